Context: an optimization exercise on an open-source flow, tuned for a short achievable clock period and few clock cycles. The choices shown serve that exercise and are no tape-out recipe. In this exercise RTL edits were held to simulation tests only and were not proved equivalent to the original. The runs stand in the order in which they began. Some may have run side by side, so a run need not build on the results above it, and the first need not be the original design. Not every run is shown, and edits may drop behaviour that the tests do not exercise. Power figures rest on the tool's default switching activity, not on a simulated workload.

### flow/run.sh
#!/bin/bash
# synth_recipe.tcl (not shown) runs the flow's synth.tcl, then flattens the netlist and writes it again
# the make line also repeats each setting of config.mk as NAME=value (left out here)
make -C /OpenROAD-flow-scripts/flow DESIGN_CONFIG=/design/flow/config.mk WORK_HOME=/design/flow/orfs CLKGATE_MAP_FILE= SYNTH_SCRIPT=/design/flow/synth_recipe.tcl finish
### flow/config.mk
export PLATFORM = sky130hd
export DESIGN_NAME = dcpu16_core
export DESIGN_NICKNAME = dcpu16_core
export VERILOG_FILES = /design/flow/design.v
export SDC_FILE = /design/flow/constraint.sdc
export NUM_CORES = 4
export LEC_CHECK = 0
export CAP_MARGIN = 20
export CORE_MARGIN = 2
export CORE_UTILIZATION = 30
export PLACE_DENSITY = 0.5
export SLEW_MARGIN = 20
### flow/constraint.sdc
create_clock -name core_clock -period 10.0 [get_ports {clk}]
set_input_delay 2.0000 -clock core_clock [delete_from_list [all_inputs] [get_ports {clk}]]
set_output_delay 2.0000 -clock core_clock [all_outputs]
set_load 0.01 [all_outputs]
### flow/design.v
module dcpu16_core (
    input  wire        clk,
    input  wire        rst,           
    output reg         mem_req,
    output reg         mem_we,
    output reg  [15:0] mem_addr,
    output reg  [15:0] mem_wdata,
    input  wire        mem_ack,
    input  wire [15:0] mem_rdata,
    input  wire        irq_valid,
    input  wire [15:0] irq_msg,
    input  wire [15:0] hw_count,
    output wire        dev_req,
    output wire        dev_hwi,       
    output wire [15:0] dev_index,
    input  wire        dev_ack,
    input  wire [31:0] dev_id,
    input  wire [31:0] dev_mfr,
    input  wire [15:0] dev_ver,
    output wire        fault,
    output reg  [1:0]  fault_kind     
);
    localparam S_BOUND = 5'd0,  S_DLV1 = 5'd1,  S_DLV2 = 5'd2,  S_FETCH = 5'd3,
               S_RESA  = 5'd4,  S_RESB = 5'd5,  S_DEC  = 5'd6,  S_RDA   = 5'd7,
               S_RDB   = 5'd8,  S_EXEC = 5'd9,  S_DIV  = 5'd10, S_WB    = 5'd11,
               S_JSR   = 5'd12, S_RFI1 = 5'd13, S_RFI2 = 5'd14, S_DEV   = 5'd15,
               S_FAULT = 5'd16;
    localparam K_REG = 3'd0, K_MEM = 3'd1, K_STK = 3'd2, K_PEEK = 3'd3,
               K_SP  = 3'd4, K_PC  = 3'd5, K_EX  = 3'd6, K_LIT  = 3'd7;
    localparam OP_SET = 5'h01, OP_ADD = 5'h02, OP_SUB = 5'h03, OP_MUL = 5'h04,
               OP_MLI = 5'h05, OP_DIV = 5'h06, OP_DVI = 5'h07, OP_MOD = 5'h08,
               OP_MDI = 5'h09, OP_AND = 5'h0a, OP_BOR = 5'h0b, OP_XOR = 5'h0c,
               OP_SHR = 5'h0d, OP_ASR = 5'h0e, OP_SHL = 5'h0f, OP_IFB = 5'h10,
               OP_IFC = 5'h11, OP_IFE = 5'h12, OP_IFN = 5'h13, OP_IFG = 5'h14,
               OP_IFA = 5'h15, OP_IFL = 5'h16, OP_IFU = 5'h17, OP_ADX = 5'h1a,
               OP_SBX = 5'h1b, OP_STI = 5'h1e, OP_STD = 5'h1f;
    localparam SP_JSR = 5'h01, SP_INT = 5'h08, SP_IAG = 5'h09, SP_IAS = 5'h0a,
               SP_RFI = 5'h0b, SP_IAQ = 5'h0c, SP_HWN = 5'h10, SP_HWQ = 5'h11,
               SP_HWI = 5'h12;
    reg [15:0] x [0:7];              
    reg [15:0] pc, sp, ex, ia;
    reg        skipping, iq, fq;
    reg [4:0]  state;
    reg [15:0] ir;
    reg [2:0]  a_kind, b_kind;
    reg [15:0] a_val, b_val;         
    reg        b_bound;              
    reg [15:0] av, bv;               
    reg [15:0] res, ex_res;          
    reg [15:0] msg;                  
    localparam QDEPTH = 16;
    reg [15:0] q_mem [0:QDEPTH-1];
    reg [3:0]  q_rd, q_wr;
    reg [4:0]  q_cnt;
    reg [31:0] dv_n;                 
    reg [31:0] dv_q;                 
    reg [15:0] dv_r;                 
    reg [15:0] dv_rem16;             
    reg [15:0] dv_d;                 
    reg [4:0]  dv_cnt;
    reg        dv_neg_q, dv_neg_r;
    wire [4:0] op    = ir[4:0];
    wire [4:0] bcode = ir[9:5];
    wire [5:0] acode = ir[15:10];
    wire       is_special = (op == 5'h00);
    wire [4:0] sop   = bcode;
    wire is_cond = !is_special && (op[4:3] == 2'b10);
    wire is_div  = !is_special && (op == OP_DIV || op == OP_DVI || op == OP_MOD || op == OP_MDI);
    reg unsupported;
    always @(*) begin
        if (is_special)
            unsupported = !(sop == SP_JSR || sop == SP_INT || sop == SP_IAG || sop == SP_IAS ||
                            sop == SP_RFI || sop == SP_IAQ || sop == SP_HWN || sop == SP_HWQ ||
                            sop == SP_HWI);
        else
            unsupported = (op == 5'h18 || op == 5'h19 || op == 5'h1c || op == 5'h1d);
    end
    function automatic needs_nw(input [5:0] c);
        needs_nw = (c[5:3] == 3'b010) || c == 6'h1a || c == 6'h1e || c == 6'h1f;
    endfunction
    wire a_nw = needs_nw(acode);
    wire b_nw = needs_nw({1'b0, bcode});
    wire reads_a = is_special ? (sop != SP_IAG && sop != SP_HWN && sop != SP_RFI) : 1'b1;
    wire reads_b = !is_special && !(op == OP_SET || op == OP_STI || op == OP_STD);
    function automatic [15:0] hval(input [2:0] k, input [15:0] v);
        case (k)
            K_REG:   hval = x[v[2:0]];
            K_SP:    hval = sp;
            K_PC:    hval = pc;
            K_EX:    hval = ex;
            default: hval = v;        
        endcase
    endfunction
    wire a_is_mem = (a_kind == K_MEM) || (a_kind == K_STK) || (a_kind == K_PEEK);
    wire b_is_mem = (b_kind == K_MEM) || (b_kind == K_STK) || (b_kind == K_PEEK);
    wire       wb_a      = is_special;
    wire [2:0] wb_kind   = wb_a ? a_kind : b_kind;
    wire [15:0] wb_val   = wb_a ? a_val  : b_val;
    wire       wb_is_mem = wb_a ? a_is_mem : b_is_mem;
    wire [16:0] add_s = {1'b0, bv} + {1'b0, av};
    wire [16:0] sub_d = {1'b0, bv} - {1'b0, av};
    wire [17:0] adx_s = {2'b0, bv} + {2'b0, av} + {2'b0, ex};
    wire [16:0] sbx_t2 = {1'b0, sub_d[15:0]} + {1'b0, ex};
    wire        sbx_under = sub_d[16];
    wire        sbx_over  = sbx_t2[16];
    wire [31:0] mul_u = bv * av;
    wire signed [31:0] mul_s = $signed(bv) * $signed(av);
    wire [31:0] shr_t = {bv, 16'h0000} >> av;
    wire signed [31:0] asr_t = $signed({bv, 16'h0000}) >>> av;
    wire [31:0] shl_t = {16'h0000, bv} << av;
    reg [15:0] alu_res, alu_ex;
    reg        alu_wex;               
    always @(*) begin
        alu_res = av;
        alu_ex  = 16'h0000;
        alu_wex = 1'b0;
        case (op)
            OP_SET: alu_res = av;
            OP_ADD: begin alu_res = add_s[15:0]; alu_ex = {15'h0, add_s[16]}; alu_wex = 1'b1; end
            OP_SUB: begin alu_res = sub_d[15:0]; alu_ex = {16{sub_d[16]}};    alu_wex = 1'b1; end
            OP_MUL: begin alu_res = mul_u[15:0]; alu_ex = mul_u[31:16];       alu_wex = 1'b1; end
            OP_MLI: begin alu_res = mul_s[15:0]; alu_ex = mul_s[31:16];       alu_wex = 1'b1; end
            OP_AND: alu_res = bv & av;
            OP_BOR: alu_res = bv | av;
            OP_XOR: alu_res = bv ^ av;
            OP_SHR: begin alu_res = shr_t[31:16]; alu_ex = shr_t[15:0]; alu_wex = 1'b1; end
            OP_ASR: begin alu_res = asr_t[31:16]; alu_ex = asr_t[15:0]; alu_wex = 1'b1; end
            OP_SHL: begin alu_res = shl_t[15:0];  alu_ex = shl_t[31:16]; alu_wex = 1'b1; end
            OP_ADX: begin alu_res = adx_s[15:0]; alu_ex = (adx_s[17:16] != 2'b00) ? 16'h0001 : 16'h0000; alu_wex = 1'b1; end
            OP_SBX: begin
                alu_res = sbx_t2[15:0];
                alu_ex  = (sbx_under && !sbx_over) ? 16'hffff :
                          (sbx_over && !sbx_under) ? 16'h0001 : 16'h0000;
                alu_wex = 1'b1;
            end
            OP_STI, OP_STD: alu_res = av;
            OP_DIV, OP_DVI: begin alu_res = 16'h0000; alu_ex = 16'h0000; alu_wex = 1'b1; end
            OP_MOD, OP_MDI: alu_res = 16'h0000;
            default: ;
        endcase
    end
    reg cond_ok;
    always @(*) begin
        case (op)
            OP_IFB:  cond_ok = (bv & av) != 16'h0000;
            OP_IFC:  cond_ok = (bv & av) == 16'h0000;
            OP_IFE:  cond_ok = bv == av;
            OP_IFN:  cond_ok = bv != av;
            OP_IFG:  cond_ok = bv > av;
            OP_IFA:  cond_ok = $signed(bv) > $signed(av);
            OP_IFL:  cond_ok = bv < av;
            OP_IFU:  cond_ok = $signed(bv) < $signed(av);
            default: cond_ok = 1'b1;
        endcase
    end
    wire [16:0] dv_sh   = {dv_r, dv_n[31]};
    wire        dv_ge   = dv_sh >= {1'b0, dv_d};
    wire [16:0] dv_next = dv_ge ? (dv_sh - {1'b0, dv_d}) : dv_sh;
    wire        dv_signed = (op == OP_DVI) || (op == OP_MDI);
    wire [15:0] b_mag = (dv_signed && bv[15]) ? (16'h0000 - bv) : bv;
    wire [15:0] a_mag = (dv_signed && av[15]) ? (16'h0000 - av) : av;
    wire [31:0] dq    = {dv_q[30:0], dv_ge};           
    wire [15:0] dq_hi = dv_neg_q ? (16'h0000 - dq[31:16]) : dq[31:16];
    wire [15:0] dq_lo = dv_neg_q ? (16'h0000 - dq[15:0])  : dq[15:0];
    wire [15:0] dr    = dv_neg_r ? (16'h0000 - dv_rem16)    : dv_rem16;
    always @(*) begin
        mem_req   = 1'b0;
        mem_we    = 1'b0;
        mem_addr  = pc;
        mem_wdata = 16'h0000;
        case (state)
            S_DLV1: begin mem_req = 1'b1; mem_we = 1'b1; mem_addr = sp - 16'd1; mem_wdata = pc; end
            S_DLV2: begin mem_req = 1'b1; mem_we = 1'b1; mem_addr = sp - 16'd1; mem_wdata = x[0]; end
            S_FETCH: begin mem_req = 1'b1; mem_addr = pc; end
            S_RESA: begin mem_req = a_nw; mem_addr = pc; end
            S_RESB: begin mem_req = !is_special && b_nw; mem_addr = pc; end
            S_RDA: begin
                mem_req  = reads_a && a_is_mem;
                mem_addr = (a_kind == K_MEM) ? a_val : sp;
            end
            S_RDB: begin
                mem_req  = reads_b && b_is_mem;
                mem_addr = (b_kind == K_MEM) ? b_val : (b_kind == K_STK) ? sp - 16'd1 : sp;
            end
            S_WB: begin
                mem_req   = wb_is_mem;
                mem_we    = 1'b1;
                mem_wdata = res;
                if (wb_kind == K_MEM)
                    mem_addr = wb_val;
                else if (wb_kind == K_STK)
                    mem_addr = wb_a ? sp : (b_bound ? b_val : sp - 16'd1);
                else
                    mem_addr = sp;
            end
            S_JSR: begin mem_req = 1'b1; mem_we = 1'b1; mem_addr = sp - 16'd1; mem_wdata = pc; end
            S_RFI1, S_RFI2: begin mem_req = 1'b1; mem_addr = sp; end
            default: ;
        endcase
    end
    assign dev_req   = (state == S_DEV);
    assign dev_hwi   = (sop == SP_HWI);
    assign dev_index = av;
    assign fault = (state == S_FAULT);
    wire q_full  = (q_cnt == QDEPTH);
    wire q_empty = (q_cnt == 5'd0);
    wire int_enq = (state == S_EXEC) && is_special && (sop == SP_INT) && fq && iq;
    wire q_push  = (state != S_FAULT) && (irq_valid || int_enq);
    wire [15:0] q_push_msg = int_enq ? av : irq_msg;
    wire q_pop   = (state == S_BOUND) && !skipping && !iq && !q_empty;
    wire q_overflow = q_push && q_full && !q_pop;
    always @(posedge clk) begin
        if (rst) begin
            q_rd  <= 4'd0;
            q_wr  <= 4'd0;
            q_cnt <= 5'd0;
        end else begin
            if (q_push && !q_overflow) begin
                q_mem[q_wr] <= q_push_msg;
                q_wr <= q_wr + 4'd1;
            end
            if (q_pop)
                q_rd <= q_rd + 4'd1;
            q_cnt <= q_cnt + ((q_push && !q_overflow) ? 5'd1 : 5'd0) - (q_pop ? 5'd1 : 5'd0);
        end
    end
    integer i;
    always @(posedge clk) begin
        if (rst) begin
            for (i = 0; i < 8; i = i + 1)
                x[i] <= 16'h0000;
            pc         <= 16'h0000;
            sp         <= 16'h0000;
            ex         <= 16'h0000;
            ia         <= 16'h0000;
            skipping   <= 1'b0;
            iq         <= 1'b0;
            fq         <= 1'b0;
            state      <= S_BOUND;
            fault_kind <= 2'd0;
            ir         <= 16'h0000;
            a_kind     <= K_LIT;
            b_kind     <= K_LIT;
            a_val      <= 16'h0000;
            b_val      <= 16'h0000;
            b_bound    <= 1'b0;
            av         <= 16'h0000;
            bv         <= 16'h0000;
            res        <= 16'h0000;
            ex_res     <= 16'h0000;
            msg        <= 16'h0000;
            dv_n       <= 32'h0;
            dv_q       <= 32'h0;
            dv_r       <= 16'h0;
            dv_rem16   <= 16'h0;
            dv_d       <= 16'h0;
            dv_cnt     <= 5'd0;
            dv_neg_q   <= 1'b0;
            dv_neg_r   <= 1'b0;
        end else begin
            if (q_overflow && state != S_FAULT) begin
                fault_kind <= 2'd2;
                state      <= S_FAULT;
            end else case (state)
            S_BOUND: begin
                b_bound <= 1'b0;
                if (q_pop && ia != 16'h0000) begin
                    msg   <= q_mem[q_rd];
                    state <= S_DLV1;
                end else begin
                    state <= S_FETCH;
                end
            end
            S_DLV1: if (mem_ack) begin
                iq    <= 1'b1;
                sp    <= sp - 16'd1;
                state <= S_DLV2;
            end
            S_DLV2: if (mem_ack) begin
                sp    <= sp - 16'd1;
                x[0]  <= msg;
                pc    <= ia;
                state <= S_BOUND;
            end
            S_FETCH: if (mem_ack) begin
                ir    <= mem_rdata;
                pc    <= pc + 16'd1;
                state <= S_RESA;
            end
            S_RESA: if (!a_nw || mem_ack) begin
                if (a_nw)
                    pc <= pc + 16'd1;
                a_val <= 16'h0000;
                casez (acode)
                    6'b000???: begin a_kind <= K_REG; a_val <= {13'h0, acode[2:0]}; end
                    6'b001???: begin a_kind <= K_MEM; a_val <= x[acode[2:0]]; end
                    6'b010???: begin a_kind <= K_MEM; a_val <= x[acode[2:0]] + mem_rdata; end
                    6'h18:     a_kind <= K_STK;
                    6'h19:     a_kind <= K_PEEK;
                    6'h1a:     begin a_kind <= K_MEM; a_val <= sp + mem_rdata; end
                    6'h1b:     a_kind <= K_SP;
                    6'h1c:     a_kind <= K_PC;
                    6'h1d:     a_kind <= K_EX;
                    6'h1e:     begin a_kind <= K_MEM; a_val <= mem_rdata; end
                    6'h1f:     begin a_kind <= K_LIT; a_val <= mem_rdata; end
                    default:   begin a_kind <= K_LIT; a_val <= {10'h0, acode} - 16'h0021; end
                endcase
                state <= S_RESB;
            end
            S_RESB: if (is_special) begin
                state <= S_DEC;
            end else if (!b_nw || mem_ack) begin
                if (b_nw)
                    pc <= pc + 16'd1;
                b_val <= 16'h0000;
                casez (bcode)
                    5'b00???: begin b_kind <= K_REG; b_val <= {13'h0, bcode[2:0]}; end
                    5'b01???: begin b_kind <= K_MEM; b_val <= x[bcode[2:0]]; end
                    5'b10???: begin b_kind <= K_MEM; b_val <= x[bcode[2:0]] + mem_rdata; end
                    5'h18:    b_kind <= K_STK;
                    5'h19:    b_kind <= K_PEEK;
                    5'h1a:    begin b_kind <= K_MEM; b_val <= sp + mem_rdata; end
                    5'h1b:    b_kind <= K_SP;
                    5'h1c:    b_kind <= K_PC;
                    5'h1d:    b_kind <= K_EX;
                    5'h1e:    begin b_kind <= K_MEM; b_val <= mem_rdata; end
                    default:  begin b_kind <= K_LIT; b_val <= mem_rdata; end
                endcase
                state <= S_DEC;
            end
            S_DEC: begin
                if (unsupported) begin
                    fault_kind <= 2'd1;
                    state      <= S_FAULT;
                end else if (skipping) begin
                    skipping <= is_cond;
                    state    <= S_BOUND;
                end else begin
                    state <= S_RDA;
                end
            end
            S_RDA: begin
                if (!reads_a) begin
                    state <= S_RDB;
                end else if (!a_is_mem) begin
                    av    <= hval(a_kind, a_val);
                    state <= S_RDB;
                end else if (mem_ack) begin
                    av <= mem_rdata;
                    if (a_kind == K_STK) begin
                        a_kind <= K_MEM;         
                        a_val  <= sp;
                        sp     <= sp + 16'd1;
                    end
                    state <= S_RDB;
                end
            end
            S_RDB: begin
                if (!reads_b) begin
                    state <= S_EXEC;
                end else if (!b_is_mem) begin
                    bv    <= hval(b_kind, b_val);
                    state <= S_EXEC;
                end else if (mem_ack) begin
                    bv <= mem_rdata;
                    if (b_kind == K_STK) begin
                        b_val   <= sp - 16'd1;   
                        b_bound <= 1'b1;
                        sp      <= sp - 16'd1;
                    end
                    state <= S_EXEC;
                end
            end
            S_EXEC: begin
                state <= S_BOUND;
                if (!is_special) begin
                    if (is_cond) begin
                        skipping <= !cond_ok;
                    end else if (is_div && av != 16'h0000) begin
                        dv_n     <= {b_mag, 16'h0000};
                        dv_d     <= a_mag;
                        dv_q     <= 32'h0;
                        dv_r     <= 16'h0;
                        dv_cnt   <= 5'd0;
                        dv_neg_q <= dv_signed && (bv[15] ^ av[15]);
                        dv_neg_r <= dv_signed && bv[15];
                        state    <= S_DIV;
                    end else begin
                        res    <= alu_res;
                        ex_res <= alu_ex;
                        state  <= S_WB;
                    end
                end else begin
                    case (sop)
                        SP_JSR: state <= S_JSR;
                        SP_INT: begin
                            if (!(fq && iq) && ia != 16'h0000) begin
                                msg   <= av;
                                state <= S_DLV1;
                            end
                        end
                        SP_IAG: begin res <= ia; state <= S_WB; end
                        SP_IAS: ia <= av;
                        SP_RFI: begin iq <= 1'b0; state <= S_RFI1; end
                        SP_IAQ: fq <= (av != 16'h0000);
                        SP_HWN: begin res <= hw_count; state <= S_WB; end
                        SP_HWQ, SP_HWI: begin
                            if (av >= hw_count) begin
                                fault_kind <= 2'd3;
                                state      <= S_FAULT;
                            end else begin
                                state <= S_DEV;
                            end
                        end
                        default: ;
                    endcase
                end
            end
            S_DIV: begin
                dv_n   <= {dv_n[30:0], 1'b0};
                dv_r   <= dv_next[15:0];
                dv_q   <= {dv_q[30:0], dv_ge};
                dv_cnt <= dv_cnt + 5'd1;
                if (dv_cnt == 5'd15)
                    dv_rem16 <= dv_next[15:0];
                if (dv_cnt == 5'd31) begin
                    if (op == OP_DIV || op == OP_DVI) begin
                        res    <= dq_hi;
                        ex_res <= dq_lo;
                    end else begin
                        res <= dr;
                    end
                    state <= S_WB;
                end
            end
            S_WB: if (!wb_is_mem || mem_ack) begin
                case (wb_kind)
                    K_REG: x[wb_val[2:0]] <= res;
                    K_SP:  sp <= res;
                    K_PC:  pc <= res;
                    K_EX:  ex <= res;
                    K_STK: begin
                        if (wb_a)
                            sp <= sp + 16'd1;
                        else if (!b_bound)
                            sp <= sp - 16'd1;
                    end
                    default: ;
                endcase
                if (!is_special) begin
                    if (alu_wex || (is_div && (op == OP_DIV || op == OP_DVI)))
                        ex <= ex_res;
                    if (op == OP_STI || op == OP_STD) begin
                        x[6] <= ((wb_kind == K_REG && wb_val[2:0] == 3'd6) ? res : x[6]) +
                                ((op == OP_STI) ? 16'h0001 : 16'hffff);
                        x[7] <= ((wb_kind == K_REG && wb_val[2:0] == 3'd7) ? res : x[7]) +
                                ((op == OP_STI) ? 16'h0001 : 16'hffff);
                    end
                end
                state <= S_BOUND;
            end
            S_JSR: if (mem_ack) begin
                sp    <= sp - 16'd1;
                pc    <= av;
                state <= S_BOUND;
            end
            S_RFI1: if (mem_ack) begin
                x[0]  <= mem_rdata;
                sp    <= sp + 16'd1;
                state <= S_RFI2;
            end
            S_RFI2: if (mem_ack) begin
                pc    <= mem_rdata;
                sp    <= sp + 16'd1;
                state <= S_BOUND;
            end
            S_DEV: if (dev_ack) begin
                if (sop == SP_HWQ) begin
                    x[0] <= dev_id[15:0];
                    x[1] <= dev_id[31:16];
                    x[2] <= dev_ver;
                    x[3] <= dev_mfr[15:0];
                    x[4] <= dev_mfr[31:16];
                end
                state <= S_BOUND;
            end
            default: state <= S_FAULT;    
            endcase
        end
    end
endmodule
==> run_summary.xml, run 1 <==
<?xml version="1.0" encoding="UTF-8"?>
<metrics>
  <group name="setup_path">
    <metric name="worstSetupEndpointType" unit="">flip-flop</metric>
    <metric name="crit_fanout" unit="">21</metric>
    <metric name="start_kind" unit="">flip-flop</metric>
    <metric name="worstPathRequired" unit="ns">10.51</metric>
    <metric name="critical_path.reg2reg.startpoint" unit="">av[4]$_SDFFE_PP0P_</metric>
    <metric name="worst_ep_arrival_time" unit="ns">8.89</metric>
    <metric name="timing.critical_path.from" unit="">av[4]$_SDFFE_PP0P_</metric>
    <metric name="category_of_the_most_critical_setup_path" unit="">flip-flop to flip-flop</metric>
  </group>
  <group name="placement">
    <metric name="hpwl" unit="mm">257</metric>
    <metric name="buffer_ports.inserted" unit="">187</metric>
    <metric name="finalWeightedCongestion" unit="">1.03</metric>
    <metric name="dpl_worst_slack" unit="ns">1.95</metric>
  </group>
  <group name="global_routing">
    <metric name="m3_gr_usage" unit="%">6.12</metric>
    <metric name="vias_in_the_first_global_route" unit="">62320</metric>
    <metric name="grt_first_pass_wirelength" unit="mm">481</metric>
    <metric name="overflow" unit="">0</metric>
    <metric name="gr-usage-met2" unit="%">42.1</metric>
    <metric name="largest_net_degree_at_the_start_of_global_routing" unit="">97</metric>
    <metric name="grt.busiest_layer" unit="">met2</metric>
    <metric name="antenna_found_initial" unit="">39</metric>
    <metric name="global_route.usage.met1" unit="%">38.8</metric>
    <metric name="grt_usage" unit="%">28.3</metric>
  </group>
  <group name="yosys">
    <metric name="synth.area.top_cells" unit="">sky130_fd_sc_hd__edfxtp_1 17%, sky130_fd_sc_hd__fa_1 11%, sky130_fd_sc_hd__dfxtp_1 9.8%</metric>
    <metric name="synthCells" unit="">7702</metric>
    <metric name="yosysTopAreaCellShare" unit="%">16.6</metric>
    <metric name="synth.most_common_cell" unit="">sky130_fd_sc_hd__nor2_1</metric>
    <metric name="syn_area" unit="um^2">69500</metric>
    <metric name="post_synth_num_cell_types" unit="">101</metric>
    <metric name="synth_area_per_cell" unit="um^2">9.02</metric>
    <metric name="synth_seq_area_share" unit="%">26.4</metric>
    <metric name="asyncSetResetFlopFracSynth" unit="%">0</metric>
    <metric name="synth_ff_type" unit="">sky130_fd_sc_hd__edfxtp_1</metric>
    <metric name="post_synth_most_frequent_cells" unit="">802 x sky130_fd_sc_hd__nor2_1, 699 x sky130_fd_sc_hd__nand2_1, 634 x sky130_fd_sc_hd__inv_1</metric>
    <metric name="synth_seq_cells" unit="">724</metric>
    <metric name="mappedNetlistNets" unit="">8595</metric>
    <metric name="yosysWarnings" unit="">1</metric>
    <metric name="synth_enable_flop_cells" unit="">384</metric>
    <metric name="synth.largest_area_cell" unit="">sky130_fd_sc_hd__edfxtp_1</metric>
  </group>
  <group name="clock_tree">
    <metric name="cts_inserted_buffers" unit="">88</metric>
    <metric name="post_cts.resized_instances" unit="">0</metric>
    <metric name="cts_setup_buffers" unit="">0</metric>
    <metric name="holdBufCountCts" unit="">0</metric>
    <metric name="tritoncts" unit="">done</metric>
    <metric name="number_of_buffers_between_clock_root_and_the_deepest_sink" unit="">3</metric>
    <metric name="clk_transition_reported_paths" unit="ns">0.08</metric>
    <metric name="cts_max_level" unit="">3</metric>
    <metric name="cts_sinks" unit="">724</metric>
    <metric name="cts-root-buf" unit="">sky130_fd_sc_hd__clkbuf_16</metric>
    <metric name="worstSkewPairLatency" unit="ns">0.77</metric>
  </group>
  <group name="finish">
    <metric name="final_core_area_utilization" unit="%">34.1</metric>
    <metric name="area_delta_synth_final" unit="%">12.9</metric>
    <metric name="nets" unit="">8587</metric>
    <metric name="drive_above_1_share" unit="%">11.3</metric>
  </group>
  <group name="timing">
    <metric name="fin_setup_tns" unit="ns">0</metric>
    <metric name="fin_crit_sh" unit="%">83.8</metric>
    <metric name="fmax" unit="MHz">119</metric>
    <metric name="setup_repair_after_global_routing_missed_its_margin" unit="">false</metric>
    <metric name="max_slew_margin" unit="%">15.7</metric>
    <metric name="finalHoldWorstSlack" unit="ns">0.460</metric>
    <metric name="final-max-slew-violation-count" unit="">0</metric>
    <metric name="fin_skew" unit="ns">0.0987</metric>
    <metric name="setup-violations-final" unit="">0</metric>
    <metric name="layout_min_cycle_time" unit="ns">8.38</metric>
    <metric name="tightest_slew" unit="ns">1.26</metric>
    <metric name="worst_slack" unit="ns">1.62</metric>
    <metric name="hold_viol_final" unit="">0</metric>
  </group>
  <group name="route">
    <metric name="routed_via_density" unit="">6.02</metric>
    <metric name="detailedRoute.firstPassIterationCount" unit="">9</metric>
    <metric name="wl" unit="mm">343</metric>
    <metric name="total_via_count_in_the_routed_design" unit="">65032</metric>
    <metric name="wire_per_inst" unit="um">31.8</metric>
    <metric name="drt_drc_violations_left" unit="">0</metric>
    <metric name="drt-initial-drc-count" unit="">8620</metric>
    <metric name="ant_nets" unit="">0</metric>
  </group>
  <group name="floorplanning">
    <metric name="core_region_area" unit="um^2">230000</metric>
    <metric name="start_util" unit="%">30.2</metric>
    <metric name="core.rowCount" unit="">176</metric>
    <metric name="floorplan.die_area" unit="um^2">235000</metric>
    <metric name="die_width" unit="um">485</metric>
    <metric name="io_count" unit="">188</metric>
    <metric name="die_y" unit="um">485</metric>
  </group>
  <group name="power">
    <metric name="intPower" unit="mW">6.63</metric>
    <metric name="fin_total_pwr" unit="mW">10.8</metric>
    <metric name="power.clock.fraction" unit="%">32.7</metric>
    <metric name="power.net_switching" unit="mW">4.12</metric>
    <metric name="comb_power_share" unit="%">35.3</metric>
    <metric name="worst_ir_drop_vdd" unit="mV">0.163</metric>
    <metric name="power.switching_fraction" unit="%">38.3</metric>
    <metric name="power.static_leakage" unit="nW">29.5</metric>
    <metric name="powerDensity" unit="nW/um^2">137</metric>
    <metric name="seqPwrFrac" unit="%">32.0</metric>
  </group>
  <group name="hold_path">
    <metric name="min_path_type" unit="">flip-flop to flip-flop</metric>
    <metric name="hold_path_startpoint" unit="">dv_d[15]$_SDFFE_PP0P_</metric>
  </group>
  <group name="outcome">
    <metric name="run_status" unit="">complete, no violations</metric>
  </group>
  <group name="run">
    <metric name="max_cap_violations" unit="">0</metric>
  </group>
</metrics>
==> sequential cells by signal, summed over array words and instances, names as in the netlist, 5 cells and up, named ones only <==
name / flops
av: 16
dv_rem16: 16
pc: 16
dv_cnt: 5
q_mem: 256
res: 16
x: 128
state: 5
a_val: 16
bv: 16
ex_res: 16
ir: 16
q_cnt: 5
ex: 16
ia: 16
b_val: 16
dv_q: 31
dv_n: 16
dv_r: 16
msg: 16
dv_d: 16
sp: 16
==> worst paths after layout <==
kind,to,depth (start not counted),slack (ns)
worst min register to register,dv_d[15]$_SDFFE_PP0P_,2,0.46
worst max-delay path,res[12]$_SDFFE_PP0P_,22,1.62
worst max register to register,res[12]$_SDFFE_PP0P_,22,1.62
worst min-delay path,dv_d[15]$_SDFFE_PP0P_,2,0.46
==> area by class of cell <==
type | count | area [um^2]
fillers | 23618 | 152000
diodes | 11 | 27.5
clock buffers | 119 | 2440
well taps | 3026 | 3790
repair buffers | 473 | 4020
inverters | 653 | 2450
flip-flops and latches | 724 | 18400
multi-input cells | 5754 | 46700
clock inverters | 42 | 668
==> power groups by stage <==
stage / clock [mW] / combinational [mW] / sequential, mW
floorplan: 0 / 2.35 / 3.35
global placement: 0 / 3.68 / 3.49
detailed placement: 0 / 3.69 / 3.49
CTS: 3.56 / 3.71 / 3.43
global route: 3.67 / 4.01 / 3.45
finish: 3.52 / 3.79 / 3.44
==> critical path, cell delays in order, from the launching register on <==
cell and delay, ns:
sky130_fd_sc_hd__dfxtp_4 0.43, sky130_fd_sc_hd__inv_2 0.21, sky130_fd_sc_hd__buf_4 0.57, sky130_fd_sc_hd__nor2_1 0.15, sky130_fd_sc_hd__fa_1 0.55, sky130_fd_sc_hd__inv_1 0.05
sky130_fd_sc_hd__fa_1 0.42, sky130_fd_sc_hd__inv_1 0.06, sky130_fd_sc_hd__ha_1 0.18, sky130_fd_sc_hd__inv_1 0.07, sky130_fd_sc_hd__fa_1 0.54, sky130_fd_sc_hd__inv_1 0.06
sky130_fd_sc_hd__fa_1 0.55, sky130_fd_sc_hd__fa_1 0.41, sky130_fd_sc_hd__ha_1 0.27, sky130_fd_sc_hd__nor3_1 0.39, sky130_fd_sc_hd__a21boi_0 0.84, sky130_fd_sc_hd__o21ai_0 0.43
sky130_fd_sc_hd__xnor2_1 0.72, sky130_fd_sc_hd__o2111ai_1 0.26, sky130_fd_sc_hd__o311ai_0 0.59, sky130_fd_sc_hd__buf_4 0.23, sky130_fd_sc_hd__a21oi_1 0.11
==> metal layers <==
| layer | routed length, um | vias to the layer above |
|---|---|---|
| met5 | 131 | - |
| met4 | 18800 | 18 |
| met3 | 33500 | 687 |
| met2 | 146000 | 3718 |
| met1 | 145000 | 32747 |
| li1 | - | 27862 |
==> cell families (layout without fill, tap and decap cells) <==
group | after synthesis | after routing | share of synthesized area (%)
AOI/OAI and AO/OA | 2011 | 2011 | 19.5
adders and majority gates | 760 | 760 | 17.9
other | 0 | 11 | 0
DFF | 724 | 724 | 26.4
xor gates and xnor gates | 296 | 296 | 3.74
buffers and inverters | 1224 | 1287 | 6.78
and+or+nand+nor | 2237 | 2237 | 14.6
muxes | 450 | 450 | 11.0
==> per-stage QoR <==
step                instance area (um^2)  std cells
finish                             78400      10802
global route                       78400      10792
CTS                                78400      10791
detailed placement                 75300      10630
global placement                   75200      10628
floorplan                          69500       7702
==> placed cells by master (no fill, tap or decap), types with 186 or more instances in the layout <==
cell type / n
sky130_fd_sc_hd__clkdlybuf4s50_1: 186
sky130_fd_sc_hd__xnor2_1: 199
sky130_fd_sc_hd__ha_1: 367
sky130_fd_sc_hd__inv_1: 633
sky130_fd_sc_hd__edfxtp_1: 384
sky130_fd_sc_hd__o21ai_0: 405
sky130_fd_sc_hd__nand2_1: 695
sky130_fd_sc_hd__buf_4: 286
sky130_fd_sc_hd__fa_1: 393
sky130_fd_sc_hd__a21oi_1: 463
sky130_fd_sc_hd__nor2_1: 779
sky130_fd_sc_hd__dfxtp_1: 320
sky130_fd_sc_hd__mux4_2: 244
Testbench counts, summed over its fixed seeds: cycles 358,380.
==> run 2, diff against run 1 <==
==> flow/design.v (replaced) <==
module dcpu16_core (
    input  wire        clk,
    input  wire        rst,           
    output reg         mem_req,
    output reg         mem_we,
    output reg  [15:0] mem_addr,
    output reg  [15:0] mem_wdata,
    input  wire        mem_ack,
    input  wire [15:0] mem_rdata,
    input  wire        irq_valid,
    input  wire [15:0] irq_msg,
    input  wire [15:0] hw_count,
    output wire        dev_req,
    output wire        dev_hwi,       
    output wire [15:0] dev_index,
    input  wire        dev_ack,
    input  wire [31:0] dev_id,
    input  wire [31:0] dev_mfr,
    input  wire [15:0] dev_ver,
    output wire        fault,
    output reg  [1:0]  fault_kind     
);
    localparam S_F    = 5'd0,   
               S_AN   = 5'd1,   
               S_BN   = 5'd2,   
               S_RA   = 5'd3,   
               S_RB   = 5'd4,   
               S_X    = 5'd5,   
               S_W    = 5'd6,   
               S_DIV  = 5'd7,   
               S_JSR  = 5'd8,   
               S_DLV1 = 5'd9,   
               S_DLV2 = 5'd10,  
               S_RFI1 = 5'd11,  
               S_RFI2 = 5'd12,  
               S_HW   = 5'd13,  
               S_DEV  = 5'd14,  
               S_FAULT= 5'd15,
               S_DVS  = 5'd16,  
               S_INT  = 5'd17,  
               S_MUL  = 5'd18,  
               S_DV2  = 5'd19,  
               S_SPX  = 5'd20;  
    localparam OP_SET = 5'h01, OP_ADD = 5'h02, OP_SUB = 5'h03, OP_MUL = 5'h04,
               OP_MLI = 5'h05, OP_DIV = 5'h06, OP_DVI = 5'h07, OP_MOD = 5'h08,
               OP_MDI = 5'h09, OP_AND = 5'h0a, OP_BOR = 5'h0b, OP_XOR = 5'h0c,
               OP_SHR = 5'h0d, OP_ASR = 5'h0e, OP_SHL = 5'h0f, OP_IFB = 5'h10,
               OP_IFC = 5'h11, OP_IFE = 5'h12, OP_IFN = 5'h13, OP_IFG = 5'h14,
               OP_IFA = 5'h15, OP_IFL = 5'h16, OP_IFU = 5'h17, OP_ADX = 5'h1a,
               OP_SBX = 5'h1b, OP_STI = 5'h1e, OP_STD = 5'h1f;
    localparam SP_JSR = 5'h01, SP_INT = 5'h08, SP_IAG = 5'h09, SP_IAS = 5'h0a,
               SP_RFI = 5'h0b, SP_IAQ = 5'h0c, SP_HWN = 5'h10, SP_HWQ = 5'h11,
               SP_HWI = 5'h12;
    reg [15:0] x [0:7];              
    reg [15:0] pc, sp, ex, ia;
    reg [15:0] spm1;                 
    reg [15:0] spp1;                 
    reg        skipping, iq, fq;
    reg [4:0]  state;
    reg [20:0] sh;                   
    reg        w_a;                  
    reg        wd_ia, wd_hw, wd_av;  
    reg        xp;                   
    reg        x_div;                
    reg [15:0] ir;
    reg [15:0] opa, opb;             
    reg [15:0] aadr, badr;           
    reg        pf_v;                 
    reg [15:0] pf_w;
    reg        f_dropped;            
    reg        b_bound;              
    reg [15:0] res, ex_res;          
    reg [15:0] msg;                  
    reg [15:0] hw_r;                 
    reg        hw_ok;                
    localparam QDEPTH = 16;
    reg [15:0] q_mem [0:QDEPTH-1];
    reg [3:0]  q_rd, q_wr;
    reg [4:0]  q_cnt;
    reg [31:0] dv_n;                 
    reg [31:0] dv_q;                 
    reg [15:0] dv_r;                 
    reg [15:0] dv_rem16;             
    reg [15:0] dv_d;                 
    reg [5:0]  dv_cnt;               
    reg        dv_setup;             
    reg        dv_neg_q, dv_neg_r;
    function automatic [20:0] f_oh(input [4:0] st);
        f_oh = 21'h1 << st;
    endfunction
    function automatic f_nw(input [5:0] c);
        f_nw = (c[5:3] == 3'b010) || c == 6'h1a || c == 6'h1e || c == 6'h1f;
    endfunction
    function automatic f_mem(input [5:0] c);
        f_mem = (c[5:3] == 3'b001) || (c[5:3] == 3'b010) || c == 6'h18 || c == 6'h19 ||
                c == 6'h1a || c == 6'h1e;
    endfunction
    function automatic f_unsup(input [15:0] w);
        if (w[4:0] == 5'h00)
            f_unsup = !(w[9:5] == SP_JSR || w[9:5] == SP_INT || w[9:5] == SP_IAG ||
                        w[9:5] == SP_IAS || w[9:5] == SP_RFI || w[9:5] == SP_IAQ ||
                        w[9:5] == SP_HWN || w[9:5] == SP_HWQ || w[9:5] == SP_HWI);
        else
            f_unsup = (w[4:0] == 5'h18 || w[4:0] == 5'h19 || w[4:0] == 5'h1c || w[4:0] == 5'h1d);
    endfunction
    wire [15:0] fw      = (state == S_DEV) ? pf_w : mem_rdata;
    wire        fw_spc  = (fw[4:0] == 5'h00);
    wire        fw_anw  = f_nw(fw[15:10]);
    wire        fw_bnw  = !fw_spc && f_nw({1'b0, fw[9:5]});
    wire        fw_cond = !fw_spc && (fw[4:3] == 2'b10);
    wire [4:0] op    = ir[4:0];
    wire [4:0] bcode = ir[9:5];
    wire [5:0] acode = ir[15:10];
    wire       is_special = (op == 5'h00);
    wire [4:0] sop   = bcode;
    wire       a_nw  = f_nw(acode);
    wire       b_nw  = !is_special && f_nw({1'b0, bcode});
    wire       a_mem = f_mem(acode);
    wire       b_mem = !is_special && f_mem({1'b0, bcode});
    wire       reads_a = is_special ? !(sop == SP_IAG || sop == SP_HWN || sop == SP_RFI) : 1'b1;
    wire       reads_b = !is_special && !(op == OP_SET || op == OP_STI || op == OP_STD);
    wire       need_ra = reads_a && a_mem;
    wire       need_rb = reads_b && b_mem;
    wire       is_cond = !is_special && (op[4:3] == 2'b10);
    wire       is_div  = !is_special && (op == OP_DIV || op == OP_DVI || op == OP_MOD || op == OP_MDI);
    wire       writes_a = is_special && (sop == SP_IAG || sop == SP_HWN);
    wire       mem_dest = (!is_special && !is_cond && b_mem) || (writes_a && a_mem);
    wire       fast_op = (op == OP_ADD || op == OP_SUB || op == OP_AND || op == OP_BOR ||
                          op == OP_XOR || op == OP_SET || op == OP_STI || op == OP_STD);
    wire       w_av    = !is_special && (op == OP_SET || op == OP_STI || op == OP_STD);
    wire       op_wex  = !is_special && (op == OP_ADD || op == OP_SUB || op == OP_MUL ||
                          op == OP_MLI || op == OP_DIV || op == OP_DVI || op == OP_SHR ||
                          op == OP_ASR || op == OP_SHL || op == OP_ADX || op == OP_SBX);
    wire       a_stk   = (acode == 6'h18);
    wire       b_stk   = (bcode == 5'h18);
    wire [5:0] dcode   = is_special ? acode : {1'b0, bcode};
    wire       set_pc_fast = !is_special && op == OP_SET && bcode == 5'h1c &&
                             (need_ra || acode == 6'h1f);
    function automatic [15:0] lit_small(input [5:0] c);
        lit_small = {10'h0, c} - 16'h0021;
    endfunction
    wire [15:0] av_h = opa;
    function automatic [5:0] f_seq(input [15:0] w, input [2:0] p);
        reg spc, anw, bnw, amem, bmem, rda, rdb, cond, dv, fst, spf;
        reg [4:0] o, s;
        reg [5:0] ac, bc;
        reg [5:0] t;
        begin
            o = w[4:0]; s = w[9:5]; ac = w[15:10]; bc = {1'b0, w[9:5]};
            spc  = (o == 5'h00);
            anw  = f_nw(ac);
            bnw  = !spc && f_nw(bc);
            amem = f_mem(ac);
            bmem = !spc && f_mem(bc);
            rda  = amem && (spc ? !(s == SP_IAG || s == SP_HWN || s == SP_RFI) : 1'b1);
            rdb  = bmem && !(o == OP_SET || o == OP_STI || o == OP_STD);
            cond = !spc && (o[4:3] == 2'b10);
            dv   = !spc && (o == OP_DIV || o == OP_DVI || o == OP_MOD || o == OP_MDI);
            fst  = (o == OP_ADD || o == OP_SUB || o == OP_AND || o == OP_BOR ||
                    o == OP_XOR || o == OP_SHR || o == OP_ASR || o == OP_SHL ||
                    o == OP_ADX || o == OP_SBX || o == OP_SET || o == OP_STI || o == OP_STD);
            spf  = (o == OP_SET) && (rda || ac == 6'h1f);
            if (spc) begin
                case (s)
                    SP_JSR: t = {1'b0, S_JSR};
                    SP_INT: t = {1'b0, S_INT};
                    SP_IAG, SP_HWN: t = amem ? {1'b0, S_W} : (ac == 6'h1c || ac == 6'h1b) ? {1'b0, S_X} : {1'b1, S_F};
                    SP_RFI: t = {1'b0, S_RFI1};
                    SP_HWQ, SP_HWI: t = (amem || ac[5] || ac == 6'h1f) ? {1'b0, S_DEV} : {1'b0, S_HW};
                    default: t = {1'b1, S_F};
                endcase
            end else if (cond) t = {1'b1, S_F};
            else if (dv) t = (o == OP_DVI || o == OP_MDI) ? {1'b0, S_DVS} : {1'b0, S_DV2};
            else if (o == OP_MUL || o == OP_MLI) t = {1'b0, S_MUL};
            else if (bmem) t = fst ? {1'b0, S_W} : {1'b0, S_X};
            else if (bc == 6'h1c) t = spf ? {1'b0, S_F} : {1'b0, S_X};
            else if (bc == 6'h1b) t = {1'b0, S_X};
            else t = {1'b1, S_F};
            if (p == 3'd0 && anw)                    f_seq = {1'b0, S_AN};
            else if (p <= 3'd1 && bnw)               f_seq = {1'b0, S_BN};
            else if (p <= 3'd2 && rda)               f_seq = {1'b0, S_RA};
            else if (p <= 3'd3 && rdb)               f_seq = {1'b0, S_RB};
            else                                     f_seq = t;
        end
    endfunction
    wire [5:0] seq_f  = f_seq(fw, 3'd0);
    wire [5:0] seq_ir = f_seq(ir, (state == S_AN) ? 3'd1 : (state == S_BN) ? 3'd2 : (state == S_RA) ? 3'd3 : 3'd4);
    wire [15:0] xa = opa, xb = opb;
    function automatic [17:0] f_add3(input [15:0] b, input [15:0] a, input [15:0] c, input neg);
        reg [17:0] p, q, r, s3, c3;
        begin
            p  = {2'b00, b};
            q  = neg ? {2'b11, ~a} : {2'b00, a};
            r  = {2'b00, c};
            s3 = p ^ q ^ r;
            c3 = ((p & q) | (p & r) | (q & r)) << 1;
            f_add3 = s3 + c3 + {17'h0, neg};
        end
    endfunction
    wire        x_neg = (op == OP_SUB) || (op == OP_SBX);
    wire        x_wx  = (op == OP_ADX) || (op == OP_SBX);
    wire [17:0] x_sum = f_add3(xb, xa, x_wx ? ex : 16'h0000, x_neg);
    wire        mli   = (op == OP_MLI);
    wire [31:0] m_s, m_c;
    dcpu16_mul_csa u_mul (.a(xa), .b(xb), .mli(mli), .s(m_s), .c(m_c));
    reg  [31:0] mp_s, mp_c;
    wire [31:0] mul_p = mp_s + mp_c;
    wire [31:0] shr_t = {xb, 16'h0000} >> xa;
    wire signed [31:0] asr_t = $signed({xb, 16'h0000}) >>> xa;
    wire [31:0] shl_t = {16'h0000, xb} << xa;
    wire [15:0] dq_hi = dv_neg_q ? (16'h0000 - dv_q[31:16]) : dv_q[31:16];
    wire [15:0] dq_lo = dv_neg_q ? (16'h0000 - dv_q[15:0])  : dv_q[15:0];
    wire [15:0] dr    = dv_neg_r ? (16'h0000 - dv_rem16)    : dv_rem16;
    reg [15:0] alu_res, alu_ex;
    always @(*) begin
        alu_res = xa;
        alu_ex  = 16'h0000;
        if (x_div) begin
            if (op == OP_DIV || op == OP_DVI) begin alu_res = dq_hi; alu_ex = dq_lo; end
            else alu_res = dr;
        end else case (op)
            OP_ADD: begin alu_res = x_sum[15:0]; alu_ex = {15'h0, x_sum[16]}; end
            OP_SUB: begin alu_res = x_sum[15:0]; alu_ex = {16{x_sum[17]}}; end
            OP_MUL, OP_MLI: begin alu_res = mul_p[15:0]; alu_ex = mul_p[31:16]; end
            OP_AND: alu_res = xb & xa;
            OP_BOR: alu_res = xb | xa;
            OP_XOR: alu_res = xb ^ xa;
            OP_SHR: begin alu_res = shr_t[31:16]; alu_ex = shr_t[15:0]; end
            OP_ASR: begin alu_res = asr_t[31:16]; alu_ex = asr_t[15:0]; end
            OP_SHL: begin alu_res = shl_t[15:0];  alu_ex = shl_t[31:16]; end
            OP_ADX: begin alu_res = x_sum[15:0]; alu_ex = (x_sum[17:16] != 2'b00) ? 16'h0001 : 16'h0000; end
            OP_SBX: begin
                alu_res = x_sum[15:0];
                alu_ex  = x_sum[17] ? 16'hffff : x_sum[16] ? 16'h0001 : 16'h0000;
            end
            OP_DIV, OP_DVI, OP_MOD, OP_MDI: begin alu_res = 16'h0000; alu_ex = 16'h0000; end
            default: ;    
        endcase
    end
    reg cond_ok;
    always @(*) begin
        case (op)
            OP_IFB:  cond_ok = (xb & xa) != 16'h0000;
            OP_IFC:  cond_ok = (xb & xa) == 16'h0000;
            OP_IFE:  cond_ok = xb == xa;
            OP_IFN:  cond_ok = xb != xa;
            OP_IFG:  cond_ok = xb > xa;
            OP_IFA:  cond_ok = $signed(xb) > $signed(xa);
            OP_IFL:  cond_ok = xb < xa;
            OP_IFU:  cond_ok = $signed(xb) < $signed(xa);
            default: cond_ok = 1'b1;
        endcase
    end
    wire [15:0] x_val = is_special ? ((sop == SP_IAG) ? ia : (sop == SP_HWN) ? hw_r : xa) : alu_res;
    wire [15:0] fb = mem_rdata;
    wire [17:0] f_sum = f_add3(fb, av_h, x_wx ? ex : 16'h0000, x_neg);
    wire [31:0] fshr = {fb, 16'h0000} >> av_h;
    wire signed [31:0] fasr = $signed({fb, 16'h0000}) >>> av_h;
    wire [31:0] fshl = {16'h0000, fb} << av_h;
    reg  [15:0] f_res, f_ex;
    always @(*) begin
        f_ex = 16'h0000;
        case (op)
            OP_ADD:  begin f_res = f_sum[15:0]; f_ex = {15'h0, f_sum[16]}; end
            OP_SUB:  begin f_res = f_sum[15:0]; f_ex = {16{f_sum[17]}}; end
            OP_AND:  f_res = fb & av_h;
            OP_BOR:  f_res = fb | av_h;
            OP_SHR:  begin f_res = fshr[31:16]; f_ex = fshr[15:0]; end
            OP_ASR:  begin f_res = fasr[31:16]; f_ex = fasr[15:0]; end
            OP_SHL:  begin f_res = fshl[15:0];  f_ex = fshl[31:16]; end
            OP_ADX:  begin f_res = f_sum[15:0]; f_ex = (f_sum[17:16] != 2'b00) ? 16'h0001 : 16'h0000; end
            OP_SBX:  begin
                f_res = f_sum[15:0];
                f_ex  = f_sum[17] ? 16'hffff : f_sum[16] ? 16'h0001 : 16'h0000;
            end
            default: f_res = fb ^ av_h;      
        endcase
    end
    reg         dv_signed;            
    wire        dv_long   = (op == OP_DIV) || (op == OP_DVI);
    wire [15:0] b_mag = (dv_signed && opb[15]) ? (16'h0000 - opb) : opb;
    wire [15:0] a_mag = (dv_signed && opa[15]) ? (16'h0000 - opa) : opa;
    reg  [15:0] dv_nb;                
    reg  [19:0] dm [1:15];            
    wire [19:0] r_sh = {dv_r, dv_n[31:28]};
    wire [15:0] dv_dd = dv_signed ? dv_d : opa;     
    wire [15:0] dv_nn = dv_signed ? dv_nb : opb;
    reg  [20:0] dd [1:15];
    reg  [15:0] st_r;
    reg  [3:0]  st_dig;
    integer k;
    always @(*) begin
        for (k = 1; k < 16; k = k + 1)
            dd[k] = {1'b0, r_sh} - {1'b0, dm[k]};
        st_r   = r_sh[15:0];
        st_dig = 4'd0;
        for (k = 1; k < 16; k = k + 1)
            if (!dd[k][20]) begin
                st_r   = dd[k][15:0];
                st_dig = k;
            end
    end
    wire [31:0] st_n = {dv_n[27:0], 4'h0};
    wire [31:0] st_q = {dv_q[27:0], st_dig};
    wire [5:0] dv_cnt_n = dv_cnt + 6'd4;
    wire       dv_via_x = mem_dest || (bcode == 5'h1c) || (bcode == 5'h1b);
    wire q_empty = (q_cnt == 5'd0);
    wire q_full  = (q_cnt == QDEPTH);
    wire dlv_pend = !iq && !q_empty;             
    wire f_bubble  = sh[S_F] && dlv_pend && xp;
    wire f_deliver = sh[S_F] && dlv_pend && !xp && !skipping && ia != 16'h0000;
    wire f_drop    = (state == S_F) && dlv_pend && !xp && !skipping && ia == 16'h0000 && !f_dropped;
    wire int_enq  = (state == S_INT) && fq && iq;
    wire int_dlv  = sh[S_INT] && !(fq && iq) && ia != 16'h0000;
    wire q_push   = (state != S_FAULT) && (irq_valid || int_enq);
    wire [15:0] q_push_msg = int_enq ? opa : irq_msg;
    wire q_pop    = f_deliver || f_drop;
    wire q_overflow = q_push && q_full && !q_pop;
    always @(posedge clk) begin
        if (rst) begin
            q_rd  <= 4'd0;
            q_wr  <= 4'd0;
            q_cnt <= 5'd0;
        end else begin
            if (q_push && !q_overflow) begin
                q_mem[q_wr] <= q_push_msg;
                q_wr <= q_wr + 4'd1;
            end
            if (q_pop)
                q_rd <= q_rd + 4'd1;
            q_cnt <= q_cnt + ((q_push && !q_overflow) ? 5'd1 : 5'd0) - (q_pop ? 5'd1 : 5'd0);
        end
    end
    wire a_rd  = sh[S_RA] || (sh[S_W] && w_a);
    wire b_rd  = sh[S_RB] || (sh[S_W] && !w_a);
    wire a_spm = sh[S_JSR] || sh[S_DLV1] || sh[S_DLV2] || sh[S_INT] || f_deliver;
    wire a_sp  = sh[S_RFI1] || sh[S_RFI2];
    always @(*) begin
        mem_req = sh[S_AN] || sh[S_BN] || sh[S_RA] || sh[S_RB] || sh[S_W] || sh[S_JSR] ||
                  sh[S_DLV1] || sh[S_DLV2] || sh[S_RFI1] || sh[S_RFI2] || int_dlv ||
                  ((sh[S_HW] || sh[S_DEV]) && !pf_v) || (sh[S_F] && !f_bubble);
        mem_we  = sh[S_W] || sh[S_JSR] || sh[S_DLV1] || sh[S_DLV2] || sh[S_INT] || f_deliver;
        mem_addr = ({16{a_rd}} & aadr) | ({16{b_rd}} & badr) | ({16{a_spm}} & spm1) |
                   ({16{a_sp}} & sp) | ({16{!(a_rd || b_rd || a_spm || a_sp)}} & pc);
        mem_wdata = sh[S_W] ? (wd_ia ? ia : wd_hw ? hw_r : wd_av ? opa : res) :
                    sh[S_DLV2] ? x[0] : pc;
    end
    assign dev_req   = sh[S_DEV] && hw_ok;
    assign dev_hwi   = (sop == SP_HWI);
    assign dev_index = opa;
    assign fault = sh[S_FAULT];
    task automatic write_dest(input [15:0] v);
        casez (dcode)
            6'b000???: x[dcode[2:0]] <= v;
            6'h1b:     sp <= v;
            6'h1c:     pc <= v;
            6'h1d:     ex <= v;
            default: ;
        endcase
    endtask
    wire skip_eff = (xp && is_cond) ? !cond_ok : skipping;
    wire [15:0] pc1 = pc + 16'd1;
    wire [15:0] pc2 = pc + 16'd2;
    wire [15:0] pc3 = pc + 16'd3;
    wire        xfw      = (state == S_F) && xp;
    wire        x_stid   = !is_special && (op == OP_STI || op == OP_STD);
    wire        xd_en    = xfw && ((!is_special && !is_cond) || writes_a) && (dcode[5:3] == 3'b000);
    wire [15:0] x6_new   = ((dcode == 6'd6) ? xa : x[6]) + ((op == OP_STI) ? 16'h0001 : 16'hffff);
    wire [15:0] x7_new   = ((dcode == 6'd7) ? xa : x[7]) + ((op == OP_STI) ? 16'h0001 : 16'hffff);
    wire        hwq_ack  = (state == S_DEV) && (sop == SP_HWQ);
    reg  [15:0] xr [0:7];
    integer i2;
    always @(*) begin
        for (i2 = 0; i2 < 8; i2 = i2 + 1)
            xr[i2] = x[i2];
        if (hwq_ack) begin
            xr[0] = dev_id[15:0];
            xr[1] = dev_id[31:16];
            xr[2] = dev_ver;
            xr[3] = dev_mfr[15:0];
            xr[4] = dev_mfr[31:16];
        end
    end
    function automatic [15:0] f_rv(input [2:0] k);
        if (xfw && x_stid && k == 3'd6)      f_rv = x6_new;
        else if (xfw && x_stid && k == 3'd7) f_rv = x7_new;
        else if (xd_en && dcode[2:0] == k)   f_rv = x_val;
        else                                 f_rv = xr[k];
    endfunction
    wire [15:0] ra_val = f_rv(fw[12:10]);
    wire [15:0] rb_val = f_rv(fw[7:5]);
    wire [15:0] ex_fwd = (xfw && !is_special && !is_cond && op_wex) ? alu_ex :
                         (xfw && ((!is_special && !is_cond) || writes_a) && dcode == 6'h1d) ? x_val : ex;
    reg  [15:0] opa_n, opb_n;
    always @(*) begin
        casez (fw[15:10])
            6'b000???: opa_n = ra_val;
            6'h1b:     opa_n = sp;
            6'h1c:     opa_n = fw_bnw ? pc2 : pc1;
            6'h1d:     opa_n = ex_fwd;
            default:   opa_n = lit_small(fw[15:10]);
        endcase
        casez (fw[9:5])
            5'b00???:  opb_n = rb_val;
            5'h1b:     opb_n = sp;
            5'h1c:     opb_n = fw_anw ? pc2 : pc1;
            default:   opb_n = ex_fwd;
        endcase
    end
    task automatic take_word;
        begin
            f_dropped <= 1'b0;
            ir    <= fw;
            w_a   <= (fw[4:0] == 5'h00);
            wd_ia <= (fw[4:0] == 5'h00) && (fw[9:5] == SP_IAG);
            wd_hw <= (fw[4:0] == 5'h00) && (fw[9:5] == SP_HWN);
            wd_av <= (fw[4:0] == OP_SET) || (fw[4:0] == OP_STI) || (fw[4:0] == OP_STD);
            dv_signed <= (fw[4:0] == OP_DVI) || (fw[4:0] == OP_MDI);
            opa   <= opa_n;
            opb   <= opb_n;
            hw_ok <= lit_small(fw[15:10]) < hw_r;
            aadr  <= (fw[15:13] == 3'b001) ? ra_val : sp;
            badr  <= (fw[9:8] == 2'b01) ? rb_val : (fw[9:5] == 5'h18) ? spm1 : sp;
            if (f_unsup(fw)) begin
                fault_kind <= 2'd1;
                begin state <= S_FAULT; sh <= f_oh(S_FAULT); end
            end else if (skip_eff) begin
                begin state <= S_F; sh <= f_oh(S_F); end
            end else begin
                begin state <= seq_f[4:0]; sh <= f_oh(seq_f[4:0]); end
                xp    <= seq_f[5];
            end
            if (skip_eff) begin
                skipping <= fw_cond;
                pc <= (fw_anw && fw_bnw) ? pc3 : (fw_anw || fw_bnw) ? pc2 : pc1;
            end else begin
                skipping <= 1'b0;
                pc <= pc1;
            end
            if (!skip_eff && !f_unsup(fw)) begin
                if (fw_rfi && hit0 && hit1) begin
                    x[0] <= val0;
                    pc   <= val1;
                    sp   <= sp + 16'd2;
                    spm1 <= spp1;
                    spp1 <= sp + 16'd3;
                    iq   <= 1'b0;
                    begin state <= S_F; sh <= f_oh(S_F); end
                    xp   <= 1'b0;
                end else if (fw_pa && !fw_bnw && hit0) begin
                    opa   <= val0;
                    hw_ok <= val0 < hw_r;
                    if (fw_setpc) pc <= val0;
                    if (fw[15:10] == 6'h18) begin
                        sp   <= spp1;
                        spm1 <= sp;
                        spp1 <= sp + 16'd2;
                        if (!fw_spc && fw[9:5] == 5'h1b) opb  <= spp1;
                        if (!fw_spc && fw[9:5] == 5'h18) badr <= sp;
                        if (!fw_spc && fw[9:5] == 5'h19) badr <= spp1;
                    end
                    begin state <= seq_f3[4:0]; sh <= f_oh(seq_f3[4:0]); end
                    xp <= seq_f3[5];
                end
            end
        end
    endtask
    reg [15:0] wc_a [0:7];
    reg [15:0] wc_d [0:7];
    reg [7:0]  wc_v;
    reg [2:0]  wc_p;
    reg [7:0]  wc_m, wc_h0, wc_h1;
    reg [15:0] val0, val1;
    integer i3;
    always @(*) begin
        val0 = 16'h0000;
        val1 = 16'h0000;
        for (i3 = 0; i3 < 8; i3 = i3 + 1) begin
            wc_m[i3]  = wc_v[i3] && (wc_a[i3] == mem_addr);
            wc_h0[i3] = wc_v[i3] && (wc_a[i3] == sp);
            wc_h1[i3] = wc_v[i3] && (wc_a[i3] == spp1);
            val0 = val0 | ({16{wc_h0[i3]}} & wc_d[i3]);
            val1 = val1 | ({16{wc_h1[i3]}} & wc_d[i3]);
        end
    end
    wire hit0 = |wc_h0;              
    wire hit1 = |wc_h1;              
    wire wr_now = mem_req && mem_we && mem_ack;
    always @(posedge clk) begin
        if (wr_now) begin
            if (|wc_m) begin
                for (i3 = 0; i3 < 8; i3 = i3 + 1)
                    if (wc_m[i3]) wc_d[i3] <= mem_wdata;
            end else begin
                wc_a[wc_p] <= mem_addr;
                wc_d[wc_p] <= mem_wdata;
            end
        end
    end
    wire fw_rfi  = fw_spc && (fw[9:5] == SP_RFI) && !fw_anw;
    wire fw_pa   = (fw[15:10] == 6'h18 || fw[15:10] == 6'h19) &&
                   !(fw_spc && (fw[9:5] == SP_IAG || fw[9:5] == SP_HWN || fw[9:5] == SP_RFI));
    wire fw_setpc = !fw_spc && (fw[4:0] == OP_SET) && (fw[9:5] == 5'h1c);
    wire [5:0] seq_f3 = f_seq(fw, 3'd3);
    wire [5:0] seq_i3 = f_seq(ir, 3'd3);
    integer i;
    always @(posedge clk) begin
        hw_r <= hw_count;
        if (wr_now && !(|wc_m)) begin
            wc_v[wc_p] <= 1'b1;
            wc_p       <= wc_p + 3'd1;
        end
        if (rst) begin
            for (i = 0; i < 8; i = i + 1)
                x[i] <= 16'h0000;
            pc         <= 16'h0000;
            sp         <= 16'h0000;
            spm1       <= 16'hffff;
            spp1       <= 16'h0001;
            wc_v       <= 8'h00;
            wc_p       <= 3'd0;
            ex         <= 16'h0000;
            ia         <= 16'h0000;
            skipping   <= 1'b0;
            iq         <= 1'b0;
            fq         <= 1'b0;
            begin state <= S_F; sh <= f_oh(S_F); end
            xp         <= 1'b0;
            x_div      <= 1'b0;
            dv_signed  <= 1'b0;
            w_a        <= 1'b0;
            wd_ia      <= 1'b0;
            wd_hw      <= 1'b0;
            wd_av      <= 1'b0;
            hw_ok      <= 1'b0;
            fault_kind <= 2'd0;
            ir         <= 16'h0000;
            opa        <= 16'h0000;
            opb        <= 16'h0000;
            aadr       <= 16'h0000;
            badr       <= 16'h0000;
            b_bound    <= 1'b0;
            f_dropped  <= 1'b0;
            pf_v       <= 1'b0;
            pf_w       <= 16'h0000;
            res        <= 16'h0000;
            ex_res     <= 16'h0000;
            msg        <= 16'h0000;
            dv_n       <= 32'h0;
            dv_q       <= 32'h0;
            dv_r       <= 16'h0;
            dv_rem16   <= 16'h0;
            dv_d       <= 16'h0;
            dv_cnt     <= 6'd0;
            dv_setup   <= 1'b0;
            dv_neg_q   <= 1'b0;
            dv_neg_r   <= 1'b0;
        end else if (state == S_FAULT) begin
            begin state <= S_FAULT; sh <= f_oh(S_FAULT); end
        end else if (q_overflow) begin
            fault_kind <= 2'd2;
            begin state <= S_FAULT; sh <= f_oh(S_FAULT); end
        end else begin
            if (state == S_F) begin
                xp    <= 1'b0;
                x_div <= 1'b0;
            end
            if ((state == S_F && xp) || (state == S_X && !mem_dest)) begin
                if (is_special) begin
                    case (sop)
                        SP_IAS: ia <= opa;
                        SP_IAQ: fq <= (opa != 16'h0000);
                        SP_IAG, SP_HWN: write_dest(x_val);
                        default: ;      
                    endcase
                end else if (is_cond) begin
                    skipping <= !cond_ok;
                end else begin
                    write_dest(alu_res);
                    if (op_wex)
                        ex <= alu_ex;
                    if (op == OP_STI || op == OP_STD) begin
                        x[6] <= ((dcode == 6'd6) ? xa : x[6]) + ((op == OP_STI) ? 16'h0001 : 16'hffff);
                        x[7] <= ((dcode == 6'd7) ? xa : x[7]) + ((op == OP_STI) ? 16'h0001 : 16'hffff);
                    end
                end
            end
            case (state)
            S_F: begin
                b_bound <= 1'b0;
                if (f_drop && !mem_ack)
                    f_dropped <= 1'b1;
                if (f_bubble) begin
                end else if (f_deliver) begin
                    msg <= q_mem[q_rd];
                    if (mem_ack) begin
                        iq    <= 1'b1;
                        begin sp <= spm1; spm1 <= spm1 - 16'd1; spp1 <= sp; end
                        begin state <= S_DLV2; sh <= f_oh(S_DLV2); end
                    end else begin
                        begin state <= S_DLV1; sh <= f_oh(S_DLV1); end
                    end
                end else if (mem_ack) begin
                    take_word;
                end
            end
            S_AN: if (mem_ack) begin
                pc <= pc1;
                case (acode)
                    6'h1a:   aadr <= sp + mem_rdata;
                    6'h1e:   aadr <= mem_rdata;
                    6'h1f:   begin
                        opa <= mem_rdata;
                        hw_ok <= mem_rdata < hw_r;
                        if (set_pc_fast) pc <= mem_rdata;
                    end
                    default: aadr <= x[acode[2:0]] + mem_rdata;
                endcase
                begin state <= seq_ir[4:0]; sh <= f_oh(seq_ir[4:0]); end
                xp    <= seq_ir[5];
            end
            S_BN: if (mem_ack) begin
                pc <= pc1;
                case (bcode)
                    5'h1a:   badr <= sp + mem_rdata;
                    5'h1e:   badr <= mem_rdata;
                    5'h1f:   opb <= mem_rdata;
                    default: badr <= x[bcode[2:0]] + mem_rdata;
                endcase
                if (need_ra && (acode == 6'h18 || acode == 6'h19) && hit0) begin
                    opa   <= val0;
                    hw_ok <= val0 < hw_r;
                    if (a_stk) begin
                        sp   <= spp1;
                        spm1 <= sp;
                        spp1 <= sp + 16'd2;
                    end
                end
                if (need_ra && (acode == 6'h18 || acode == 6'h19) && hit0) begin
                    begin state <= seq_i3[4:0]; sh <= f_oh(seq_i3[4:0]); end
                    xp    <= seq_i3[5];
                end else begin
                    begin state <= seq_ir[4:0]; sh <= f_oh(seq_ir[4:0]); end
                    xp    <= seq_ir[5];
                end
            end
            S_RA: if (mem_ack) begin
                opa <= mem_rdata;
                hw_ok <= mem_rdata < hw_r;
                if (a_stk) begin
                    begin sp <= sp + 16'd1; spm1 <= sp; spp1 <= sp + 16'd2; end
                    if (bcode == 5'h1b) opb  <= sp + 16'd1;
                    if (bcode == 5'h18) badr <= sp;
                    if (bcode == 5'h19) badr <= sp + 16'd1;
                end
                if (set_pc_fast)
                    pc <= mem_rdata;
                begin state <= seq_ir[4:0]; sh <= f_oh(seq_ir[4:0]); end
                xp    <= seq_ir[5];
            end
            S_RB: if (mem_ack) begin
                opb    <= mem_rdata;
                res    <= f_res;
                ex_res <= f_ex;
                if (b_stk) begin
                    begin sp <= spm1; spm1 <= spm1 - 16'd1; spp1 <= sp; end
                    b_bound <= 1'b1;
                end
                begin state <= seq_ir[4:0]; sh <= f_oh(seq_ir[4:0]); end
                xp    <= seq_ir[5];
            end
            S_X: begin
                x_div <= 1'b0;
                if (mem_dest) begin
                    res    <= alu_res;
                    ex_res <= alu_ex;
                    begin state <= S_W; sh <= f_oh(S_W); end
                end else begin
                    begin state <= (dcode == 6'h1b) ? S_SPX : S_F; sh <= f_oh((dcode == 6'h1b) ? S_SPX : S_F); end
                end
            end
            S_SPX: begin
                spm1  <= sp - 16'd1;
                spp1  <= sp + 16'd1;
                begin state <= S_F; sh <= f_oh(S_F); end
            end
            S_W: if (mem_ack) begin
                if (op_wex)
                    ex <= ex_res;
                if (op == OP_STI || op == OP_STD) begin
                    x[6] <= x[6] + ((op == OP_STI) ? 16'h0001 : 16'hffff);
                    x[7] <= x[7] + ((op == OP_STI) ? 16'h0001 : 16'hffff);
                end
                if (is_special) begin
                    if (a_stk) begin sp <= sp + 16'd1; spm1 <= sp; spp1 <= sp + 16'd2; end
                end else if (b_stk && !b_bound) begin
                    begin sp <= spm1; spm1 <= spm1 - 16'd1; spp1 <= sp; end
                end
                begin state <= S_F; sh <= f_oh(S_F); end
            end
            S_DVS: begin
                dv_neg_q <= opb[15] ^ opa[15];
                dv_neg_r <= opb[15];
                dv_d     <= a_mag;
                dv_nb    <= b_mag;
                begin state <= S_DV2; sh <= f_oh(S_DV2); end
            end
            S_DV2: begin
                for (i = 1; i < 16; i = i + 1)
                    dm[i] <= dv_dd * i;
                dv_q <= 32'h0;
                if (!dv_signed) begin
                    dv_neg_q <= 1'b0;
                    dv_neg_r <= 1'b0;
                end
                if (dv_dd == 16'h0000) begin
                    dv_neg_q <= 1'b0;
                    dv_neg_r <= 1'b0;
                    dv_rem16 <= 16'h0;
                    x_div    <= 1'b1;
                    xp       <= !dv_via_x;
                    begin state <= dv_via_x ? S_X : S_F; sh <= f_oh(dv_via_x ? S_X : S_F); end
                end else if (dv_nn < dv_dd) begin
                    dv_r     <= dv_nn;
                    dv_rem16 <= dv_nn;
                    dv_n     <= 32'h0;
                    dv_cnt   <= 6'd16;
                    if (!dv_long) begin
                        x_div <= 1'b1;
                        xp    <= !dv_via_x;
                        begin state <= dv_via_x ? S_X : S_F; sh <= f_oh(dv_via_x ? S_X : S_F); end
                    end else begin
                        begin state <= S_DIV; sh <= f_oh(S_DIV); end
                    end
                end else if (dv_nn[15:4] < dv_dd) begin
                    dv_r   <= {4'h0, dv_nn[15:4]};
                    dv_n   <= {dv_nn[3:0], 28'h0};
                    dv_cnt <= 6'd12;
                    begin state <= S_DIV; sh <= f_oh(S_DIV); end
                end else if (dv_nn[15:8] < dv_dd) begin
                    dv_r   <= {8'h0, dv_nn[15:8]};
                    dv_n   <= {dv_nn[7:0], 24'h0};
                    dv_cnt <= 6'd8;
                    begin state <= S_DIV; sh <= f_oh(S_DIV); end
                end else if (dv_nn[15:12] < dv_dd) begin
                    dv_r   <= {12'h0, dv_nn[15:12]};
                    dv_n   <= {dv_nn[11:0], 20'h0};
                    dv_cnt <= 6'd4;
                    begin state <= S_DIV; sh <= f_oh(S_DIV); end
                end else begin
                    dv_r   <= 16'h0;
                    dv_n   <= {dv_nn, 16'h0};
                    dv_cnt <= 6'd0;
                    begin state <= S_DIV; sh <= f_oh(S_DIV); end
                end
            end
            S_DIV: begin
                dv_r   <= st_r;
                dv_n   <= st_n;
                dv_q   <= st_q;
                dv_cnt <= dv_cnt_n;
                if (dv_cnt_n == 6'd16)
                    dv_rem16 <= st_r;
                if ((dv_cnt_n == 6'd16 && (!dv_long || st_r == 16'h0)) || dv_cnt_n == 6'd32) begin
                    if (dv_cnt_n == 6'd16)
                        dv_q <= {st_q[15:0], 16'h0};
                    x_div <= 1'b1;
                    xp    <= !dv_via_x;
                    begin state <= dv_via_x ? S_X : S_F; sh <= f_oh(dv_via_x ? S_X : S_F); end
                end
            end
            S_MUL: begin
                mp_s  <= m_s;
                mp_c  <= m_c;
                xp    <= !dv_via_x;
                begin state <= dv_via_x ? S_X : S_F; sh <= f_oh(dv_via_x ? S_X : S_F); end
            end
            S_JSR: if (mem_ack) begin
                begin sp <= spm1; spm1 <= spm1 - 16'd1; spp1 <= sp; end
                pc    <= opa;
                begin state <= S_F; sh <= f_oh(S_F); end
            end
            S_INT: begin
                if (int_dlv) begin
                    msg <= opa;
                    if (mem_ack) begin
                        iq    <= 1'b1;
                        begin sp <= spm1; spm1 <= spm1 - 16'd1; spp1 <= sp; end
                        begin state <= S_DLV2; sh <= f_oh(S_DLV2); end
                    end else begin
                        begin state <= S_DLV1; sh <= f_oh(S_DLV1); end
                    end
                end else begin
                    begin state <= S_F; sh <= f_oh(S_F); end
                end
            end
            S_DLV1: if (mem_ack) begin
                iq    <= 1'b1;
                begin sp <= spm1; spm1 <= spm1 - 16'd1; spp1 <= sp; end
                begin state <= S_DLV2; sh <= f_oh(S_DLV2); end
            end
            S_DLV2: if (mem_ack) begin
                begin sp <= spm1; spm1 <= spm1 - 16'd1; spp1 <= sp; end
                x[0]  <= msg;
                pc    <= ia;
                begin state <= S_F; sh <= f_oh(S_F); end
            end
            S_RFI1: if (mem_ack) begin
                x[0]  <= mem_rdata;
                begin sp <= sp + 16'd1; spm1 <= sp; spp1 <= sp + 16'd2; end
                iq    <= 1'b0;
                begin state <= S_RFI2; sh <= f_oh(S_RFI2); end
            end
            S_RFI2: if (mem_ack) begin
                pc    <= mem_rdata;
                begin sp <= sp + 16'd1; spm1 <= sp; spp1 <= sp + 16'd2; end
                begin state <= S_F; sh <= f_oh(S_F); end
            end
            S_HW: begin
                if (!pf_v && mem_ack) begin
                    pf_v <= 1'b1;
                    pf_w <= mem_rdata;
                end
                hw_ok <= opa < hw_r;
                begin state <= S_DEV; sh <= f_oh(S_DEV); end
            end
            S_DEV: if (!hw_ok) begin
                fault_kind <= 2'd3;
                begin state <= S_FAULT; sh <= f_oh(S_FAULT); end
            end else if (!dev_ack) begin
                if (!pf_v && mem_ack) begin
                    pf_v <= 1'b1;
                    pf_w <= mem_rdata;
                end
            end else begin
                pf_v <= 1'b0;
                if (sop == SP_HWQ) begin
                    x[0] <= dev_id[15:0];
                    x[1] <= dev_id[31:16];
                    x[2] <= dev_ver;
                    x[3] <= dev_mfr[15:0];
                    x[4] <= dev_mfr[31:16];
                end
                if (pf_v && !dlv_pend)
                    take_word;
                else
                    begin state <= S_F; sh <= f_oh(S_F); end
            end
            default: begin state <= S_FAULT; sh <= f_oh(S_FAULT); end
            endcase
        end
    end
endmodule
module dcpu16_mul_csa (
    input  wire [15:0] a,
    input  wire [15:0] b,
    input  wire        mli,
    output wire [31:0] s,
    output wire [31:0] c
);
    wire [15:0] pp0 = b & {16{a[0]}};
    wire [15:0] pp1 = b & {16{a[1]}};
    wire [15:0] pp2 = b & {16{a[2]}};
    wire [15:0] pp3 = b & {16{a[3]}};
    wire [15:0] pp4 = b & {16{a[4]}};
    wire [15:0] pp5 = b & {16{a[5]}};
    wire [15:0] pp6 = b & {16{a[6]}};
    wire [15:0] pp7 = b & {16{a[7]}};
    wire [15:0] pp8 = b & {16{a[8]}};
    wire [15:0] pp9 = b & {16{a[9]}};
    wire [15:0] pp10 = b & {16{a[10]}};
    wire [15:0] pp11 = b & {16{a[11]}};
    wire [15:0] pp12 = b & {16{a[12]}};
    wire [15:0] pp13 = b & {16{a[13]}};
    wire [15:0] pp14 = b & {16{a[14]}};
    wire [15:0] pp15 = b & {16{a[15]}};
    wire        na = mli & a[15];
    wire        nb = mli & b[15];
    wire [15:0] ca = na ? ~b : 16'h0000;
    wire [15:0] cb = nb ? ~a : 16'h0000;
    wire        k0 = na ^ nb;
    wire        k1 = na & nb;
    wire t0 = pp0[1] ^ pp1[0];
    wire t1 = pp0[1] & pp1[0];
    wire t2 = pp0[2] ^ pp1[1] ^ pp2[0];
    wire t3 = (pp0[2] & pp1[1]) | (pp0[2] & pp2[0]) | (pp1[1] & pp2[0]);
    wire t4 = pp0[3] ^ pp1[2] ^ pp2[1];
    wire t5 = (pp0[3] & pp1[2]) | (pp0[3] & pp2[1]) | (pp1[2] & pp2[1]);
    wire t6 = pp0[4] ^ pp1[3] ^ pp2[2];
    wire t7 = (pp0[4] & pp1[3]) | (pp0[4] & pp2[2]) | (pp1[3] & pp2[2]);
    wire t8 = pp0[5] ^ pp1[4] ^ pp2[3];
    wire t9 = (pp0[5] & pp1[4]) | (pp0[5] & pp2[3]) | (pp1[4] & pp2[3]);
    wire t10 = pp0[6] ^ pp1[5] ^ pp2[4];
    wire t11 = (pp0[6] & pp1[5]) | (pp0[6] & pp2[4]) | (pp1[5] & pp2[4]);
    wire t12 = pp0[7] ^ pp1[6] ^ pp2[5];
    wire t13 = (pp0[7] & pp1[6]) | (pp0[7] & pp2[5]) | (pp1[6] & pp2[5]);
    wire t14 = pp0[8] ^ pp1[7] ^ pp2[6];
    wire t15 = (pp0[8] & pp1[7]) | (pp0[8] & pp2[6]) | (pp1[7] & pp2[6]);
    wire t16 = pp0[9] ^ pp1[8] ^ pp2[7];
    wire t17 = (pp0[9] & pp1[8]) | (pp0[9] & pp2[7]) | (pp1[8] & pp2[7]);
    wire t18 = pp0[10] ^ pp1[9] ^ pp2[8];
    wire t19 = (pp0[10] & pp1[9]) | (pp0[10] & pp2[8]) | (pp1[9] & pp2[8]);
    wire t20 = pp0[11] ^ pp1[10] ^ pp2[9];
    wire t21 = (pp0[11] & pp1[10]) | (pp0[11] & pp2[9]) | (pp1[10] & pp2[9]);
    wire t22 = pp0[12] ^ pp1[11] ^ pp2[10];
    wire t23 = (pp0[12] & pp1[11]) | (pp0[12] & pp2[10]) | (pp1[11] & pp2[10]);
    wire t24 = pp0[13] ^ pp1[12] ^ pp2[11];
    wire t25 = (pp0[13] & pp1[12]) | (pp0[13] & pp2[11]) | (pp1[12] & pp2[11]);
    wire t26 = pp0[14] ^ pp1[13] ^ pp2[12];
    wire t27 = (pp0[14] & pp1[13]) | (pp0[14] & pp2[12]) | (pp1[13] & pp2[12]);
    wire t28 = pp0[15] ^ pp1[14] ^ pp2[13];
    wire t29 = (pp0[15] & pp1[14]) | (pp0[15] & pp2[13]) | (pp1[14] & pp2[13]);
    wire t30 = pp1[15] ^ pp2[14];
    wire t31 = pp1[15] & pp2[14];
    wire t32 = pp3[1] ^ pp4[0];
    wire t33 = pp3[1] & pp4[0];
    wire t34 = pp3[2] ^ pp4[1] ^ pp5[0];
    wire t35 = (pp3[2] & pp4[1]) | (pp3[2] & pp5[0]) | (pp4[1] & pp5[0]);
    wire t36 = pp3[3] ^ pp4[2] ^ pp5[1];
    wire t37 = (pp3[3] & pp4[2]) | (pp3[3] & pp5[1]) | (pp4[2] & pp5[1]);
    wire t38 = pp3[4] ^ pp4[3] ^ pp5[2];
    wire t39 = (pp3[4] & pp4[3]) | (pp3[4] & pp5[2]) | (pp4[3] & pp5[2]);
    wire t40 = pp3[5] ^ pp4[4] ^ pp5[3];
    wire t41 = (pp3[5] & pp4[4]) | (pp3[5] & pp5[3]) | (pp4[4] & pp5[3]);
    wire t42 = pp3[6] ^ pp4[5] ^ pp5[4];
    wire t43 = (pp3[6] & pp4[5]) | (pp3[6] & pp5[4]) | (pp4[5] & pp5[4]);
    wire t44 = pp3[7] ^ pp4[6] ^ pp5[5];
    wire t45 = (pp3[7] & pp4[6]) | (pp3[7] & pp5[5]) | (pp4[6] & pp5[5]);
    wire t46 = pp3[8] ^ pp4[7] ^ pp5[6];
    wire t47 = (pp3[8] & pp4[7]) | (pp3[8] & pp5[6]) | (pp4[7] & pp5[6]);
    wire t48 = pp3[9] ^ pp4[8] ^ pp5[7];
    wire t49 = (pp3[9] & pp4[8]) | (pp3[9] & pp5[7]) | (pp4[8] & pp5[7]);
    wire t50 = pp3[10] ^ pp4[9] ^ pp5[8];
    wire t51 = (pp3[10] & pp4[9]) | (pp3[10] & pp5[8]) | (pp4[9] & pp5[8]);
    wire t52 = pp3[11] ^ pp4[10] ^ pp5[9];
    wire t53 = (pp3[11] & pp4[10]) | (pp3[11] & pp5[9]) | (pp4[10] & pp5[9]);
    wire t54 = pp3[12] ^ pp4[11] ^ pp5[10];
    wire t55 = (pp3[12] & pp4[11]) | (pp3[12] & pp5[10]) | (pp4[11] & pp5[10]);
    wire t56 = pp3[13] ^ pp4[12] ^ pp5[11];
    wire t57 = (pp3[13] & pp4[12]) | (pp3[13] & pp5[11]) | (pp4[12] & pp5[11]);
    wire t58 = pp3[14] ^ pp4[13] ^ pp5[12];
    wire t59 = (pp3[14] & pp4[13]) | (pp3[14] & pp5[12]) | (pp4[13] & pp5[12]);
    wire t60 = pp3[15] ^ pp4[14] ^ pp5[13];
    wire t61 = (pp3[15] & pp4[14]) | (pp3[15] & pp5[13]) | (pp4[14] & pp5[13]);
    wire t62 = pp4[15] ^ pp5[14];
    wire t63 = pp4[15] & pp5[14];
    wire t64 = pp6[1] ^ pp7[0];
    wire t65 = pp6[1] & pp7[0];
    wire t66 = pp6[2] ^ pp7[1] ^ pp8[0];
    wire t67 = (pp6[2] & pp7[1]) | (pp6[2] & pp8[0]) | (pp7[1] & pp8[0]);
    wire t68 = pp6[3] ^ pp7[2] ^ pp8[1];
    wire t69 = (pp6[3] & pp7[2]) | (pp6[3] & pp8[1]) | (pp7[2] & pp8[1]);
    wire t70 = pp6[4] ^ pp7[3] ^ pp8[2];
    wire t71 = (pp6[4] & pp7[3]) | (pp6[4] & pp8[2]) | (pp7[3] & pp8[2]);
    wire t72 = pp6[5] ^ pp7[4] ^ pp8[3];
    wire t73 = (pp6[5] & pp7[4]) | (pp6[5] & pp8[3]) | (pp7[4] & pp8[3]);
    wire t74 = pp6[6] ^ pp7[5] ^ pp8[4];
    wire t75 = (pp6[6] & pp7[5]) | (pp6[6] & pp8[4]) | (pp7[5] & pp8[4]);
    wire t76 = pp6[7] ^ pp7[6] ^ pp8[5];
    wire t77 = (pp6[7] & pp7[6]) | (pp6[7] & pp8[5]) | (pp7[6] & pp8[5]);
    wire t78 = pp6[8] ^ pp7[7] ^ pp8[6];
    wire t79 = (pp6[8] & pp7[7]) | (pp6[8] & pp8[6]) | (pp7[7] & pp8[6]);
    wire t80 = pp6[9] ^ pp7[8] ^ pp8[7];
    wire t81 = (pp6[9] & pp7[8]) | (pp6[9] & pp8[7]) | (pp7[8] & pp8[7]);
    wire t82 = pp6[10] ^ pp7[9] ^ pp8[8];
    wire t83 = (pp6[10] & pp7[9]) | (pp6[10] & pp8[8]) | (pp7[9] & pp8[8]);
    wire t84 = pp6[11] ^ pp7[10] ^ pp8[9];
    wire t85 = (pp6[11] & pp7[10]) | (pp6[11] & pp8[9]) | (pp7[10] & pp8[9]);
    wire t86 = pp6[12] ^ pp7[11] ^ pp8[10];
    wire t87 = (pp6[12] & pp7[11]) | (pp6[12] & pp8[10]) | (pp7[11] & pp8[10]);
    wire t88 = pp6[13] ^ pp7[12] ^ pp8[11];
    wire t89 = (pp6[13] & pp7[12]) | (pp6[13] & pp8[11]) | (pp7[12] & pp8[11]);
    wire t90 = pp6[14] ^ pp7[13] ^ pp8[12];
    wire t91 = (pp6[14] & pp7[13]) | (pp6[14] & pp8[12]) | (pp7[13] & pp8[12]);
    wire t92 = pp6[15] ^ pp7[14] ^ pp8[13];
    wire t93 = (pp6[15] & pp7[14]) | (pp6[15] & pp8[13]) | (pp7[14] & pp8[13]);
    wire t94 = pp7[15] ^ pp8[14];
    wire t95 = pp7[15] & pp8[14];
    wire t96 = pp9[1] ^ pp10[0];
    wire t97 = pp9[1] & pp10[0];
    wire t98 = pp9[2] ^ pp10[1] ^ pp11[0];
    wire t99 = (pp9[2] & pp10[1]) | (pp9[2] & pp11[0]) | (pp10[1] & pp11[0]);
    wire t100 = pp9[3] ^ pp10[2] ^ pp11[1];
    wire t101 = (pp9[3] & pp10[2]) | (pp9[3] & pp11[1]) | (pp10[2] & pp11[1]);
    wire t102 = pp9[4] ^ pp10[3] ^ pp11[2];
    wire t103 = (pp9[4] & pp10[3]) | (pp9[4] & pp11[2]) | (pp10[3] & pp11[2]);
    wire t104 = pp9[5] ^ pp10[4] ^ pp11[3];
    wire t105 = (pp9[5] & pp10[4]) | (pp9[5] & pp11[3]) | (pp10[4] & pp11[3]);
    wire t106 = pp9[6] ^ pp10[5] ^ pp11[4];
    wire t107 = (pp9[6] & pp10[5]) | (pp9[6] & pp11[4]) | (pp10[5] & pp11[4]);
    wire t108 = pp9[7] ^ pp10[6] ^ pp11[5];
    wire t109 = (pp9[7] & pp10[6]) | (pp9[7] & pp11[5]) | (pp10[6] & pp11[5]);
    wire t110 = pp9[8] ^ pp10[7] ^ pp11[6];
    wire t111 = (pp9[8] & pp10[7]) | (pp9[8] & pp11[6]) | (pp10[7] & pp11[6]);
    wire t112 = pp9[9] ^ pp10[8] ^ pp11[7];
    wire t113 = (pp9[9] & pp10[8]) | (pp9[9] & pp11[7]) | (pp10[8] & pp11[7]);
    wire t114 = pp9[10] ^ pp10[9] ^ pp11[8];
    wire t115 = (pp9[10] & pp10[9]) | (pp9[10] & pp11[8]) | (pp10[9] & pp11[8]);
    wire t116 = pp9[11] ^ pp10[10] ^ pp11[9];
    wire t117 = (pp9[11] & pp10[10]) | (pp9[11] & pp11[9]) | (pp10[10] & pp11[9]);
    wire t118 = pp9[12] ^ pp10[11] ^ pp11[10];
    wire t119 = (pp9[12] & pp10[11]) | (pp9[12] & pp11[10]) | (pp10[11] & pp11[10]);
    wire t120 = pp9[13] ^ pp10[12] ^ pp11[11];
    wire t121 = (pp9[13] & pp10[12]) | (pp9[13] & pp11[11]) | (pp10[12] & pp11[11]);
    wire t122 = pp9[14] ^ pp10[13] ^ pp11[12];
    wire t123 = (pp9[14] & pp10[13]) | (pp9[14] & pp11[12]) | (pp10[13] & pp11[12]);
    wire t124 = pp9[15] ^ pp10[14] ^ pp11[13];
    wire t125 = (pp9[15] & pp10[14]) | (pp9[15] & pp11[13]) | (pp10[14] & pp11[13]);
    wire t126 = pp10[15] ^ pp11[14];
    wire t127 = pp10[15] & pp11[14];
    wire t128 = pp12[1] ^ pp13[0];
    wire t129 = pp12[1] & pp13[0];
    wire t130 = pp12[2] ^ pp13[1] ^ pp14[0];
    wire t131 = (pp12[2] & pp13[1]) | (pp12[2] & pp14[0]) | (pp13[1] & pp14[0]);
    wire t132 = pp12[3] ^ pp13[2] ^ pp14[1];
    wire t133 = (pp12[3] & pp13[2]) | (pp12[3] & pp14[1]) | (pp13[2] & pp14[1]);
    wire t134 = pp12[4] ^ pp13[3] ^ pp14[2];
    wire t135 = (pp12[4] & pp13[3]) | (pp12[4] & pp14[2]) | (pp13[3] & pp14[2]);
    wire t136 = pp12[5] ^ pp13[4] ^ pp14[3];
    wire t137 = (pp12[5] & pp13[4]) | (pp12[5] & pp14[3]) | (pp13[4] & pp14[3]);
    wire t138 = pp12[6] ^ pp13[5] ^ pp14[4];
    wire t139 = (pp12[6] & pp13[5]) | (pp12[6] & pp14[4]) | (pp13[5] & pp14[4]);
    wire t140 = pp12[7] ^ pp13[6] ^ pp14[5];
    wire t141 = (pp12[7] & pp13[6]) | (pp12[7] & pp14[5]) | (pp13[6] & pp14[5]);
    wire t142 = pp12[8] ^ pp13[7] ^ pp14[6];
    wire t143 = (pp12[8] & pp13[7]) | (pp12[8] & pp14[6]) | (pp13[7] & pp14[6]);
    wire t144 = pp12[9] ^ pp13[8] ^ pp14[7];
    wire t145 = (pp12[9] & pp13[8]) | (pp12[9] & pp14[7]) | (pp13[8] & pp14[7]);
    wire t146 = pp12[10] ^ pp13[9] ^ pp14[8];
    wire t147 = (pp12[10] & pp13[9]) | (pp12[10] & pp14[8]) | (pp13[9] & pp14[8]);
    wire t148 = pp12[11] ^ pp13[10] ^ pp14[9];
    wire t149 = (pp12[11] & pp13[10]) | (pp12[11] & pp14[9]) | (pp13[10] & pp14[9]);
    wire t150 = pp12[12] ^ pp13[11] ^ pp14[10];
    wire t151 = (pp12[12] & pp13[11]) | (pp12[12] & pp14[10]) | (pp13[11] & pp14[10]);
    wire t152 = pp12[13] ^ pp13[12] ^ pp14[11];
    wire t153 = (pp12[13] & pp13[12]) | (pp12[13] & pp14[11]) | (pp13[12] & pp14[11]);
    wire t154 = pp12[14] ^ pp13[13] ^ pp14[12];
    wire t155 = (pp12[14] & pp13[13]) | (pp12[14] & pp14[12]) | (pp13[13] & pp14[12]);
    wire t156 = pp12[15] ^ pp13[14] ^ pp14[13];
    wire t157 = (pp12[15] & pp13[14]) | (pp12[15] & pp14[13]) | (pp13[14] & pp14[13]);
    wire t158 = pp13[15] ^ pp14[14];
    wire t159 = pp13[15] & pp14[14];
    wire t160 = pp15[1] ^ ca[0] ^ cb[0];
    wire t161 = (pp15[1] & ca[0]) | (pp15[1] & cb[0]) | (ca[0] & cb[0]);
    wire t162 = pp15[2] ^ ca[1] ^ cb[1];
    wire t163 = (pp15[2] & ca[1]) | (pp15[2] & cb[1]) | (ca[1] & cb[1]);
    wire t164 = pp15[3] ^ ca[2] ^ cb[2];
    wire t165 = (pp15[3] & ca[2]) | (pp15[3] & cb[2]) | (ca[2] & cb[2]);
    wire t166 = pp15[4] ^ ca[3] ^ cb[3];
    wire t167 = (pp15[4] & ca[3]) | (pp15[4] & cb[3]) | (ca[3] & cb[3]);
    wire t168 = pp15[5] ^ ca[4] ^ cb[4];
    wire t169 = (pp15[5] & ca[4]) | (pp15[5] & cb[4]) | (ca[4] & cb[4]);
    wire t170 = pp15[6] ^ ca[5] ^ cb[5];
    wire t171 = (pp15[6] & ca[5]) | (pp15[6] & cb[5]) | (ca[5] & cb[5]);
    wire t172 = pp15[7] ^ ca[6] ^ cb[6];
    wire t173 = (pp15[7] & ca[6]) | (pp15[7] & cb[6]) | (ca[6] & cb[6]);
    wire t174 = pp15[8] ^ ca[7] ^ cb[7];
    wire t175 = (pp15[8] & ca[7]) | (pp15[8] & cb[7]) | (ca[7] & cb[7]);
    wire t176 = pp15[9] ^ ca[8] ^ cb[8];
    wire t177 = (pp15[9] & ca[8]) | (pp15[9] & cb[8]) | (ca[8] & cb[8]);
    wire t178 = pp15[10] ^ ca[9] ^ cb[9];
    wire t179 = (pp15[10] & ca[9]) | (pp15[10] & cb[9]) | (ca[9] & cb[9]);
    wire t180 = pp15[11] ^ ca[10] ^ cb[10];
    wire t181 = (pp15[11] & ca[10]) | (pp15[11] & cb[10]) | (ca[10] & cb[10]);
    wire t182 = pp15[12] ^ ca[11] ^ cb[11];
    wire t183 = (pp15[12] & ca[11]) | (pp15[12] & cb[11]) | (ca[11] & cb[11]);
    wire t184 = pp15[13] ^ ca[12] ^ cb[12];
    wire t185 = (pp15[13] & ca[12]) | (pp15[13] & cb[12]) | (ca[12] & cb[12]);
    wire t186 = pp15[14] ^ ca[13] ^ cb[13];
    wire t187 = (pp15[14] & ca[13]) | (pp15[14] & cb[13]) | (ca[13] & cb[13]);
    wire t188 = pp15[15] ^ ca[14] ^ cb[14];
    wire t189 = (pp15[15] & ca[14]) | (pp15[15] & cb[14]) | (ca[14] & cb[14]);
    wire t190 = ca[15] ^ cb[15];
    wire t191 = ca[15] & cb[15];
    wire t192 = t2 ^ t1;
    wire t193 = t2 & t1;
    wire t194 = t4 ^ t3 ^ pp3[0];
    wire t195 = (t4 & t3) | (t4 & pp3[0]) | (t3 & pp3[0]);
    wire t196 = t6 ^ t5 ^ t32;
    wire t197 = (t6 & t5) | (t6 & t32) | (t5 & t32);
    wire t198 = t8 ^ t7 ^ t34;
    wire t199 = (t8 & t7) | (t8 & t34) | (t7 & t34);
    wire t200 = t10 ^ t9 ^ t36;
    wire t201 = (t10 & t9) | (t10 & t36) | (t9 & t36);
    wire t202 = t12 ^ t11 ^ t38;
    wire t203 = (t12 & t11) | (t12 & t38) | (t11 & t38);
    wire t204 = t14 ^ t13 ^ t40;
    wire t205 = (t14 & t13) | (t14 & t40) | (t13 & t40);
    wire t206 = t16 ^ t15 ^ t42;
    wire t207 = (t16 & t15) | (t16 & t42) | (t15 & t42);
    wire t208 = t18 ^ t17 ^ t44;
    wire t209 = (t18 & t17) | (t18 & t44) | (t17 & t44);
    wire t210 = t20 ^ t19 ^ t46;
    wire t211 = (t20 & t19) | (t20 & t46) | (t19 & t46);
    wire t212 = t22 ^ t21 ^ t48;
    wire t213 = (t22 & t21) | (t22 & t48) | (t21 & t48);
    wire t214 = t24 ^ t23 ^ t50;
    wire t215 = (t24 & t23) | (t24 & t50) | (t23 & t50);
    wire t216 = t26 ^ t25 ^ t52;
    wire t217 = (t26 & t25) | (t26 & t52) | (t25 & t52);
    wire t218 = t28 ^ t27 ^ t54;
    wire t219 = (t28 & t27) | (t28 & t54) | (t27 & t54);
    wire t220 = t30 ^ t29 ^ t56;
    wire t221 = (t30 & t29) | (t30 & t56) | (t29 & t56);
    wire t222 = pp2[15] ^ t31 ^ t58;
    wire t223 = (pp2[15] & t31) | (pp2[15] & t58) | (t31 & t58);
    wire t224 = t35 ^ pp6[0];
    wire t225 = t35 & pp6[0];
    wire t226 = t37 ^ t64;
    wire t227 = t37 & t64;
    wire t228 = t39 ^ t66 ^ t65;
    wire t229 = (t39 & t66) | (t39 & t65) | (t66 & t65);
    wire t230 = t41 ^ t68 ^ t67;
    wire t231 = (t41 & t68) | (t41 & t67) | (t68 & t67);
    wire t232 = t43 ^ t70 ^ t69;
    wire t233 = (t43 & t70) | (t43 & t69) | (t70 & t69);
    wire t234 = t45 ^ t72 ^ t71;
    wire t235 = (t45 & t72) | (t45 & t71) | (t72 & t71);
    wire t236 = t47 ^ t74 ^ t73;
    wire t237 = (t47 & t74) | (t47 & t73) | (t74 & t73);
    wire t238 = t49 ^ t76 ^ t75;
    wire t239 = (t49 & t76) | (t49 & t75) | (t76 & t75);
    wire t240 = t51 ^ t78 ^ t77;
    wire t241 = (t51 & t78) | (t51 & t77) | (t78 & t77);
    wire t242 = t53 ^ t80 ^ t79;
    wire t243 = (t53 & t80) | (t53 & t79) | (t80 & t79);
    wire t244 = t55 ^ t82 ^ t81;
    wire t245 = (t55 & t82) | (t55 & t81) | (t82 & t81);
    wire t246 = t57 ^ t84 ^ t83;
    wire t247 = (t57 & t84) | (t57 & t83) | (t84 & t83);
    wire t248 = t59 ^ t86 ^ t85;
    wire t249 = (t59 & t86) | (t59 & t85) | (t86 & t85);
    wire t250 = t61 ^ t88 ^ t87;
    wire t251 = (t61 & t88) | (t61 & t87) | (t88 & t87);
    wire t252 = t63 ^ t90 ^ t89;
    wire t253 = (t63 & t90) | (t63 & t89) | (t90 & t89);
    wire t254 = t92 ^ t91;
    wire t255 = t92 & t91;
    wire t256 = t94 ^ t93;
    wire t257 = t94 & t93;
    wire t258 = pp8[15] ^ t95;
    wire t259 = pp8[15] & t95;
    wire t260 = t98 ^ t97;
    wire t261 = t98 & t97;
    wire t262 = t100 ^ t99 ^ pp12[0];
    wire t263 = (t100 & t99) | (t100 & pp12[0]) | (t99 & pp12[0]);
    wire t264 = t102 ^ t101 ^ t128;
    wire t265 = (t102 & t101) | (t102 & t128) | (t101 & t128);
    wire t266 = t104 ^ t103 ^ t130;
    wire t267 = (t104 & t103) | (t104 & t130) | (t103 & t130);
    wire t268 = t106 ^ t105 ^ t132;
    wire t269 = (t106 & t105) | (t106 & t132) | (t105 & t132);
    wire t270 = t108 ^ t107 ^ t134;
    wire t271 = (t108 & t107) | (t108 & t134) | (t107 & t134);
    wire t272 = t110 ^ t109 ^ t136;
    wire t273 = (t110 & t109) | (t110 & t136) | (t109 & t136);
    wire t274 = t112 ^ t111 ^ t138;
    wire t275 = (t112 & t111) | (t112 & t138) | (t111 & t138);
    wire t276 = t114 ^ t113 ^ t140;
    wire t277 = (t114 & t113) | (t114 & t140) | (t113 & t140);
    wire t278 = t116 ^ t115 ^ t142;
    wire t279 = (t116 & t115) | (t116 & t142) | (t115 & t142);
    wire t280 = t118 ^ t117 ^ t144;
    wire t281 = (t118 & t117) | (t118 & t144) | (t117 & t144);
    wire t282 = t120 ^ t119 ^ t146;
    wire t283 = (t120 & t119) | (t120 & t146) | (t119 & t146);
    wire t284 = t122 ^ t121 ^ t148;
    wire t285 = (t122 & t121) | (t122 & t148) | (t121 & t148);
    wire t286 = t124 ^ t123 ^ t150;
    wire t287 = (t124 & t123) | (t124 & t150) | (t123 & t150);
    wire t288 = t126 ^ t125 ^ t152;
    wire t289 = (t126 & t125) | (t126 & t152) | (t125 & t152);
    wire t290 = pp11[15] ^ t127 ^ t154;
    wire t291 = (pp11[15] & t127) | (pp11[15] & t154) | (t127 & t154);
    wire t292 = t131 ^ pp15[0];
    wire t293 = t131 & pp15[0];
    wire t294 = t133 ^ t160;
    wire t295 = t133 & t160;
    wire t296 = t135 ^ t162 ^ t161;
    wire t297 = (t135 & t162) | (t135 & t161) | (t162 & t161);
    wire t298 = t137 ^ t164 ^ t163;
    wire t299 = (t137 & t164) | (t137 & t163) | (t164 & t163);
    wire t300 = t139 ^ t166 ^ t165;
    wire t301 = (t139 & t166) | (t139 & t165) | (t166 & t165);
    wire t302 = t141 ^ t168 ^ t167;
    wire t303 = (t141 & t168) | (t141 & t167) | (t168 & t167);
    wire t304 = t143 ^ t170 ^ t169;
    wire t305 = (t143 & t170) | (t143 & t169) | (t170 & t169);
    wire t306 = t145 ^ t172 ^ t171;
    wire t307 = (t145 & t172) | (t145 & t171) | (t172 & t171);
    wire t308 = t147 ^ t174 ^ t173;
    wire t309 = (t147 & t174) | (t147 & t173) | (t174 & t173);
    wire t310 = t149 ^ t176 ^ t175;
    wire t311 = (t149 & t176) | (t149 & t175) | (t176 & t175);
    wire t312 = t151 ^ t178 ^ t177;
    wire t313 = (t151 & t178) | (t151 & t177) | (t178 & t177);
    wire t314 = t153 ^ t180 ^ t179;
    wire t315 = (t153 & t180) | (t153 & t179) | (t180 & t179);
    wire t316 = t155 ^ t182 ^ t181;
    wire t317 = (t155 & t182) | (t155 & t181) | (t182 & t181);
    wire t318 = t157 ^ t184 ^ t183;
    wire t319 = (t157 & t184) | (t157 & t183) | (t184 & t183);
    wire t320 = t159 ^ t186 ^ t185;
    wire t321 = (t159 & t186) | (t159 & t185) | (t186 & t185);
    wire t322 = t188 ^ t187;
    wire t323 = t188 & t187;
    wire t324 = t190 ^ t189;
    wire t325 = t190 & t189;
    wire t326 = t194 ^ t193;
    wire t327 = t194 & t193;
    wire t328 = t196 ^ t195;
    wire t329 = t196 & t195;
    wire t330 = t198 ^ t197 ^ t33;
    wire t331 = (t198 & t197) | (t198 & t33) | (t197 & t33);
    wire t332 = t200 ^ t199 ^ t224;
    wire t333 = (t200 & t199) | (t200 & t224) | (t199 & t224);
    wire t334 = t202 ^ t201 ^ t226;
    wire t335 = (t202 & t201) | (t202 & t226) | (t201 & t226);
    wire t336 = t204 ^ t203 ^ t228;
    wire t337 = (t204 & t203) | (t204 & t228) | (t203 & t228);
    wire t338 = t206 ^ t205 ^ t230;
    wire t339 = (t206 & t205) | (t206 & t230) | (t205 & t230);
    wire t340 = t208 ^ t207 ^ t232;
    wire t341 = (t208 & t207) | (t208 & t232) | (t207 & t232);
    wire t342 = t210 ^ t209 ^ t234;
    wire t343 = (t210 & t209) | (t210 & t234) | (t209 & t234);
    wire t344 = t212 ^ t211 ^ t236;
    wire t345 = (t212 & t211) | (t212 & t236) | (t211 & t236);
    wire t346 = t214 ^ t213 ^ t238;
    wire t347 = (t214 & t213) | (t214 & t238) | (t213 & t238);
    wire t348 = t216 ^ t215 ^ t240;
    wire t349 = (t216 & t215) | (t216 & t240) | (t215 & t240);
    wire t350 = t218 ^ t217 ^ t242;
    wire t351 = (t218 & t217) | (t218 & t242) | (t217 & t242);
    wire t352 = t220 ^ t219 ^ t244;
    wire t353 = (t220 & t219) | (t220 & t244) | (t219 & t244);
    wire t354 = t222 ^ t221 ^ t246;
    wire t355 = (t222 & t221) | (t222 & t246) | (t221 & t246);
    wire t356 = t60 ^ t223 ^ t248;
    wire t357 = (t60 & t223) | (t60 & t248) | (t223 & t248);
    wire t358 = t62 ^ t250;
    wire t359 = t62 & t250;
    wire t360 = pp5[15] ^ t252;
    wire t361 = pp5[15] & t252;
    wire t362 = t229 ^ pp9[0];
    wire t363 = t229 & pp9[0];
    wire t364 = t231 ^ t96;
    wire t365 = t231 & t96;
    wire t366 = t233 ^ t260;
    wire t367 = t233 & t260;
    wire t368 = t235 ^ t262 ^ t261;
    wire t369 = (t235 & t262) | (t235 & t261) | (t262 & t261);
    wire t370 = t237 ^ t264 ^ t263;
    wire t371 = (t237 & t264) | (t237 & t263) | (t264 & t263);
    wire t372 = t239 ^ t266 ^ t265;
    wire t373 = (t239 & t266) | (t239 & t265) | (t266 & t265);
    wire t374 = t241 ^ t268 ^ t267;
    wire t375 = (t241 & t268) | (t241 & t267) | (t268 & t267);
    wire t376 = t243 ^ t270 ^ t269;
    wire t377 = (t243 & t270) | (t243 & t269) | (t270 & t269);
    wire t378 = t245 ^ t272 ^ t271;
    wire t379 = (t245 & t272) | (t245 & t271) | (t272 & t271);
    wire t380 = t247 ^ t274 ^ t273;
    wire t381 = (t247 & t274) | (t247 & t273) | (t274 & t273);
    wire t382 = t249 ^ t276 ^ t275;
    wire t383 = (t249 & t276) | (t249 & t275) | (t276 & t275);
    wire t384 = t251 ^ t278 ^ t277;
    wire t385 = (t251 & t278) | (t251 & t277) | (t278 & t277);
    wire t386 = t253 ^ t280 ^ t279;
    wire t387 = (t253 & t280) | (t253 & t279) | (t280 & t279);
    wire t388 = t255 ^ t282 ^ t281;
    wire t389 = (t255 & t282) | (t255 & t281) | (t282 & t281);
    wire t390 = t257 ^ t284 ^ t283;
    wire t391 = (t257 & t284) | (t257 & t283) | (t284 & t283);
    wire t392 = t259 ^ t286 ^ t285;
    wire t393 = (t259 & t286) | (t259 & t285) | (t286 & t285);
    wire t394 = t288 ^ t287;
    wire t395 = t288 & t287;
    wire t396 = t290 ^ t289;
    wire t397 = t290 & t289;
    wire t398 = t156 ^ t291;
    wire t399 = t156 & t291;
    wire t400 = t294 ^ t293 ^ k0;
    wire t401 = (t294 & t293) | (t294 & k0) | (t293 & k0);
    wire t402 = t296 ^ t295 ^ k1;
    wire t403 = (t296 & t295) | (t296 & k1) | (t295 & k1);
    wire t404 = t298 ^ t297;
    wire t405 = t298 & t297;
    wire t406 = t300 ^ t299;
    wire t407 = t300 & t299;
    wire t408 = t302 ^ t301;
    wire t409 = t302 & t301;
    wire t410 = t304 ^ t303;
    wire t411 = t304 & t303;
    wire t412 = t306 ^ t305;
    wire t413 = t306 & t305;
    wire t414 = t308 ^ t307;
    wire t415 = t308 & t307;
    wire t416 = t310 ^ t309;
    wire t417 = t310 & t309;
    wire t418 = t312 ^ t311;
    wire t419 = t312 & t311;
    wire t420 = t314 ^ t313;
    wire t421 = t314 & t313;
    wire t422 = t316 ^ t315;
    wire t423 = t316 & t315;
    wire t424 = t318 ^ t317;
    wire t425 = t318 & t317;
    wire t426 = t320 ^ t319;
    wire t427 = t320 & t319;
    wire t428 = t322 ^ t321;
    wire t429 = t322 & t321;
    wire t430 = t324 ^ t323;
    wire t431 = t324 & t323;
    wire t432 = t328 ^ t327;
    wire t433 = t328 & t327;
    wire t434 = t330 ^ t329;
    wire t435 = t330 & t329;
    wire t436 = t332 ^ t331;
    wire t437 = t332 & t331;
    wire t438 = t334 ^ t333 ^ t225;
    wire t439 = (t334 & t333) | (t334 & t225) | (t333 & t225);
    wire t440 = t336 ^ t335 ^ t227;
    wire t441 = (t336 & t335) | (t336 & t227) | (t335 & t227);
    wire t442 = t338 ^ t337 ^ t362;
    wire t443 = (t338 & t337) | (t338 & t362) | (t337 & t362);
    wire t444 = t340 ^ t339 ^ t364;
    wire t445 = (t340 & t339) | (t340 & t364) | (t339 & t364);
    wire t446 = t342 ^ t341 ^ t366;
    wire t447 = (t342 & t341) | (t342 & t366) | (t341 & t366);
    wire t448 = t344 ^ t343 ^ t368;
    wire t449 = (t344 & t343) | (t344 & t368) | (t343 & t368);
    wire t450 = t346 ^ t345 ^ t370;
    wire t451 = (t346 & t345) | (t346 & t370) | (t345 & t370);
    wire t452 = t348 ^ t347 ^ t372;
    wire t453 = (t348 & t347) | (t348 & t372) | (t347 & t372);
    wire t454 = t350 ^ t349 ^ t374;
    wire t455 = (t350 & t349) | (t350 & t374) | (t349 & t374);
    wire t456 = t352 ^ t351 ^ t376;
    wire t457 = (t352 & t351) | (t352 & t376) | (t351 & t376);
    wire t458 = t354 ^ t353 ^ t378;
    wire t459 = (t354 & t353) | (t354 & t378) | (t353 & t378);
    wire t460 = t356 ^ t355 ^ t380;
    wire t461 = (t356 & t355) | (t356 & t380) | (t355 & t380);
    wire t462 = t358 ^ t357 ^ t382;
    wire t463 = (t358 & t357) | (t358 & t382) | (t357 & t382);
    wire t464 = t360 ^ t359 ^ t384;
    wire t465 = (t360 & t359) | (t360 & t384) | (t359 & t384);
    wire t466 = t254 ^ t361 ^ t386;
    wire t467 = (t254 & t361) | (t254 & t386) | (t361 & t386);
    wire t468 = t256 ^ t388;
    wire t469 = t256 & t388;
    wire t470 = t258 ^ t390;
    wire t471 = t258 & t390;
    wire t472 = t371 ^ t129;
    wire t473 = t371 & t129;
    wire t474 = t373 ^ t292;
    wire t475 = t373 & t292;
    wire t476 = t375 ^ t400;
    wire t477 = t375 & t400;
    wire t478 = t377 ^ t402 ^ t401;
    wire t479 = (t377 & t402) | (t377 & t401) | (t402 & t401);
    wire t480 = t379 ^ t404 ^ t403;
    wire t481 = (t379 & t404) | (t379 & t403) | (t404 & t403);
    wire t482 = t381 ^ t406 ^ t405;
    wire t483 = (t381 & t406) | (t381 & t405) | (t406 & t405);
    wire t484 = t383 ^ t408 ^ t407;
    wire t485 = (t383 & t408) | (t383 & t407) | (t408 & t407);
    wire t486 = t385 ^ t410 ^ t409;
    wire t487 = (t385 & t410) | (t385 & t409) | (t410 & t409);
    wire t488 = t387 ^ t412 ^ t411;
    wire t489 = (t387 & t412) | (t387 & t411) | (t412 & t411);
    wire t490 = t389 ^ t414 ^ t413;
    wire t491 = (t389 & t414) | (t389 & t413) | (t414 & t413);
    wire t492 = t391 ^ t416 ^ t415;
    wire t493 = (t391 & t416) | (t391 & t415) | (t416 & t415);
    wire t494 = t393 ^ t418 ^ t417;
    wire t495 = (t393 & t418) | (t393 & t417) | (t418 & t417);
    wire t496 = t395 ^ t420 ^ t419;
    wire t497 = (t395 & t420) | (t395 & t419) | (t420 & t419);
    wire t498 = t397 ^ t422 ^ t421;
    wire t499 = (t397 & t422) | (t397 & t421) | (t422 & t421);
    wire t500 = t399 ^ t424 ^ t423;
    wire t501 = (t399 & t424) | (t399 & t423) | (t424 & t423);
    wire t502 = t426 ^ t425;
    wire t503 = t426 & t425;
    wire t504 = t428 ^ t427;
    wire t505 = t428 & t427;
    wire t506 = t430 ^ t429;
    wire t507 = t430 & t429;
    wire t508 = t434 ^ t433;
    wire t509 = t434 & t433;
    wire t510 = t436 ^ t435;
    wire t511 = t436 & t435;
    wire t512 = t438 ^ t437;
    wire t513 = t438 & t437;
    wire t514 = t440 ^ t439;
    wire t515 = t440 & t439;
    wire t516 = t442 ^ t441;
    wire t517 = t442 & t441;
    wire t518 = t444 ^ t443 ^ t363;
    wire t519 = (t444 & t443) | (t444 & t363) | (t443 & t363);
    wire t520 = t446 ^ t445 ^ t365;
    wire t521 = (t446 & t445) | (t446 & t365) | (t445 & t365);
    wire t522 = t448 ^ t447 ^ t367;
    wire t523 = (t448 & t447) | (t448 & t367) | (t447 & t367);
    wire t524 = t450 ^ t449 ^ t369;
    wire t525 = (t450 & t449) | (t450 & t369) | (t449 & t369);
    wire t526 = t452 ^ t451 ^ t472;
    wire t527 = (t452 & t451) | (t452 & t472) | (t451 & t472);
    wire t528 = t454 ^ t453 ^ t474;
    wire t529 = (t454 & t453) | (t454 & t474) | (t453 & t474);
    wire t530 = t456 ^ t455 ^ t476;
    wire t531 = (t456 & t455) | (t456 & t476) | (t455 & t476);
    wire t532 = t458 ^ t457 ^ t478;
    wire t533 = (t458 & t457) | (t458 & t478) | (t457 & t478);
    wire t534 = t460 ^ t459 ^ t480;
    wire t535 = (t460 & t459) | (t460 & t480) | (t459 & t480);
    wire t536 = t462 ^ t461 ^ t482;
    wire t537 = (t462 & t461) | (t462 & t482) | (t461 & t482);
    wire t538 = t464 ^ t463 ^ t484;
    wire t539 = (t464 & t463) | (t464 & t484) | (t463 & t484);
    wire t540 = t466 ^ t465 ^ t486;
    wire t541 = (t466 & t465) | (t466 & t486) | (t465 & t486);
    wire t542 = t468 ^ t467 ^ t488;
    wire t543 = (t468 & t467) | (t468 & t488) | (t467 & t488);
    wire t544 = t470 ^ t469 ^ t490;
    wire t545 = (t470 & t469) | (t470 & t490) | (t469 & t490);
    wire t546 = t392 ^ t471 ^ t492;
    wire t547 = (t392 & t471) | (t392 & t492) | (t471 & t492);
    wire t548 = t394 ^ t494;
    wire t549 = t394 & t494;
    wire t550 = t396 ^ t496;
    wire t551 = t396 & t496;
    wire t552 = t398 ^ t498;
    wire t553 = t398 & t498;
    wire t554 = t158 ^ t500;
    wire t555 = t158 & t500;
    wire t556 = pp14[15] ^ t502;
    wire t557 = pp14[15] & t502;
    wire t558 = t510 ^ t509;
    wire t559 = t510 & t509;
    wire t560 = t512 ^ t511;
    wire t561 = t512 & t511;
    wire t562 = t514 ^ t513;
    wire t563 = t514 & t513;
    wire t564 = t516 ^ t515;
    wire t565 = t516 & t515;
    wire t566 = t518 ^ t517;
    wire t567 = t518 & t517;
    wire t568 = t520 ^ t519;
    wire t569 = t520 & t519;
    wire t570 = t522 ^ t521;
    wire t571 = t522 & t521;
    wire t572 = t524 ^ t523;
    wire t573 = t524 & t523;
    wire t574 = t526 ^ t525;
    wire t575 = t526 & t525;
    wire t576 = t528 ^ t527 ^ t473;
    wire t577 = (t528 & t527) | (t528 & t473) | (t527 & t473);
    wire t578 = t530 ^ t529 ^ t475;
    wire t579 = (t530 & t529) | (t530 & t475) | (t529 & t475);
    wire t580 = t532 ^ t531 ^ t477;
    wire t581 = (t532 & t531) | (t532 & t477) | (t531 & t477);
    wire t582 = t534 ^ t533 ^ t479;
    wire t583 = (t534 & t533) | (t534 & t479) | (t533 & t479);
    wire t584 = t536 ^ t535 ^ t481;
    wire t585 = (t536 & t535) | (t536 & t481) | (t535 & t481);
    wire t586 = t538 ^ t537 ^ t483;
    wire t587 = (t538 & t537) | (t538 & t483) | (t537 & t483);
    wire t588 = t540 ^ t539 ^ t485;
    wire t589 = (t540 & t539) | (t540 & t485) | (t539 & t485);
    wire t590 = t542 ^ t541 ^ t487;
    wire t591 = (t542 & t541) | (t542 & t487) | (t541 & t487);
    wire t592 = t544 ^ t543 ^ t489;
    wire t593 = (t544 & t543) | (t544 & t489) | (t543 & t489);
    wire t594 = t546 ^ t545 ^ t491;
    wire t595 = (t546 & t545) | (t546 & t491) | (t545 & t491);
    wire t596 = t548 ^ t547 ^ t493;
    wire t597 = (t548 & t547) | (t548 & t493) | (t547 & t493);
    wire t598 = t550 ^ t549 ^ t495;
    wire t599 = (t550 & t549) | (t550 & t495) | (t549 & t495);
    wire t600 = t552 ^ t551 ^ t497;
    wire t601 = (t552 & t551) | (t552 & t497) | (t551 & t497);
    wire t602 = t554 ^ t553 ^ t499;
    wire t603 = (t554 & t553) | (t554 & t499) | (t553 & t499);
    wire t604 = t556 ^ t555 ^ t501;
    wire t605 = (t556 & t555) | (t556 & t501) | (t555 & t501);
    wire t606 = t504 ^ t557 ^ t503;
    wire t607 = (t504 & t557) | (t504 & t503) | (t557 & t503);
    wire t608 = t506 ^ t505;
    wire t609 = t506 & t505;
    assign s = {t608, t606, t604, t602, t600, t598, t596, t594, t592, t590, t588, t586, t584, t582, t580, t578, t576, t574, t572, t570, t568, t566, t564, t562, t560, t558, t508, t432, t326, t192, t0, pp0[0]};
    assign c = {t607, t605, t603, t601, t599, t597, t595, t593, t591, t589, t587, t585, t583, t581, t579, t577, t575, t573, t571, t569, t567, t565, t563, t561, t559, 1'b0, 1'b0, 1'b0, 1'b0, 1'b0, 1'b0, 1'b0};
endmodule
--- a/flow/config.mk
+++ b/flow/config.mk
@@ -6,7 +6,9 @@
 export NUM_CORES = 4
 export LEC_CHECK = 0
+export ABC_CLOCK_PERIOD_IN_PS = 5000
 export CAP_MARGIN = 20
 export CORE_MARGIN = 2
-export CORE_UTILIZATION = 30
-export PLACE_DENSITY = 0.5
+export CORE_UTILIZATION = 25
+export PLACE_DENSITY = 0.42
+export SETUP_SLACK_MARGIN = 5
 export SLEW_MARGIN = 20
==> run_summary.xml, run 2 <==
<?xml version="1.0" encoding="UTF-8"?>
<metrics>
  <group name="yosys">
    <metric name="yosysTopAreaCellShare" unit="%">19.8</metric>
    <metric name="synth_seq_area_share" unit="%">26.5</metric>
    <metric name="synth_enable_flop_cells" unit="">848</metric>
    <metric name="synthCells" unit="">15364</metric>
    <metric name="mappedNetlistNets" unit="">16697</metric>
    <metric name="post_synth_num_cell_types" unit="">126</metric>
    <metric name="synth.most_common_cell" unit="">sky130_fd_sc_hd__nor2_1</metric>
    <metric name="synth_ff_type" unit="">sky130_fd_sc_hd__edfxtp_1</metric>
    <metric name="synth_seq_cells" unit="">1276</metric>
    <metric name="synth.largest_area_cell" unit="">sky130_fd_sc_hd__edfxtp_1</metric>
    <metric name="synth_area_per_cell" unit="um^2">8.37</metric>
    <metric name="yosysWarnings" unit="">4</metric>
    <metric name="post_synth_most_frequent_cells" unit="">1,572 x sky130_fd_sc_hd__nor2_1, 1,389 x sky130_fd_sc_hd__nand2_1, 1,132 x sky130_fd_sc_hd__a21oi_1</metric>
    <metric name="asyncSetResetFlopFracSynth" unit="%">0</metric>
    <metric name="synth.area.top_cells" unit="">sky130_fd_sc_hd__edfxtp_1 20%, sky130_fd_sc_hd__ha_1 8.2%, sky130_fd_sc_hd__dfxtp_1 6.7%</metric>
    <metric name="syn_area" unit="um^2">129000</metric>
  </group>
  <group name="floorplanning">
    <metric name="die_y" unit="um">721</metric>
    <metric name="start_util" unit="%">25.1</metric>
    <metric name="io_count" unit="">188</metric>
    <metric name="core_region_area" unit="um^2">513000</metric>
    <metric name="core.rowCount" unit="">263</metric>
    <metric name="floorplan.die_area" unit="um^2">520000</metric>
    <metric name="die_width" unit="um">721</metric>
  </group>
  <group name="global_routing">
    <metric name="vias_in_the_first_global_route" unit="">131705</metric>
    <metric name="grt_usage" unit="%">34.2</metric>
    <metric name="overflow" unit="">0</metric>
    <metric name="antenna_found_initial" unit="">163</metric>
    <metric name="largest_net_degree_at_the_start_of_global_routing" unit="">114</metric>
    <metric name="grt_first_pass_wirelength" unit="mm">1220</metric>
  </group>
  <group name="setup_path">
    <metric name="cp_cell_sequence" unit="">or3_4 -&gt; nor2_4 -&gt; a21oi_4 -&gt; buf_12 -&gt; buf_12 -&gt; xnor2_4 -&gt; fa_1 -&gt; inv_1 -&gt; ha_2 -&gt; fa_2 -&gt; a21o_1 -&gt; a21oi_4 -&gt; o21bai_1 -&gt; a21oi_2 -&gt; o21bai_2 -&gt; a211o_4 -&gt; o21ai_4 -&gt; xor2_2 -&gt; o21ai_2 -&gt; o221ai_4 -&gt; a221o_2 -&gt; a211oi_2 -&gt; a211oi_2 -&gt; a2111oi_2</metric>
    <metric name="worstPathBufferInverterCount" unit="">3</metric>
    <metric name="timing.critical_path.slowest_stage_cell" unit="">sky130_fd_sc_hd__a221o_2</metric>
    <metric name="start_kind" unit="">flip-flop</metric>
    <metric name="crit_fanout" unit="">4</metric>
    <metric name="r2r_slack" unit="ns">4.09</metric>
    <metric name="worst_ep_arrival_time" unit="ns">6.79</metric>
    <metric name="worstSetupEndpointType" unit="">flip-flop</metric>
    <metric name="worst_setup_path_endpoint" unit="">sp[12]$_SDFFE_PP0P_</metric>
    <metric name="category_of_the_most_critical_setup_path" unit="">flip-flop to flip-flop</metric>
    <metric name="critical_path.reg2reg.startpoint" unit="">ir[3]$_SDFFE_PP0P_</metric>
    <metric name="cp.depth" unit="">24</metric>
    <metric name="regToRegEndpoint" unit="">sp[12]$_SDFFE_PP0P_</metric>
    <metric name="crit_path_max_incr_delay" unit="ns">0.55</metric>
    <metric name="worstPathRequired" unit="ns">10.88</metric>
    <metric name="timing.critical_path.from" unit="">ir[3]$_SDFFE_PP0P_</metric>
    <metric name="rr_worst_depth" unit="">24</metric>
    <metric name="cp_delay_by_family_top" unit="">compound AO/OA/AOI/OAI gates</metric>
  </group>
  <group name="finish">
    <metric name="area_delta_synth_final" unit="%">29.3</metric>
    <metric name="drive_above_1_share" unit="%">22.8</metric>
    <metric name="largest_register_ff_count" unit="">256</metric>
    <metric name="biggest_registers_after_layout" unit="">q_mem x256, dm x135</metric>
    <metric name="top_register" unit="">q_mem</metric>
    <metric name="final_cell_area" unit="um^2">166000</metric>
    <metric name="nets" unit="">17631</metric>
    <metric name="final_common_cell" unit="">sky130_fd_sc_hd__nor2_1</metric>
    <metric name="most-common-layout-cells" unit="">1,464 x sky130_fd_sc_hd__nor2_1, 1,330 x sky130_fd_sc_hd__nand2_1, 1,109 x sky130_fd_sc_hd__buf_4</metric>
    <metric name="final_core_area_utilization" unit="%">32.4</metric>
  </group>
  <group name="clock_tree">
    <metric name="tritoncts" unit="">done</metric>
    <metric name="cts_inserted_buffers" unit="">181</metric>
    <metric name="clk_transition_reported_paths" unit="ns">0.06</metric>
    <metric name="worstSkewPairLatency" unit="ns">1.03</metric>
    <metric name="cts_max_level" unit="">4</metric>
    <metric name="cts-root-buf" unit="">sky130_fd_sc_hd__clkbuf_16</metric>
    <metric name="number_of_buffers_between_clock_root_and_the_deepest_sink" unit="">4</metric>
    <metric name="cts_sinks" unit="">1276</metric>
  </group>
  <group name="timing">
    <metric name="tightest_slew" unit="ns">1.42</metric>
    <metric name="hold_viol_final" unit="">0</metric>
    <metric name="setup_repair_after_global_routing_missed_its_margin" unit="">true</metric>
    <metric name="fin_skew" unit="ns">0.134</metric>
    <metric name="setup-violations-final" unit="">0</metric>
    <metric name="fmax" unit="MHz">169</metric>
    <metric name="final-max-slew-violation-count" unit="">0</metric>
    <metric name="fin_setup_tns" unit="ns">0</metric>
    <metric name="max_slew_margin" unit="%">4.69</metric>
    <metric name="layout_min_cycle_time" unit="ns">5.91</metric>
    <metric name="fin_crit_sh" unit="%">59.1</metric>
  </group>
  <group name="power">
    <metric name="worst_ir_drop_vdd" unit="mV">0.219</metric>
    <metric name="powerDensity" unit="nW/um^2">287</metric>
    <metric name="power.static_leakage" unit="nW">63.5</metric>
  </group>
  <group name="route">
    <metric name="total_via_count_in_the_routed_design" unit="">143959</metric>
    <metric name="routed_via_density" unit="">6.18</metric>
    <metric name="detailedRoute.firstPassIterationCount" unit="">8</metric>
    <metric name="wl" unit="mm">935</metric>
    <metric name="drt-initial-drc-count" unit="">21558</metric>
    <metric name="wire_per_inst" unit="um">40.2</metric>
    <metric name="ant_nets" unit="">0</metric>
    <metric name="drt_drc_violations_left" unit="">0</metric>
  </group>
  <group name="run">
    <metric name="max_cap_violations" unit="">0</metric>
  </group>
  <group name="placement">
    <metric name="buffer_ports.inserted" unit="">187</metric>
    <metric name="hpwl" unit="mm">688</metric>
    <metric name="placed_instance_area" unit="um^2">142000</metric>
    <metric name="finalWeightedCongestion" unit="">1.09</metric>
  </group>
  <group name="hold_path">
    <metric name="min_path_type" unit="">flip-flop to flip-flop</metric>
    <metric name="whs_path_depth" unit="">2</metric>
  </group>
  <group name="outcome">
    <metric name="run_status" unit="">complete, no violations</metric>
  </group>
</metrics>
[run 2: cell count changes in the layout (fill, tap and decap cells not counted), sizes merged, moves of 481 or more]
cell,previous run,this run
buf,287,1606
nor2,810,1584
nand2,699,1393
o21ai,422,1105
a21oi,465,1139
xnor2,199,683
ha,367,848
[run 2: repair_timing]
| action | 4_1_cts | 5_1_grt |
|---|---|---|
| cloned | 26 | 13 |
| pin swaps | 362 | 400 |
| hold buffers | 0 | 0 |
| endpoints found under the setup margin | 1357 | 652 |
| resized for setup | 1682 | 784 |
| setup buffers | 543 | 264 |
[run 2: worst min path at each step]
stage / to / slack (ns) / from
finish: dv_n[16]$_SDFFE_PP0P_ / 0.46 / dv_n[16]$_SDFFE_PP0P_
global route: dv_n[17]$_SDFFE_PP0P_ / 0.48 / dv_n[17]$_SDFFE_PP0P_
CTS: dv_n[16]$_SDFFE_PP0P_ / 0.46 / dv_n[16]$_SDFFE_PP0P_
detailed placement: dv_n[17]$_SDFFE_PP0P_ / 0.45 / dv_n[17]$_SDFFE_PP0P_
global placement: dv_n[19]$_SDFFE_PP0P_ / 0.44 / dv_n[19]$_SDFFE_PP0P_
floorplan: dv_n[18]$_SDFFE_PP0P_ / 0.43 / dv_n[18]$_SDFFE_PP0P_
[run 2: logic make-up after synthesis]
logic type / share of synthesized area (%)
xor gates and xnor gates: 6.81
AOI/OAI and AO/OA: 24.7
and+or+nand+nor: 16.4
muxes: 6.13
buffers and inverters: 5.86
adders and majority gates: 13.7
DFF: 26.5
[run 2: worst register-to-register path, stage by stage, from the launching register on]
cell and delay (ns):
sky130_fd_sc_hd__dfxtp_4 0.36, sky130_fd_sc_hd__or3_4 0.40, sky130_fd_sc_hd__nor2_4 0.13, sky130_fd_sc_hd__a21oi_4 0.05, sky130_fd_sc_hd__buf_12 0.14, sky130_fd_sc_hd__buf_12 0.12, sky130_fd_sc_hd__xnor2_4 0.12, sky130_fd_sc_hd__fa_1 0.49
sky130_fd_sc_hd__inv_1 0.05, sky130_fd_sc_hd__ha_2 0.20, sky130_fd_sc_hd__fa_2 0.34, sky130_fd_sc_hd__a21o_1 0.20, sky130_fd_sc_hd__a21oi_4 0.20, sky130_fd_sc_hd__o21bai_1 0.10, sky130_fd_sc_hd__a21oi_2 0.26, sky130_fd_sc_hd__o21bai_2 0.12
sky130_fd_sc_hd__a211o_4 0.38, sky130_fd_sc_hd__o21ai_4 0.18, sky130_fd_sc_hd__xor2_2 0.12, sky130_fd_sc_hd__o21ai_2 0.29, sky130_fd_sc_hd__o221ai_4 0.28, sky130_fd_sc_hd__a221o_2 0.56, sky130_fd_sc_hd__a211oi_2 0.30, sky130_fd_sc_hd__a211oi_2 0.08
sky130_fd_sc_hd__a2111oi_2 0.32
[run 2: report_power, final]
part	leakage, nW	total (mW)	internal [mW]	switching (mW)
clock network	2.94	6.95	3.88	3.07
registers	11.4	7.15	6.40	0.746
logic	49.1	33.6	11.4	22.2
[run 2: final cells by class]
cell class / count / area (um^2)
Antenna cell: 72 / 180
Clock buffer: 213 / 4760
Clock inverter: 120 / 1290
Fill cell: 54117 / 346000
Inverter: 884 / 3590
Multi-Input combinational cell: 12160 / 95700
Sequential cell: 1276 / 34200
Tap cell: 6757 / 8450
Timing Repair Buffer: 1795 / 18100
[run 2: metrics by stage]
step	setup WS (ns)	total power, mW	hold WS [ns]	std cells
floorplan	4.37	20.1	0.432	15364
global placement	1.49	32.9	0.438	22021
detailed placement	1.93	32.8	0.446	22024
CTS	4.19	44.3	0.459	22926
global route	4.07	48.3	0.483	23226
finish	4.09	47.7	0.459	23277
[run 2: routing by layer]
metal | track usage, % | vias up | wire [um]
li1 | - | 58701 | -
met3 | 10.9 | 2620 | 113000
met1 | 44.6 | 72369 | 372000
met4 | 22.2 | 54 | 76100
met5 | 0 | - | 414
met2 | 48.3 | 10215 | 373000
Testbench counts for the RTL of run 2, summed over its fixed seeds: cycles 97,163.
==> run 3, diff against run 2 <==
--- a/flow/design.v
+++ b/flow/design.v
@@ -198,6 +198,5 @@
         end
     endfunction
-    wire        x_neg = (op == OP_SUB) || (op == OP_SBX);
-    wire        x_wx  = (op == OP_ADX) || (op == OP_SBX);
+    reg         x_neg, x_wx;         
     wire [17:0] x_sum = f_add3(xb, xa, x_wx ? ex : 16'h0000, x_neg);
     wire        mli   = (op == OP_MLI);
@@ -417,4 +416,6 @@
             wd_av <= (fw[4:0] == OP_SET) || (fw[4:0] == OP_STI) || (fw[4:0] == OP_STD);
             dv_signed <= (fw[4:0] == OP_DVI) || (fw[4:0] == OP_MDI);
+            x_neg <= (fw[4:0] == OP_SUB) || (fw[4:0] == OP_SBX);
+            x_wx  <= (fw[4:0] == OP_ADX) || (fw[4:0] == OP_SBX);
             opa   <= opa_n;
             opb   <= opb_n;
@@ -529,4 +530,6 @@
             x_div      <= 1'b0;
             dv_signed  <= 1'b0;
+            x_neg      <= 1'b0;
+            x_wx       <= 1'b0;
             w_a        <= 1'b0;
             wd_ia      <= 1'b0;
==> run_summary.xml, run 3 <==
<?xml version="1.0" encoding="UTF-8"?>
<metrics>
  <group name="timing">
    <metric name="fmax" unit="MHz">183</metric>
    <metric name="max_slew_margin" unit="%">16.0</metric>
    <metric name="hold_viol_final" unit="">0</metric>
    <metric name="setup-violations-final" unit="">0</metric>
    <metric name="fin_skew" unit="ns">0.105</metric>
    <metric name="layout_min_cycle_time" unit="ns">5.47</metric>
    <metric name="setup_repair_after_global_routing_missed_its_margin" unit="">true</metric>
    <metric name="fin_crit_sh" unit="%">54.7</metric>
    <metric name="tightest_slew" unit="ns">1.25</metric>
    <metric name="final-max-slew-violation-count" unit="">0</metric>
    <metric name="fin_setup_tns" unit="ns">0</metric>
  </group>
  <group name="yosys">
    <metric name="syn_area" unit="um^2">129000</metric>
    <metric name="mappedNetlistNets" unit="">16804</metric>
    <metric name="synth.area.top_cells" unit="">sky130_fd_sc_hd__edfxtp_1 20%, sky130_fd_sc_hd__ha_1 8.2%, sky130_fd_sc_hd__dfxtp_1 6.7%</metric>
    <metric name="synth.largest_area_cell" unit="">sky130_fd_sc_hd__edfxtp_1</metric>
    <metric name="synth.most_common_cell" unit="">sky130_fd_sc_hd__nand2_1</metric>
    <metric name="synth_seq_cells" unit="">1278</metric>
    <metric name="synth_ff_type" unit="">sky130_fd_sc_hd__edfxtp_1</metric>
    <metric name="asyncSetResetFlopFracSynth" unit="%">0</metric>
    <metric name="synth_seq_area_share" unit="%">26.5</metric>
    <metric name="post_synth_most_frequent_cells" unit="">1,548 x sky130_fd_sc_hd__nand2_1, 1,514 x sky130_fd_sc_hd__nor2_1, 1,152 x sky130_fd_sc_hd__a21oi_1</metric>
    <metric name="yosysTopAreaCellShare" unit="%">19.8</metric>
    <metric name="synthCells" unit="">15472</metric>
    <metric name="post_synth_num_cell_types" unit="">138</metric>
    <metric name="synth_area_per_cell" unit="um^2">8.31</metric>
    <metric name="synth_enable_flop_cells" unit="">848</metric>
    <metric name="yosysWarnings" unit="">4</metric>
  </group>
  <group name="finish">
    <metric name="stdcell_count" unit="">23329</metric>
    <metric name="nets" unit="">17706</metric>
    <metric name="most-common-layout-cells" unit="">1,481 x sky130_fd_sc_hd__nand2_1, 1,400 x sky130_fd_sc_hd__nor2_1, 1,151 x sky130_fd_sc_hd__buf_4</metric>
    <metric name="n_fill_cell" unit="">54320</metric>
    <metric name="drive_above_1_share" unit="%">22.2</metric>
    <metric name="largest_register_ff_count" unit="">256</metric>
    <metric name="area_delta_synth_final" unit="%">28.9</metric>
    <metric name="biggest_registers_after_layout" unit="">q_mem x256, dm x135</metric>
    <metric name="top_register" unit="">q_mem</metric>
    <metric name="final_common_cell" unit="">sky130_fd_sc_hd__nand2_1</metric>
  </group>
  <group name="power">
    <metric name="comb_power_share" unit="%">68.0</metric>
    <metric name="power.clock.fraction" unit="%">15.7</metric>
    <metric name="fin_total_pwr" unit="mW">44.8</metric>
    <metric name="seqPwrFrac" unit="%">16.2</metric>
    <metric name="power.net_switching" unit="mW">24.0</metric>
    <metric name="power.static_leakage" unit="nW">62.4</metric>
    <metric name="worst_ir_drop_vdd" unit="mV">0.211</metric>
    <metric name="intPower" unit="mW">20.8</metric>
    <metric name="power.switching_fraction" unit="%">53.6</metric>
    <metric name="powerDensity" unit="nW/um^2">270</metric>
  </group>
  <group name="route">
    <metric name="detailroute.wirelength.met3" unit="mm">114</metric>
    <metric name="route.layer.met1.wl" unit="mm">373</metric>
    <metric name="drt-initial-drc-count" unit="">21597</metric>
    <metric name="wl" unit="mm">920</metric>
    <metric name="detailedRoute.firstPassIterationCount" unit="">13</metric>
    <metric name="drt_drc_violations_left" unit="">0</metric>
    <metric name="ant_nets" unit="">0</metric>
    <metric name="routed_via_density" unit="">6.14</metric>
    <metric name="total_via_count_in_the_routed_design" unit="">143196</metric>
    <metric name="met2_length" unit="mm">368</metric>
    <metric name="top_signal_layer_used" unit="">met5</metric>
    <metric name="wire_per_inst" unit="um">39.4</metric>
  </group>
  <group name="setup_path">
    <metric name="worstSetupEndpointType" unit="">flip-flop</metric>
    <metric name="rr_worst_depth" unit="">18</metric>
    <metric name="regToRegEndpoint" unit="">sp[11]$_SDFFE_PP0P_</metric>
    <metric name="category_of_the_most_critical_setup_path" unit="">flip-flop to flip-flop</metric>
    <metric name="r2r_slack" unit="ns">4.53</metric>
    <metric name="critical_path.reg2reg.startpoint" unit="">ex[8]$_SDFFE_PP0P_</metric>
    <metric name="crit_fanout" unit="">4</metric>
    <metric name="start_kind" unit="">flip-flop</metric>
    <metric name="worst_ep_arrival_time" unit="ns">6.33</metric>
    <metric name="worstPathRequired" unit="ns">10.86</metric>
  </group>
  <group name="clock_tree">
    <metric name="cts_sinks" unit="">1278</metric>
    <metric name="cts-root-buf" unit="">sky130_fd_sc_hd__clkbuf_16</metric>
    <metric name="worstSkewPairLatency" unit="ns">1.00</metric>
    <metric name="number_of_buffers_between_clock_root_and_the_deepest_sink" unit="">4</metric>
    <metric name="cts_inserted_buffers" unit="">179</metric>
    <metric name="holdBufCountCts" unit="">0</metric>
    <metric name="tritoncts" unit="">done</metric>
    <metric name="clk_transition_reported_paths" unit="ns">0.06</metric>
    <metric name="cts_max_level" unit="">4</metric>
  </group>
  <group name="hold_path">
    <metric name="hold_end" unit="">sh[2]$_SDFFE_PP0P_</metric>
    <metric name="whs_path_depth" unit="">2</metric>
    <metric name="hold_path_startpoint" unit="">sh[2]$_SDFFE_PP0P_</metric>
    <metric name="min_path_type" unit="">flip-flop to flip-flop</metric>
  </group>
  <group name="floorplanning">
    <metric name="floorplan.die_area" unit="um^2">520000</metric>
    <metric name="die_width" unit="um">721</metric>
    <metric name="io_count" unit="">188</metric>
    <metric name="die_y" unit="um">721</metric>
    <metric name="core_region_area" unit="um^2">513000</metric>
    <metric name="start_util" unit="%">25.1</metric>
    <metric name="core.rowCount" unit="">263</metric>
  </group>
  <group name="run">
    <metric name="max_cap_violations" unit="">0</metric>
  </group>
  <group name="global_routing">
    <metric name="overflow" unit="">0</metric>
    <metric name="grt_first_pass_wirelength" unit="mm">1210</metric>
    <metric name="largest_net_degree_at_the_start_of_global_routing" unit="">74</metric>
    <metric name="grt_usage" unit="%">33.6</metric>
    <metric name="antenna_found_initial" unit="">110</metric>
    <metric name="vias_in_the_first_global_route" unit="">131340</metric>
  </group>
  <group name="outcome">
    <metric name="run_status" unit="">complete, no violations</metric>
  </group>
  <group name="placement">
    <metric name="buffer_ports.inserted" unit="">187</metric>
    <metric name="finalWeightedCongestion" unit="">1.07</metric>
    <metric name="dp_cells" unit="">22101</metric>
    <metric name="hpwl" unit="mm">678</metric>
  </group>
</metrics>
==> run 3: cell types whose count changed in the layout (fill, tap and decap cells not counted), moves of 25 or more <==
cell,previous run,this run
sky130_fd_sc_hd__o21ai_2,89,64
sky130_fd_sc_hd__a211oi_1,224,188
sky130_fd_sc_hd__o21ai_0,867,969
sky130_fd_sc_hd__buf_6,263,201
sky130_fd_sc_hd__nor2_1,1464,1400
sky130_fd_sc_hd__a21oi_1,948,978
sky130_fd_sc_hd__a222oi_1,13,42
sky130_fd_sc_hd__nand2_1,1330,1481
sky130_fd_sc_hd__buf_4,1109,1151
==> run 3: cells by family (layout without fill, tap and decap cells) <==
family                   count (synthesis)  after routing  synth area share, %
AND/OR/NAND/NOR                       4767           4774                 17.0
AO/OA/AOI/OAI                         4715           4715                 24.0
buffers and inverters                 1960           3002                 5.95
flip-flops                            1278           1278                 26.5
adder cells (fa/ha/maj)               1199           1199                 13.7
XOR/XNOR                               994            994                 6.80
multiplexers                           559            559                 6.06
other                                    0             51                    0
==> run 3: layout make-up <==
cell class	instances	area (um^2)	area share [%]
diodes	51	128	0.0770
multi-input cells	12241	95200	57.5
well taps	6757	8450	5.10
clock buffers	230	4880	2.94
repair inverters	1	8.76	0.00528
repair buffers	1780	17800	10.8
flip-flops and latches	1278	34300	20.7
clock inverters	98	1270	0.765
inverters	893	3620	2.18
==> run 3: stage by stage <==
step,setup WS [ns],hold slack (ns),area [um^2],utilization (%)
2_1_floorplan,4.45,0.436,130000,-
3_3_place_gp,1.76,0.459,142000,27.7
3_5_place_dp,1.88,0.471,142000,27.7
4_1_cts,4.60,0.472,159000,31.1
5_1_grt,4.52,0.486,166000,32.3
6_report,4.53,0.476,166000,32.3
==> run 3: how the worst max path moves through the flow <==
| stage | slack [ns] | cells after the start | startpoint | to |
|---|---|---|---|---|
| 5_1_grt | 4.52 | 18 | ex[8]$_SDFFE_PP0P_ | sp[11]$_SDFFE_PP0P_ |
| 4_1_cts | 4.60 | 13 | q_cnt[3]$_SDFF_PP0_ | mem_addr[14] |
| 6_report | 4.53 | 18 | ex[8]$_SDFFE_PP0P_ | sp[11]$_SDFFE_PP0P_ |
| 3_5_place_dp | 1.88 | 14 | mem_rdata[5] | x[2][11]$_DFFE_PP_ |
| 2_1_floorplan | 4.45 | 21 | mem_rdata[0] | ex_res[0]$_SDFFE_PP0P_ |
| 3_3_place_gp | 1.76 | 15 | mem_rdata[5] | x[0][9]$_DFFE_PP_ |
==> run 3: layer usage <==
layer | vias to the layer above | GRT usage (%)
met5 | - | 0
met3 | 2370 | 10.6
met4 | 52 | 18.4
li1 | 58800 | -
met1 | 72263 | 44.7
met2 | 9711 | 47.8
==> run 3: worst max-delay path: stages, from the launching register on <==
cell and delay (ns):
sky130_fd_sc_hd__dfxtp_1 0.57, sky130_fd_sc_hd__nand2_1 0.30, sky130_fd_sc_hd__fa_1 0.58, sky130_fd_sc_hd__inv_1 0.04
sky130_fd_sc_hd__ha_1 0.37, sky130_fd_sc_hd__a21o_1 0.23, sky130_fd_sc_hd__a21o_1 0.20, sky130_fd_sc_hd__a21o_1 0.18
sky130_fd_sc_hd__a311o_1 0.31, sky130_fd_sc_hd__a311oi_4 0.59, sky130_fd_sc_hd__o31ai_2 0.13, sky130_fd_sc_hd__buf_6 0.19
sky130_fd_sc_hd__a221o_4 0.55, sky130_fd_sc_hd__a221oi_2 0.25, sky130_fd_sc_hd__o21ai_1 0.14, sky130_fd_sc_hd__nor3_2 0.28
sky130_fd_sc_hd__o21ai_1 0.10, sky130_fd_sc_hd__a2bb2oi_2 0.25, sky130_fd_sc_hd__o21ai_4 0.10
==> run 3: power by group through the flow <==
stage               Clock, mW  Sequential, mW  Combinational (mW)
global placement            0            7.40                24.2
CTS                      7.13            7.23                27.7
global route             7.28            7.26                31.1
detailed placement          0            7.39                24.1
floorplan                   0            6.78                13.4
finish                   7.03            7.28                30.5
==> run 3: what timing repair did <==
| item | CTS | global route |
|---|---|---|
| hold endpoints to repair | 0 | 0 |
| gates resized for setup | 1553 | 783 |
| setup endpoints to repair | 1466 | 731 |
| cloned | 22 | 16 |
| pin swaps | 294 | 392 |
| setup buffers | 539 | 272 |
Testbench counts for the RTL of run 3, summed over its fixed seeds: cycles 97,163.

-- separate check: timing with driven ports --
In the flow no input, the clock included, has a driving cell. The finished layouts below were timed again as built, in two steps. Step 1: set_driving_cell puts a clkbuf_16 on clk and a buf_2 on each other input, an assumption about the parent block. Step 2, shift: input delay + t, output delay - t, t = (earliest + latest rising clock arrival at the registers) / 2. This alone moves slack from input paths to output paths. Slacks: no drivers / after step 1 / after step 2; pairs: no drivers / after step 1.
run	t, ns	setup slack, ns	slew at the worst register clock pin (ns)	worst slew at a driven data input, ns	cell pins on the clock port's net
run 1	0.809	1.615 / 1.615 / 1.615	0.08 / 0.08	0.09	1
run 2	1.103	4.089 / 4.089 / 3.469	0.08 / 0.08	0.13	1
run 3	1.077	4.532 / 4.420 / 3.801	0.08 / 0.08	0.11	1
After both steps every run listed still meets setup and hold. For run 3, which loses most, drivers alone change the setup slack by -0.112 ns; drivers and shift together by -0.731 ns.
